Source: an optimization exercise on an open RTL-to-GDS flow (aim: a short achievable clock period, few clock cycles per item and low power). Production flows keep margins and buffers that such runs may drop.
In this exercise RTL edits were held to simulation tests only and were not proved equivalent to the original.
Runs are listed by start time; runs that overlapped did not see each other's results, and the first one shown may already differ from the original design.
Some runs may be left out. An edit can pass the tests and still lose a function that they never use.
Power is estimated from default activity; no workload was simulated.

==> flow/design.v <==
module phz_fadd (
    input  wire [31:0] a,
    input  wire [31:0] b,
    input  wire        sub,
    output reg  [31:0] y
);
    wire [31:0] bb = {b[31] ^ sub, b[30:0]};
    wire a_nan = (a[30:23] == 8'hFF) && (a[22:0] != 0);
    wire b_nan = (bb[30:23] == 8'hFF) && (bb[22:0] != 0);
    wire a_inf = (a[30:23] == 8'hFF) && (a[22:0] == 0);
    wire b_inf = (bb[30:23] == 8'hFF) && (bb[22:0] == 0);
    wire        swap  = bb[30:0] > a[30:0];
    wire [31:0] big   = swap ? bb : a;
    wire [31:0] sml   = swap ? a : bb;
    wire [8:0]  e_big   = (big[30:23] == 0) ? 9'd1 : {1'b0, big[30:23]};
    wire [8:0]  e_small = (sml[30:23] == 0) ? 9'd1 : {1'b0, sml[30:23]};
    wire [23:0] m_big   = {big[30:23] != 0, big[22:0]};
    wire [23:0] m_small = {sml[30:23] != 0, sml[22:0]};
    wire [8:0]  diff   = e_big - e_small;
    wire [5:0]  dshift = (diff > 9'd31) ? 6'd31 : diff[5:0];
    wire [53:0] small_wide = {m_small, 3'b000, 27'd0} >> dshift;
    wire [26:0] small_al   = {small_wide[53:28], small_wide[27] | (small_wide[26:0] != 0)};
    wire [26:0] big_al     = {m_big, 3'b000};
    wire        eff_sub = big[31] ^ sml[31];
    wire [27:0] sum     = eff_sub ? ({1'b0, big_al} - {1'b0, small_al})
                                  : ({1'b0, big_al} + {1'b0, small_al});
    reg [4:0] lz;
    integer i;
    always @* begin
        lz = 5'd27;
        for (i = 0; i <= 26; i = i + 1)
            if (sum[i]) lz = 5'd26 - i[4:0];
    end
    reg [26:0] norm;
    reg [9:0]  e_norm;
    reg [4:0]  lshift;
    reg        rnd_up;
    reg [24:0] m_rnd;
    reg [9:0]  e_fin;
    always @* begin
        if (sum[27]) begin
            norm   = {sum[27:2], sum[1] | sum[0]};
            e_norm = {1'b0, e_big} + 10'd1;
            lshift = 5'd0;
        end else begin
            lshift = ({4'd0, lz} > (e_big - 9'd1)) ? e_big[4:0] - 5'd1 : lz;
            norm   = sum[26:0] << lshift;
            e_norm = {1'b0, e_big} - {5'd0, lshift};
        end
        rnd_up = norm[2] & (norm[1] | norm[0] | norm[3]);
        m_rnd  = {1'b0, norm[26:3]} + {24'd0, rnd_up};
        e_fin  = m_rnd[24] ? e_norm + 10'd1 : e_norm;
        if (a_nan || b_nan || (a_inf && b_inf && (a[31] != bb[31])))
            y = 32'h7FC00000;
        else if (a_inf || b_inf)
            y = {big[31], 8'hFF, 23'd0};
        else if (sum == 0)
            y = {eff_sub ? 1'b0 : big[31], 31'd0};
        else if (e_fin >= 10'd255)
            y = {big[31], 8'hFF, 23'd0};
        else if (m_rnd[24])
            y = {big[31], e_fin[7:0], m_rnd[23:1]};
        else if (m_rnd[23])
            y = {big[31], e_fin[7:0], m_rnd[22:0]};
        else
            y = {big[31], 8'd0, m_rnd[22:0]};
    end
endmodule
module phz_fmul (
    input  wire [31:0] a,
    input  wire [31:0] b,
    output reg  [31:0] y
);
    wire sign = a[31] ^ b[31];
    wire a_nan  = (a[30:23] == 8'hFF) && (a[22:0] != 0);
    wire b_nan  = (b[30:23] == 8'hFF) && (b[22:0] != 0);
    wire a_inf  = (a[30:23] == 8'hFF) && (a[22:0] == 0);
    wire b_inf  = (b[30:23] == 8'hFF) && (b[22:0] == 0);
    wire a_zero = (a[30:0] == 0);
    wire b_zero = (b[30:0] == 0);
    function [4:0] lz23(input [22:0] m);
        integer k;
        begin
            lz23 = 5'd23;
            for (k = 0; k <= 22; k = k + 1)
                if (m[k]) lz23 = 5'd22 - k[4:0];
        end
    endfunction
    wire        a_sub = (a[30:23] == 0);
    wire        b_sub = (b[30:23] == 0);
    wire [4:0]  lza   = a_sub ? lz23(a[22:0]) + 5'd1 : 5'd0;
    wire [4:0]  lzb   = b_sub ? lz23(b[22:0]) + 5'd1 : 5'd0;
    wire [23:0] ma    = {~a_sub, a[22:0]} << lza;
    wire [23:0] mb    = {~b_sub, b[22:0]} << lzb;
    wire signed [10:0] e0 = $signed({3'd0, a[30:23]}) + $signed({10'd0, a_sub})
                          + $signed({3'd0, b[30:23]}) + $signed({10'd0, b_sub})
                          - $signed({6'd0, lza}) - $signed({6'd0, lzb}) - 11'sd127;
    wire [47:0] prod = ma * mb;
    wire        sub    = (e0 < 11'sd1);
    wire [10:0] nsh    = -e0;
    wire [4:0]  sh     = (nsh > 11'd31) ? 5'd31 : nsh[4:0];
    wire [47:0] ps_sub = prod >> sh;
    wire [47:0] lost   = ~(48'hFFFFFFFFFFFF << sh);
    reg  [24:0] kept;    
    reg         sticky;
    always @* begin
        if (sub) begin
            kept   = ps_sub[47:23];
            sticky = (ps_sub[22:0] != 0) | ((prod & lost) != 0);
        end else if (prod[47]) begin
            kept   = prod[47:23];
            sticky = (prod[22:0] != 0);
        end else begin
            kept   = prod[46:22];
            sticky = (prod[21:0] != 0);
        end
    end
    wire        rnd_up = kept[0] & (sticky | kept[1]);
    wire [24:0] m_rnd  = {1'b0, kept[24:1]} + {24'd0, rnd_up};
    wire signed [10:0] e_nrm = e0 + $signed({10'd0, prod[47]}) + $signed({10'd0, m_rnd[24]});
    always @* begin
        if (a_nan || b_nan || (a_inf && b_zero) || (b_inf && a_zero))
            y = 32'h7FC00000;
        else if (a_inf || b_inf)
            y = {sign, 8'hFF, 23'd0};
        else if (a_zero || b_zero)
            y = {sign, 31'd0};
        else if (sub)
            y = {sign, 6'd0, m_rnd[24:23], m_rnd[22:0]};
        else if (e_nrm > 11'sd254)
            y = {sign, 8'hFF, 23'd0};
        else
            y = {sign, e_nrm[7:0], m_rnd[22:0]};
    end
endmodule
module phz_osc_core (
    input  wire        clk,
    input  wire        rst,
    input  wire        cmd_valid,
    output wire        cmd_ready,
    input  wire [1:0]  cmd_op,        
    input  wire [3:0]  cmd_type,      
    input  wire [31:0] cmd_x0,        
    input  wire [31:0] cmd_x1,        
    input  wire [31:0] cmd_x2,        
    output reg         rsp_valid,
    output wire [31:0] rsp_s0,
    output wire [31:0] rsp_s1,
    output wire [31:0] rsp_s2,
    output reg         rsp_clamp,
    output reg         rsp_err
);
    localparam OP_ADVANCE = 2'd0, OP_INIT = 2'd1, OP_LOAD = 2'd2, OP_READ = 2'd3;
    localparam T_SINE = 4'd1, T_VDP = 4'd7, T_DUF = 4'd8, T_CHUA = 4'd9, T_LOR = 4'd10;
    localparam [31:0] C_ONE       = 32'h3F800000;
    localparam [31:0] C_TWO_PI    = 32'h40C90FDB;
    localparam [31:0] C_F_MIN     = 32'h3A83126F;   
    localparam [31:0] C_IC_SMALL  = 32'h3C23D70A;   
    localparam [31:0] C_IC_CHAOS  = 32'h3DCCCCCD;   
    localparam [31:0] C_DUF_A0    = 32'hBF800000;   
    localparam [31:0] C_DUF_A1    = 32'h41200000;   
    localparam [31:0] C_DUF_C     = 32'hBDCCCCCD;   
    localparam [31:0] C_CHUA_K    = 32'h4179999A;   
    localparam [31:0] C_CHUA_C    = 32'h41E00000;   
    localparam [31:0] C_CHUA_NM1  = 32'hBF36DB6E;   
    localparam [31:0] C_CHUA_H    = 32'h3E5B6DB8;   
    localparam [31:0] C_LOR_SIGMA = 32'h41200000;   
    localparam [31:0] C_LOR_BETA  = 32'h402AAAAB;   
    localparam [31:0] C_LOR_RHO   = 32'h41E00000;   
    localparam [1:0] PH_IDLE = 2'd0, PH_PRO = 2'd1, PH_RUN = 2'd2;
    reg [3:0]  type_act;
    reg [31:0] d1, d2, d3;
    reg        b_valid;
    reg [1:0]  b_op;
    reg [3:0]  b_type;
    reg [31:0] b_x0, b_x1, b_x2;   
    reg        b_clamp;
    reg [31:0] c_dt;
    reg        c_clamp;
    reg [1:0]  phase;
    reg [2:0]  step;
    reg        la_active;    
    reg        pro_ok;       
    reg [31:0] p0, p1, p2, p3;
    reg [31:0] s0, s1, s2;
    reg [31:0] t0, t1, t2;
    reg [31:0] r0, r1, x0, x1;
    assign rsp_s0 = d1;
    assign rsp_s1 = d2;
    assign rsp_s2 = d3;
    wire type_ok = (cmd_type == T_SINE) || (cmd_type == T_VDP) || (cmd_type == T_DUF) ||
                   (cmd_type == T_CHUA) || (cmd_type == T_LOR);
    wire freq_nan  = (cmd_x0[30:23] == 8'hFF) && (cmd_x0[22:0] != 0);
    wire freq_ok   = !freq_nan && !cmd_x0[31] && (cmd_x0[30:0] >= C_F_MIN[30:0]);
    wire b_adv    = b_valid && (b_op == OP_ADVANCE);
    wire b_simple = b_valid && (b_op != OP_ADVANCE);
    reg [2:0] pro_last, run_last, la_first;
    always @* begin
        case (type_act)
        T_SINE:  begin pro_last = 3'd2; run_last = 3'd4; la_first = 3'd1; end
        T_VDP:   begin pro_last = 3'd2; run_last = 3'd5; la_first = 3'd2; end
        T_DUF:   begin pro_last = 3'd1; run_last = 3'd7; la_first = 3'd5; end
        T_CHUA:  begin pro_last = 3'd1; run_last = 3'd6; la_first = 3'd3; end
        default: begin pro_last = 3'd0; run_last = 3'd6; la_first = 3'd6; end
        endcase
    end
    wire       in_pro   = (phase == PH_PRO) || (phase == PH_IDLE && b_adv);
    wire [2:0] pstep    = (phase == PH_PRO) ? step : 3'd0;
    wire       in_run   = (phase == PH_RUN);
    wire       pro_end  = in_pro && (pstep == pro_last);
    wire       run_end  = in_run && (step == run_last);
    wire       la_start = in_run && (step == la_first) && b_adv;
    wire       la_on    = la_active || la_start;    
    wire       do_simple = (phase == PH_IDLE) && b_simple;
    wire       start_run = pro_end || (run_end && b_adv && la_on);
    wire       consume   = start_run || do_simple;
    assign cmd_ready = !b_valid || consume;
    localparam [3:0] MA_K = 4'd0, MA_R0 = 4'd1, MA_R1 = 4'd2, MA_DT = 4'd3, MA_X0 = 4'd4,
                     MA_X1 = 4'd5, MA_D1 = 4'd6, MA_D2 = 4'd7, MA_P0 = 4'd8, MA_S0 = 4'd9;
    localparam [3:0] MB_D1 = 4'd0, MB_D2 = 4'd1, MB_D3 = 4'd2, MB_BF = 4'd3, MB_BDT = 4'd4,
                     MB_S0 = 4'd5, MB_S1 = 4'd6, MB_S2 = 4'd7, MB_T2 = 4'd8, MB_X0 = 4'd9;
    localparam [3:0] MD_NONE = 4'd0, MD_P0 = 4'd1, MD_P1 = 4'd2, MD_P2 = 4'd3, MD_P3 = 4'd4,
                     MD_R0 = 4'd5, MD_R1 = 4'd6, MD_X0 = 4'd7, MD_X1 = 4'd8;
    localparam [3:0] AS_K = 4'd0, AS_D1 = 4'd1, AS_D2 = 4'd2, AS_D3 = 4'd3, AS_P0 = 4'd4,
                     AS_P1 = 4'd5, AS_P2 = 4'd6, AS_P3 = 4'd7, AS_S0 = 4'd8, AS_S1 = 4'd9,
                     AS_T0 = 4'd10, AS_R0 = 4'd11;
    localparam [1:0] AD_NONE = 2'd0, AD_S0 = 2'd1, AD_S1 = 2'd2, AD_S2 = 2'd3;
    localparam [1:0] BD_NONE = 2'd0, BD_T0 = 2'd1, BD_T1 = 2'd2, BD_T2 = 2'd3;
    reg [3:0]  ma, mb, md;
    reg [31:0] mk;                 
    reg [3:0]  aa, ab;
    reg [31:0] ak;                 
    reg        a_sub, a_abs;
    reg [1:0]  ad;
    reg [3:0]  ba, bb;
    reg [31:0] bk;                 
    reg        b_sub;
    reg [1:0]  bd;
    always @* begin
        ma = MA_K; mb = MB_D1; md = MD_NONE; mk = 32'd0;
        aa = AS_D1; ab = AS_D1; ak = 32'd0; a_sub = 1'b0; a_abs = 1'b0; ad = AD_NONE;
        ba = AS_D1; bb = AS_D1; bk = 32'd0; b_sub = 1'b0; bd = BD_NONE;
        if (in_pro) begin
            case (type_act)
            T_SINE, T_VDP: case (pstep)
                3'd0: begin ma = MA_K; mk = C_TWO_PI; mb = MB_BF; md = MD_X0; end
                3'd1: begin ma = MA_X0; mb = MB_X0; md = MD_X1; end
                default: begin ma = MA_X1; mb = MB_BDT; md = MD_R0; end
                endcase
            T_DUF: case (pstep)
                3'd0: begin ma = MA_K; mk = C_TWO_PI; mb = MB_BF; md = MD_X0; end
                default: begin ma = MA_K; mk = C_DUF_A1; mb = MB_X0; md = MD_R0; end
                endcase
            T_CHUA: case (pstep)
                3'd0: begin ma = MA_K; mk = C_CHUA_C; mb = MB_BDT; md = MD_R1; end
                default: begin ma = MA_K; mk = C_CHUA_K; mb = MB_BDT; md = MD_R0; end
                endcase
            default: begin ma = MA_K; mk = C_LOR_SIGMA; mb = MB_BDT; md = MD_R0; end
            endcase
        end else if (in_run) begin
            case (type_act)
            T_SINE: case (step)
                3'd0: begin ma = MA_R0; mb = MB_D2; md = MD_P0; end                        
                3'd1: begin aa = AS_D1; ab = AS_P0; ad = AD_S0;                             
                            if (la_on) begin ma = MA_K; mk = C_TWO_PI; mb = MB_BF; md = MD_X0; end end
                3'd2: begin ma = MA_DT; mb = MB_S0; md = MD_P0; end                        
                3'd3: begin if (la_on) begin ma = MA_X0; mb = MB_X0; md = MD_X1; end end
                default: begin aa = AS_D2; ab = AS_P0; a_sub = 1'b1;                        
                            if (la_on) begin ma = MA_X1; mb = MB_BDT; md = MD_R0; end end
                endcase
            T_VDP: case (step)
                3'd0: begin ma = MA_R0; mb = MB_D2; md = MD_P0; end                        
                3'd1: begin ma = MA_D2; mb = MB_D2; md = MD_P1;                             
                            aa = AS_D1; ab = AS_P0; ad = AD_S0; end                         
                3'd2: begin aa = AS_K; ak = C_ONE; ab = AS_P1; a_sub = 1'b1; ad = AD_S1;    
                            if (la_on) begin ma = MA_K; mk = C_TWO_PI; mb = MB_BF; md = MD_X0; end end
                3'd3: begin aa = AS_S1; ab = AS_S0; a_sub = 1'b1; ad = AD_S1;               
                            if (la_on) begin ma = MA_X0; mb = MB_X0; md = MD_X1; end end
                3'd4: begin ma = MA_DT; mb = MB_S1; md = MD_P0; end                        
                default: begin aa = AS_D2; ab = AS_P0;                                      
                            if (la_on) begin ma = MA_X1; mb = MB_BDT; md = MD_R0; end end
                endcase
            T_DUF: case (step)
                3'd0: begin ma = MA_D1; mb = MB_D1; md = MD_P0;                             
                            aa = AS_K; ak = C_DUF_A0; ab = AS_R0; a_sub = 1'b1; ad = AD_S0; end  
                3'd1: begin ma = MA_P0; mb = MB_D1; md = MD_P0; end                        
                3'd2: begin ma = MA_K; mk = C_DUF_C; mb = MB_D2; md = MD_P1; end           
                3'd3: begin ma = MA_S0; mb = MB_D1; md = MD_P2; end                        
                3'd4: begin ma = MA_DT; mb = MB_D2; md = MD_P3;                             
                            aa = AS_P1; ab = AS_P2; a_sub = 1'b1; ad = AD_S0; end           
                3'd5: begin aa = AS_S0; ab = AS_P0; a_sub = 1'b1; ad = AD_S0;               
                            if (la_on) begin ma = MA_K; mk = C_TWO_PI; mb = MB_BF; md = MD_X0; end end
                3'd6: begin ma = MA_DT; mb = MB_S0; md = MD_P1;                             
                            aa = AS_D1; ab = AS_P3; ad = AD_S1; end                         
                default: begin aa = AS_D2; ab = AS_P1;                                      
                            if (la_on) begin ma = MA_K; mk = C_DUF_A1; mb = MB_X0; md = MD_R0; end end
                endcase
            T_CHUA: case (step)
                3'd0: begin ma = MA_K; mk = C_CHUA_NM1; mb = MB_D1; md = MD_P0;             
                            aa = AS_D1; ab = AS_K; ak = C_ONE; ad = AD_S0;                  
                            ba = AS_D1; bb = AS_K; bk = C_ONE; b_sub = 1'b1; bd = BD_T0; end  
                3'd1: begin ma = MA_R1; mb = MB_D2; md = MD_P1;                             
                            aa = AS_S0; ab = AS_T0; a_sub = 1'b1; a_abs = 1'b1; ad = AD_S0;  
                            ba = AS_D2; bb = AS_D1; b_sub = 1'b1; bd = BD_T0; end           
                3'd2: begin ma = MA_K; mk = C_CHUA_H; mb = MB_S0; md = MD_P2;               
                            aa = AS_D1; ab = AS_D2; a_sub = 1'b1; ad = AD_S1;               
                            ba = AS_D3; bb = AS_P1; b_sub = 1'b1; bd = BD_T1; end           
                3'd3: begin aa = AS_P0; ab = AS_P2; a_sub = 1'b1; ad = AD_S0;               
                            ba = AS_S1; bb = AS_D3; bd = BD_T2;                             
                            if (la_on) begin ma = MA_K; mk = C_CHUA_C; mb = MB_BDT; md = MD_R1; end end
                3'd4: begin ma = MA_DT; mb = MB_T2; md = MD_P1;                             
                            aa = AS_T0; ab = AS_S0; a_sub = 1'b1; ad = AD_S0; end           
                3'd5: begin ma = MA_R0; mb = MB_S0; md = MD_P0;                             
                            aa = AS_D2; ab = AS_P1; ad = AD_S1; end                         
                default: begin aa = AS_D1; ab = AS_P0;                                      
                            if (la_on) begin ma = MA_K; mk = C_CHUA_K; mb = MB_BDT; md = MD_R0; end end
                endcase
            default: case (step)   
                3'd0: begin ma = MA_D1; mb = MB_D2; md = MD_P0;                             
                            aa = AS_K; ak = C_LOR_RHO; ab = AS_D3; a_sub = 1'b1; ad = AD_S0; end  
                3'd1: begin ma = MA_D1; mb = MB_S0; md = MD_P1;                             
                            aa = AS_D2; ab = AS_D1; a_sub = 1'b1; ad = AD_S1; end           
                3'd2: begin ma = MA_K; mk = C_LOR_BETA; mb = MB_D3; md = MD_P2;             
                            aa = AS_P1; ab = AS_D2; a_sub = 1'b1; ad = AD_S0; end           
                3'd3: begin ma = MA_DT; mb = MB_S0; md = MD_P1;                             
                            aa = AS_P0; ab = AS_P2; a_sub = 1'b1; ad = AD_S2; end           
                3'd4: begin ma = MA_R0; mb = MB_S1; md = MD_P0;                             
                            aa = AS_D2; ab = AS_P1; ad = AD_S0; end                         
                3'd5: begin ma = MA_DT; mb = MB_S2; md = MD_P2;                             
                            aa = AS_D1; ab = AS_P0; ad = AD_S1; end                         
                default: begin aa = AS_D3; ab = AS_P2;                                      
                            if (la_on) begin ma = MA_K; mk = C_LOR_SIGMA; mb = MB_BDT; md = MD_R0; end end
                endcase
            endcase
        end
    end
    reg [31:0] mul_a, mul_b;
    always @* begin
        case (ma)
        MA_R0: mul_a = r0;
        MA_R1: mul_a = r1;
        MA_DT: mul_a = c_dt;
        MA_X0: mul_a = x0;
        MA_X1: mul_a = x1;
        MA_D1: mul_a = d1;
        MA_D2: mul_a = d2;
        MA_P0: mul_a = p0;
        MA_S0: mul_a = s0;
        default: mul_a = mk;
        endcase
        case (mb)
        MB_D2:  mul_b = d2;
        MB_D3:  mul_b = d3;
        MB_BF:  mul_b = b_x0;
        MB_BDT: mul_b = b_x1;
        MB_S0:  mul_b = s0;
        MB_S1:  mul_b = s1;
        MB_S2:  mul_b = s2;
        MB_T2:  mul_b = t2;
        MB_X0:  mul_b = x0;
        default: mul_b = d1;
        endcase
    end
    function [31:0] asrc(input [3:0] sel, input [31:0] k,
                         input [31:0] v_d1, input [31:0] v_d2, input [31:0] v_d3,
                         input [31:0] v_p0, input [31:0] v_p1, input [31:0] v_p2,
                         input [31:0] v_p3, input [31:0] v_s0, input [31:0] v_s1,
                         input [31:0] v_t0, input [31:0] v_r0);
        case (sel)
        AS_D1: asrc = v_d1;
        AS_D2: asrc = v_d2;
        AS_D3: asrc = v_d3;
        AS_P0: asrc = v_p0;
        AS_P1: asrc = v_p1;
        AS_P2: asrc = v_p2;
        AS_P3: asrc = v_p3;
        AS_S0: asrc = v_s0;
        AS_S1: asrc = v_s1;
        AS_T0: asrc = v_t0;
        AS_R0: asrc = v_r0;
        default: asrc = k;
        endcase
    endfunction
    wire [31:0] a_opa = asrc(aa, ak, d1, d2, d3, p0, p1, p2, p3, s0, s1, t0, r0);
    wire [31:0] a_opb = asrc(ab, ak, d1, d2, d3, p0, p1, p2, p3, s0, s1, t0, r0);
    wire [31:0] b_opa = asrc(ba, bk, d1, d2, d3, p0, p1, p2, p3, s0, s1, t0, r0);
    wire [31:0] b_opb = asrc(bb, bk, d1, d2, d3, p0, p1, p2, p3, s0, s1, t0, r0);
    wire [31:0] a_in_a = a_abs ? {1'b0, a_opa[30:0]} : a_opa;
    wire [31:0] a_in_b = a_abs ? {1'b0, a_opb[30:0]} : a_opb;
    wire [31:0] mul_y, adda_y, addb_y;
    phz_fmul u_fmul  (.a(mul_a), .b(mul_b), .y(mul_y));
    phz_fadd u_fadd  (.a(a_in_a), .b(a_in_b), .sub(a_sub), .y(adda_y));
    phz_fadd u_fadd2 (.a(b_opa), .b(b_opb), .sub(b_sub), .y(addb_y));
    function [31:0] plus0(input [31:0] v);
        plus0 = (v[30:0] == 31'd0) ? 32'd0 : v;
    endfunction
    always @(posedge clk) begin
        case (md)
        MD_P0: p0 <= mul_y;
        MD_P1: p1 <= mul_y;
        MD_P2: p2 <= mul_y;
        MD_P3: p3 <= mul_y;
        MD_R0: r0 <= mul_y;
        MD_R1: r1 <= mul_y;
        MD_X0: x0 <= mul_y;
        MD_X1: x1 <= mul_y;
        default: ;
        endcase
        case (ad)
        AD_S0: s0 <= adda_y;
        AD_S1: s1 <= adda_y;
        AD_S2: s2 <= adda_y;
        default: ;
        endcase
        case (bd)
        BD_T0: t0 <= addb_y;
        BD_T1: t1 <= addb_y;
        BD_T2: t2 <= addb_y;
        default: ;
        endcase
        if (rst) begin
            phase     <= PH_IDLE;
            step      <= 3'd0;
            la_active <= 1'b0;
            pro_ok    <= 1'b0;
            b_valid   <= 1'b0;
            type_act  <= T_SINE;
            d1        <= C_IC_SMALL;
            d2        <= C_IC_SMALL;
            d3        <= C_IC_SMALL;
            rsp_valid <= 1'b0;
            rsp_clamp <= 1'b0;
            rsp_err   <= 1'b0;
        end else begin
            rsp_valid <= 1'b0;
            if (consume) b_valid <= 1'b0;
            if (cmd_valid && cmd_ready) begin
                b_valid <= 1'b1;
                b_op    <= cmd_op;
                b_type  <= cmd_type;
                b_x0    <= (cmd_op == OP_ADVANCE && !freq_ok) ? C_F_MIN : cmd_x0;
                b_x1    <= cmd_x1;
                b_x2    <= cmd_x2;
                b_clamp <= (cmd_op == OP_ADVANCE) && !freq_ok;
            end
            if (start_run) begin
                c_dt    <= b_x1;
                c_clamp <= b_clamp;
            end
            case (phase)
            PH_IDLE: begin
                if (do_simple) begin
                    rsp_valid <= 1'b1;
                    rsp_clamp <= 1'b0;
                    rsp_err   <= 1'b0;
                    case (b_op)
                    OP_INIT: begin
                        if (b_type == T_SINE || b_type == T_VDP || b_type == T_DUF ||
                            b_type == T_CHUA || b_type == T_LOR) begin
                            type_act <= b_type;
                            if (b_type >= 4'd7) begin
                                d1 <= C_IC_CHAOS; d2 <= C_IC_CHAOS; d3 <= C_IC_CHAOS;
                            end else begin
                                d1 <= C_IC_SMALL; d2 <= C_IC_SMALL; d3 <= C_IC_SMALL;
                            end
                        end else begin
                            rsp_err <= 1'b1;
                        end
                    end
                    OP_LOAD: begin
                        if (type_act >= 4'd7) begin
                            d1 <= b_x0; d2 <= b_x1; d3 <= b_x2;
                        end
                    end
                    default: ;
                    endcase
                end else if (b_adv) begin
                    if (pro_end) begin phase <= PH_RUN; step <= 3'd0; end
                    else         begin phase <= PH_PRO; step <= 3'd1; end
                end
            end
            PH_PRO: begin
                if (pro_end) begin phase <= PH_RUN; step <= 3'd0; end
                else         step <= step + 3'd1;
            end
            default: begin   
                if (la_start) la_active <= 1'b1;
                if (run_end) begin
                    la_active <= 1'b0;
                    rsp_valid <= 1'b1;
                    rsp_clamp <= c_clamp;
                    rsp_err   <= 1'b0;
                    case (type_act)
                    T_SINE, T_VDP: begin
                        d1 <= s0;
                        d2 <= plus0(adda_y);
                    end
                    T_DUF: begin
                        d1 <= plus0(s1);
                        d2 <= adda_y;
                    end
                    T_CHUA: begin
                        d1 <= plus0(adda_y);
                        d2 <= s1;
                        d3 <= t1;
                    end
                    default: begin
                        d1 <= plus0(s1);
                        d2 <= s0;
                        d3 <= adda_y;
                    end
                    endcase
                    if (start_run)  begin phase <= PH_RUN; step <= 3'd0; end
                    else if (b_adv) begin phase <= PH_PRO; step <= 3'd0; end
                    else            begin phase <= PH_IDLE; step <= 3'd0; end
                end else begin
                    step <= step + 3'd1;
                end
            end
            endcase
        end
    end
endmodule
==> flow/run.sh <==
#!/bin/bash
# synth_recipe.tcl (not shown) runs the flow's synth.tcl, then flattens the netlist and writes it again
# the make line also repeats each setting of config.mk as NAME=value (left out here)
make -C /OpenROAD-flow-scripts/flow DESIGN_CONFIG=/design/flow/config.mk WORK_HOME=/design/flow/orfs CLKGATE_MAP_FILE= SYNTH_SCRIPT=/design/flow/synth_recipe.tcl finish
==> flow/config.mk <==
export PLATFORM = sky130hd
export DESIGN_NAME = phz_osc_core
export DESIGN_NICKNAME = phz_osc_core
export VERILOG_FILES = /design/flow/design.v
export SDC_FILE = /design/flow/constraint.sdc
export NUM_CORES = 4
export LEC_CHECK = 0
export CAP_MARGIN = 20
export CORE_MARGIN = 2
export CORE_UTILIZATION = 25
export SLEW_MARGIN = 20
==> flow/constraint.sdc <==
create_clock -name core_clock -period 27.0 [get_ports {clk}]
set_input_delay 5.4000 -clock core_clock [delete_from_list [all_inputs] [get_ports {clk}]]
set_output_delay 5.4000 -clock core_clock [all_outputs]
set_load 0.01 [all_outputs]
==> results of run 1 <==
==> how the worst max path moves through the flow <==
stage	to	cells after the start	start	slack, ns
after floorplan	t0[23]	108	step[2]	4.43
final	d1[31]	85	step[0]	1.05
after detailed placement	d1[31]	88	step[0]	1.69
after global routing	d2[2]	86	step[0]	0.12
after CTS	d1[31]	88	step[0]	1.59
after global placement	d1[31]	89	step[0]	1.52
==> final cells by class <==
class	count	share of cell area [%]
flip-flops and latches	694	19.1
clock inverters	59	0.754
diodes	41	0.0995
multi-input cells	8497	60.8
repair buffers	1044	8.36
clock buffers	91	2.07
inverters	869	3.17
well taps	4599	5.58
==> power groups by stage <==
stage,Sequential [mW],Clock [mW],Combinational [mW]
floorplan,1.58,0,8.39
global placement,1.62,0,12.9
detailed placement,1.62,0,12.9
CTS,1.60,1.26,13.0
global route,1.60,1.30,14.4
finish,1.61,1.27,13.3
==> through the flow <==
| step | hold WS [ns] | setup slack [ns] | cells | utilization (%) | area (sq um) |
|---|---|---|---|---|---|
| final | 0.465 | 1.05 | 15900 | 29.5 | 103000 |
| after global routing | 0.508 | 0.117 | 15900 | 29.5 | 103000 |
| after global placement | 0.446 | 1.52 | 15700 | 28.6 | 100000 |
| after detailed placement | 0.457 | 1.69 | 15700 | 28.6 | 100000 |
| after floorplan | 0.400 | 4.43 | 10800 | - | 87700 |
| after CTS | 0.466 | 1.59 | 15900 | 29.5 | 103000 |
==> cells in the mapped netlist (119+ instances only) <==
library cell	instances
a21oi_1	747
mux2i_1	441
nor3_1	286
nand2_1	1371
o21ai_0	557
mux2_2	140
nor2_1	841
clkbuf_1	565
and2_1	119
fa_1	499
a211oi_1	120
a221oi_1	125
xnor2_1	162
edfxtp_1	584
a22oi_1	200
inv_1	853
ha_1	409
nand3_1	276
nand4_1	119
==> cell usage in the layout, fill, tap and decap left out, types with 120 or more instances in the layout <==
cell type and count:
a21oi_1 733, a221oi_1 125, a22oi_1 199, and2_1 120, buf_4 818, clkdlybuf4s50_1 203
edfxtp_1 584, fa_1 499, ha_1 407, inv_1 853, mux2_2 140, mux2i_1 440
nand2_1 1367, nand3_1 276, nor2_1 807, nor3_1 271, o21ai_0 545, xnor2_1 161
==> layer usage <==
layer | vias to the layer above | part of all wire, % | global-route usage, % | wire length (um)
met4 | 30 | 9.6 | 22.0 | 51900
met2 | 7282 | 41 | 42.4 | 219000
li1 | 40300 | - | - | -
met1 | 47900 | 37 | 34.9 | 199000
met3 | 2057 | 13 | 10.8 | 69000
met5 | - | 0.090 | 0.527 | 485
==> logic make-up after synthesis <==
| kind of cell | count (synthesis) | share of synthesized area, % |
|---|---|---|
| buffers and inverters | 1587 | 6.95 |
| AND/OR/NAND/NOR | 3669 | 19.6 |
| XOR/XNOR | 223 | 2.23 |
| AO/OA/AOI/OAI | 3095 | 24.2 |
| adder cells (fa/ha/maj) | 910 | 17.2 |
| multiplexers | 600 | 7.30 |
| flip-flops | 694 | 22.5 |
==> critical path, delay by kind of cell (launching register included) <==
| family | cells | cell delay [ns] |
|---|---|---|
| AOI/OAI and AO/OA | 34 | 10.33 |
| and+or+nand+nor | 32 | 9.31 |
| adders and majority gates | 6 | 2.69 |
| muxes | 1 | 0.19 |
| DFF | 1 | 0.75 |
| buffers and inverters | 12 | 2.50 |
==> run summary, run 1 <==
* Core Box Area at 0.349 sq mm
* Yosys cell types at 137
* Crit path kind: reg -> reg
* Clk pwr share at 7.8%
* Post-synth EDFFs at ~600
* CP Max Fanout at 32
* YS warnings at 3
* Fin. Hold Viols at 0
* Overall routing resource usage at between 20% and 30%
* Clock Latency Late Sink at 0.81 ns
* Main flop type after synthesis: edfxtp_1
* Worst path slowest cell: ha_1
* Setup_tns at 0 ns
* Post-Synthesis Cell Area at roughly 0.09 sq mm
* # Max-Cap Violations at 0
* H-tree levels at 3
* Clock-pin slew on the worst setup and hold paths at 0.06 ns
* Async SR Flop Fraction at 0%
* Worst Hold Class: reg -> reg
* Worst Path Required at 27.63 ns
* Cell type with the largest total area after synthesis: edfxtp_1
* Largest net degree at the start of global routing at 63
* First-pass iteration count of the detailed router at 13
* # hold bufs at CTS at 0
* First-pass GRT wire length at 740,000 um
* R2R setup slack at 1.05 ns
* Sw Pwr at 9.34 mW
* Via count at roughly 100,000
* Hold depth at 2
* Synth-to-layout area growth at 17.6%
* Pleak at ~40 nW
* Die area at 0.356 sq mm
* Power Total at 16.2 mW
* Worst r2r path cells at between 80 and 90
* Share of cells above drive strength 1 at 12.8%
* Port-buffer cells at between 200 and 250
* Nets at ~12,000
* Sw frac at just under 60%
* Sequential Area at 0.0197 sq mm
* Comb power frac at 82.2%
* Unrepaired setup endpoints after global routing: no
* Seq/Total Area, Yosys at a little under a quarter
* Post-CTS Resized at 0
* Die Ht at 596 um
* Final period util at between 90% and 100%
* Sequential power share at approximately 9.9%
* Initial antenna violation count at 61
* Pwr per Cell Area at about 160 mW/mm^2
* Top-area cell type share of the netlist area at 20.0%
* Syn Area/Cell at 8.14 sq um
* WL final at 539,000 um
* Fillers at 37,400
* Post CTS Setup Buffer Count at 0
* Hold path startpoint: rsp_clamp
* HPWL Detailed at 418,000 um
* Status: complete, no violations
* CTS tree: built
* Via-per-instance ratio at 6.14
* Vias in the first global route at 91,400
* IO Pins at 205
* Max-slew headroom at 5.30%
* Die Width at 596 um
* Final Max Tran Viols at 0
* Global placement routability congestion at 1.12
* Maximum vdd drop at 0.283 mV
* Slew @ Worst Pin at 1.42 ns
* ANT nets after route at 0
* Worst flop-to-flop path startpoint: step[0]
* Drt wl/cell at 33.9 um
* Clock sinks at 694
* # setup viols final at 0
* Initial Util at 25.1%
* CP arrival at 26.59 ns
* CP peak stage delay at 0.93 ns
* Clk_skew at 0.0731 ns
* Fmax at between 30 and 40 MHz
* FP Rows at 217
* Synthesized instance count at 10,800
* Maximum root-to-sink buffer count at 3
* CTS Root Cell: clkbuf_16
* CP Capture Type: register
* TritonCTS Buffers at 81
* Setup crit start kind: register
* Fin crit period at 25.95 ns
* Flops & latches, synth at 694
* DRC errors left at 0
* Endpoint, Worst Hold: rsp_clamp
* Top post-synthesis cells by area: edfxtp_1, fa_1, nand2_1, ha_1, mux2i_1
* Congestion Overflow GR at 0
* Int Power at 6.86 mW
* Footprint of the multi-input gates at approximately 0.063 sq mm
* Critical R2R Capture: d1[31]
* Iteration-0 DRC Markers at 15,300
Testbench counts, summed over its fixed seeds: cycles 106,456, items 16,000.
==> run 2: changes to the inputs <==
==> flow/design.v (replaced) <==
module phz_fadd (
    input  wire [31:0] a,
    input  wire [31:0] b,
    input  wire        sub,
    output reg  [31:0] y
);
    wire [31:0] bb = {b[31] ^ sub, b[30:0]};
    wire a_nan = (a[30:23] == 8'hFF) && (a[22:0] != 0);
    wire b_nan = (bb[30:23] == 8'hFF) && (bb[22:0] != 0);
    wire a_inf = (a[30:23] == 8'hFF) && (a[22:0] == 0);
    wire b_inf = (bb[30:23] == 8'hFF) && (bb[22:0] == 0);
    wire [7:0] ea = (a[30:23] == 0)  ? 8'd1 : a[30:23];
    wire [7:0] eb = (bb[30:23] == 0) ? 8'd1 : bb[30:23];
    wire [8:0] d_ab = {1'b0, ea} - {1'b0, eb};
    wire [7:0] d_ba = eb - ea;
    wire        a_ge  = !d_ab[8];
    wire [31:0] big   = a_ge ? a : bb;
    wire [31:0] sml   = a_ge ? bb : a;
    wire [7:0]  e_big = a_ge ? ea : eb;
    wire [7:0]  diff  = a_ge ? d_ab[7:0] : d_ba;
    wire [23:0] m_big   = {big[30:23] != 0, big[22:0]};
    wire [23:0] m_small = {sml[30:23] != 0, sml[22:0]};
    wire [26:0] big_al  = {m_big, 3'b000};
    wire        eff_sub = big[31] ^ sml[31];
    wire        near    = eff_sub && (diff[7:1] == 7'd0);
    wire [4:0]  dshift = (diff > 8'd31) ? 5'd31 : diff[4:0];
    wire [53:0] small_wide = {m_small, 3'b000, 27'd0} >> dshift;
    wire [26:0] small_al   = {small_wide[53:28], small_wide[27] | (small_wide[26:0] != 0)};
    wire [27:0] f_sum = eff_sub ? ({1'b0, big_al} - {1'b0, small_al})
                                : ({1'b0, big_al} + {1'b0, small_al});
    reg [26:0] f_norm;
    reg [8:0]  f_e;
    always @* begin
        if (f_sum[27]) begin
            f_norm = {f_sum[27:2], f_sum[1] | f_sum[0]};
            f_e    = {1'b0, e_big} + 9'd1;
        end else if (eff_sub && !f_sum[26]) begin
            f_norm = {f_sum[25:0], 1'b0};
            f_e    = {1'b0, e_big} - 9'd1;
        end else begin
            f_norm = f_sum[26:0];
            f_e    = {1'b0, e_big};
        end
    end
    wire [26:0] small_n = diff[0] ? {1'b0, m_small, 2'b00} : {m_small, 3'b000};
    wire [27:0] n_sub1  = {1'b0, big_al} - {1'b0, small_n};
    wire [26:0] n_sub2  = small_n - big_al;            
    wire        n_neg   = n_sub1[27];
    wire [26:0] n_sum   = n_neg ? n_sub2 : n_sub1[26:0];
    wire [26:0] limit = (e_big <= 8'd27) ? (27'h4000000 >> (e_big - 8'd1)) : 27'd0;
    function [4:0] lzc32(input [31:0] x);
        reg [15:0] x16;
        reg [7:0]  x8;
        reg [3:0]  x4;
        reg [1:0]  x2;
        reg        z16, z8, z4, z2, z1;
        begin
            z16 = (x[31:16] == 0);   x16 = z16 ? x[15:0]  : x[31:16];
            z8  = (x16[15:8] == 0);  x8  = z8  ? x16[7:0] : x16[15:8];
            z4  = (x8[7:4] == 0);    x4  = z4  ? x8[3:0]  : x8[7:4];
            z2  = (x4[3:2] == 0);    x2  = z2  ? x4[1:0]  : x4[3:2];
            z1  = !x2[1];
            lzc32 = {z16, z8, z4, z2, z1};
        end
    endfunction
    wire [4:0]  lshift = lzc32({n_sum | limit, 5'b11111});
    wire [26:0] n_norm = n_sum << lshift;
    wire [8:0]  n_e    = {1'b0, e_big} - {4'd0, lshift};
    wire [26:0] norm   = near ? n_norm : f_norm;
    wire [8:0]  e_norm = near ? n_e : f_e;
    wire        zero   = near ? (n_sum == 0) : (f_sum == 0);
    wire        r_sign = (near && n_neg) ? sml[31] : big[31];
    wire        rnd_up = norm[2] & (norm[1] | norm[0] | norm[3]);
    wire [24:0] m_rnd  = {1'b0, norm[26:3]} + {24'd0, rnd_up};
    wire [8:0]  e_fin  = m_rnd[24] ? e_norm + 9'd1 : e_norm;
    always @* begin
        if (a_nan || b_nan || (a_inf && b_inf && (a[31] != bb[31])))
            y = 32'h7FC00000;
        else if (a_inf || b_inf)
            y = {a_inf ? a[31] : bb[31], 8'hFF, 23'd0};
        else if (zero)
            y = {eff_sub ? 1'b0 : big[31], 31'd0};
        else if (e_fin >= 9'd255)
            y = {r_sign, 8'hFF, 23'd0};
        else if (m_rnd[24])
            y = {r_sign, e_fin[7:0], m_rnd[23:1]};
        else if (m_rnd[23])
            y = {r_sign, e_fin[7:0], m_rnd[22:0]};
        else
            y = {r_sign, 8'd0, m_rnd[22:0]};
    end
endmodule
module phz_fmul (
    input  wire [31:0] a,
    input  wire [31:0] b,
    input  wire        nrm,
    input  wire [23:0] na_m,
    input  wire [9:0]  na_e,
    input  wire [23:0] nb_m,
    input  wire [9:0]  nb_e,
    input  wire        sbp,
    input  wire [47:0] sp_prod,
    input  wire [10:0] sp_e0,
    output wire [47:0] prod,
    output wire [10:0] e0,
    output wire        need_sub,
    output wire [31:0] y
);
    wire sign = a[31] ^ b[31];
    wire a_max  = (a[30:23] == 8'hFF);
    wire b_max  = (b[30:23] == 8'hFF);
    wire a_zero = (a[30:0] == 0);
    wire b_zero = (b[30:0] == 0);
    wire a_nan  = a_max && (a[22:0] != 0);
    wire b_nan  = b_max && (b[22:0] != 0);
    wire is_nan = a_nan || b_nan || (a_max && b_zero) || (b_max && a_zero);
    wire is_inf = !is_nan && (a_max || b_max);
    wire is_zero = !is_nan && !a_max && !b_max && (a_zero || b_zero);
    wire finite = !a_max && !b_max && !a_zero && !b_zero;
    wire [23:0] ma = nrm ? na_m : {1'b1, a[22:0]};
    wire [23:0] mb = nrm ? nb_m : {1'b1, b[22:0]};
    wire [9:0]  ea = nrm ? na_e : {2'b00, a[30:23]};
    wire [9:0]  eb = nrm ? nb_e : {2'b00, b[30:23]};
    assign e0 = $signed({ea[9], ea}) + $signed({eb[9], eb}) - 11'sd127;
    assign need_sub = finite && $signed(e0) < 11'sd1;
    assign prod = ma * mb;
    wire        hi     = prod[47];
    wire [23:0] mh     = prod[47:24];
    wire [23:0] ml     = prod[46:23];
    wire        st_l   = (prod[21:0] != 0);
    wire        up_h   = prod[23] & (st_l | prod[22] | prod[24]);
    wire        up_l   = prod[22] & (st_l | prod[23]);
    wire [24:0] inc_h  = {1'b0, mh} + 25'd1;
    wire [24:0] inc_l  = {1'b0, ml} + 25'd1;
    wire [24:0] m_rnd  = hi ? (up_h ? inc_h : {1'b0, mh}) : (up_l ? inc_l : {1'b0, ml});
    wire [10:0] e1     = e0 + 11'd1;
    wire [10:0] e2     = e0 + 11'd2;
    wire [1:0]  esel   = {1'b0, hi} + {1'b0, m_rnd[24]};
    wire [10:0] e_nrm  = esel[1] ? e2 : esel[0] ? e1 : e0;
    wire        ovf    = esel[1] ? ($signed(e2) > 11'sd254) :
                         esel[0] ? ($signed(e1) > 11'sd254) : ($signed(e0) > 11'sd254);
    wire [10:0] nsh    = -sp_e0;
    wire [4:0]  sh     = (nsh > 11'd31) ? 5'd31 : nsh[4:0];
    wire [47:0] ps     = sp_prod >> sh;
    wire [47:0] lost   = ~(48'hFFFFFFFFFFFF << sh);
    wire [24:0] kept_s = ps[47:23];
    wire        stk_s  = (ps[22:0] != 0) | ((sp_prod & lost) != 0);
    wire        rup_s  = kept_s[0] & (stk_s | kept_s[1]);
    wire [24:0] m_rs   = {1'b0, kept_s[24:1]} + {24'd0, rup_s};
    wire use_norm = finite && !sbp && !ovf;
    wire use_sub  = finite && sbp;
    wire use_inf  = is_inf || (finite && !sbp && ovf);
    assign y = ({32{is_nan}}   & 32'h7FC00000) |
               ({32{use_inf}}  & {sign, 8'hFF, 23'd0}) |
               ({32{is_zero}}  & {sign, 31'd0}) |
               ({32{use_sub}}  & {sign, 6'd0, m_rs[24:23], m_rs[22:0]}) |
               ({32{use_norm}} & {sign, e_nrm[7:0], m_rnd[22:0]});
endmodule
module phz_fnorm (
    input  wire [31:0] a,
    output wire [23:0] m,
    output wire [9:0]  e
);
    function [4:0] lz23(input [22:0] v);
        integer k;
        begin
            lz23 = 5'd23;
            for (k = 0; k <= 22; k = k + 1)
                if (v[k]) lz23 = 5'd22 - k[4:0];
        end
    endfunction
    wire       sub = (a[30:23] == 0);
    wire [4:0] lz  = sub ? lz23(a[22:0]) + 5'd1 : 5'd0;
    assign m = {~sub, a[22:0]} << lz;
    assign e = {2'b00, a[30:23]} + {9'd0, sub} - {5'd0, lz};
endmodule
module phz_osc_core (
    input  wire        clk,
    input  wire        rst,
    input  wire        cmd_valid,
    output wire        cmd_ready,
    input  wire [1:0]  cmd_op,        
    input  wire [3:0]  cmd_type,      
    input  wire [31:0] cmd_x0,        
    input  wire [31:0] cmd_x1,        
    input  wire [31:0] cmd_x2,        
    output reg         rsp_valid,
    output wire [31:0] rsp_s0,
    output wire [31:0] rsp_s1,
    output wire [31:0] rsp_s2,
    output reg         rsp_clamp,
    output reg         rsp_err
);
    localparam OP_ADVANCE = 2'd0, OP_INIT = 2'd1, OP_LOAD = 2'd2, OP_READ = 2'd3;
    localparam T_SINE = 4'd1, T_VDP = 4'd7, T_DUF = 4'd8, T_CHUA = 4'd9, T_LOR = 4'd10;
    localparam [31:0] C_ONE       = 32'h3F800000;
    localparam [31:0] C_TWO_PI    = 32'h40C90FDB;
    localparam [31:0] C_F_MIN     = 32'h3A83126F;   
    localparam [31:0] C_IC_SMALL  = 32'h3C23D70A;   
    localparam [31:0] C_IC_CHAOS  = 32'h3DCCCCCD;   
    localparam [31:0] C_DUF_A0    = 32'hBF800000;   
    localparam [31:0] C_DUF_A1    = 32'h41200000;   
    localparam [31:0] C_DUF_C     = 32'hBDCCCCCD;   
    localparam [31:0] C_CHUA_K    = 32'h4179999A;   
    localparam [31:0] C_CHUA_C    = 32'h41E00000;   
    localparam [31:0] C_CHUA_NM1  = 32'hBF36DB6E;   
    localparam [31:0] C_CHUA_H    = 32'h3E5B6DB8;   
    localparam [31:0] C_LOR_SIGMA = 32'h41200000;   
    localparam [31:0] C_LOR_BETA  = 32'h402AAAAB;   
    localparam [31:0] C_LOR_RHO   = 32'h41E00000;   
    localparam [1:0] PH_IDLE = 2'd0, PH_PRO = 2'd1, PH_RUN = 2'd2;
    reg [3:0]  type_act;
    reg [31:0] d1, d2, d3;
    reg        b_valid;
    reg [1:0]  b_op;
    reg [3:0]  b_type;
    reg [31:0] b_x0, b_x1, b_x2;   
    reg        b_clamp;
    reg [31:0] c_dt;
    reg        c_clamp;
    reg [1:0]  phase;
    reg [2:0]  step;
    reg        la_active;    
    reg [31:0] p0, p1, p2, p3;
    reg [31:0] s0, s1, s2;
    reg [31:0] t0, t1, t2;
    reg [31:0] r0, r1, x0, x1;
    reg        nrm_ph;
    reg [23:0] na_m, nb_m;
    reg [9:0]  na_e, nb_e;
    reg        sbp_ph;
    reg [47:0] sp_prod;
    reg [10:0] sp_e0;
    assign rsp_s0 = d1;
    assign rsp_s1 = d2;
    assign rsp_s2 = d3;
    wire freq_nan  = (cmd_x0[30:23] == 8'hFF) && (cmd_x0[22:0] != 0);
    wire freq_ok   = !freq_nan && !cmd_x0[31] && (cmd_x0[30:0] >= C_F_MIN[30:0]);
    wire b_adv     = b_valid && (b_op == OP_ADVANCE);
    wire b_simple  = b_valid && (b_op != OP_ADVANCE);
    wire b_type_ok = (b_type == T_SINE) || (b_type == T_VDP) || (b_type == T_DUF) ||
                     (b_type == T_CHUA) || (b_type == T_LOR);
    localparam MA_K = 0, MA_R0 = 1, MA_R1 = 2, MA_DT = 3, MA_X0 = 4, MA_X1 = 5, MA_D1 = 6,
               MA_D2 = 7, MA_P0 = 8, MA_S0 = 9, MA_N = 10;
    localparam MK_TWO_PI = 0, MK_DUF_A1 = 1, MK_DUF_C = 2, MK_NM1 = 3, MK_H = 4, MK_CHUA_C = 5,
               MK_CHUA_K = 6, MK_SIGMA = 7, MK_BETA = 8, MK_N = 9;
    localparam MB_D1 = 0, MB_D2 = 1, MB_D3 = 2, MB_BF = 3, MB_BDT = 4, MB_S0 = 5, MB_S1 = 6,
               MB_S2 = 7, MB_T2 = 8, MB_X0 = 9, MB_N = 10;
    localparam MD_P0 = 0, MD_P1 = 1, MD_P2 = 2, MD_P3 = 3, MD_R0 = 4, MD_R1 = 5, MD_X0 = 6,
               MD_X1 = 7, MD_N = 8;
    localparam AS_K = 0, AS_D1 = 1, AS_D2 = 2, AS_D3 = 3, AS_P0 = 4, AS_P1 = 5, AS_P2 = 6,
               AS_P3 = 7, AS_S0 = 8, AS_S1 = 9, AS_T0 = 10, AS_R0 = 11, AS_N = 12;
    localparam AK_ONE = 0, AK_DUF_A0 = 1, AK_RHO = 2, AK_N = 3;
    localparam AD_0 = 0, AD_1 = 1, AD_2 = 2, AD_N = 3;
    reg [MA_N-1:0] u_ma;
    reg [MK_N-1:0] u_mk;
    reg [MB_N-1:0] u_mb;
    reg [MD_N-1:0] u_md;
    reg            u_la, u_la_first;
    reg [AS_N-1:0] u_aa, u_ab;
    reg [AK_N-1:0] u_ak;
    reg            u_asub, u_aabs;
    reg [AD_N-1:0] u_ad;
    reg [AS_N-1:0] u_ba, u_bb;
    reg            u_bsub;
    reg [AD_N-1:0] u_bd;
    reg            u_last, u_plast;
    wire in_pro    = (phase == PH_PRO);
    wire in_run    = (phase == PH_RUN);
    wire pro_end   = in_pro && u_plast;
    wire run_end   = in_run && u_last;
    wire la_start  = in_run && u_la_first && b_adv;
    wire la_on     = la_active || la_start;
    wire mul_wr    = (u_md != 0) && (!u_la || la_on);
    reg [31:0] mk, mul_a, mul_b;
    always @* begin
        mk = ({32{u_mk[MK_TWO_PI]}} & C_TWO_PI)   | ({32{u_mk[MK_DUF_A1]}} & C_DUF_A1) |
             ({32{u_mk[MK_DUF_C]}}  & C_DUF_C)    | ({32{u_mk[MK_NM1]}}    & C_CHUA_NM1) |
             ({32{u_mk[MK_H]}}      & C_CHUA_H)   | ({32{u_mk[MK_CHUA_C]}} & C_CHUA_C) |
             ({32{u_mk[MK_CHUA_K]}} & C_CHUA_K)   | ({32{u_mk[MK_SIGMA]}}  & C_LOR_SIGMA) |
             ({32{u_mk[MK_BETA]}}   & C_LOR_BETA);
        mul_a = ({32{u_ma[MA_K]}}  & mk) | ({32{u_ma[MA_R0]}} & r0) | ({32{u_ma[MA_R1]}} & r1) |
                ({32{u_ma[MA_DT]}} & c_dt) | ({32{u_ma[MA_X0]}} & x0) | ({32{u_ma[MA_X1]}} & x1) |
                ({32{u_ma[MA_D1]}} & d1) | ({32{u_ma[MA_D2]}} & d2) | ({32{u_ma[MA_P0]}} & p0) |
                ({32{u_ma[MA_S0]}} & s0);
        mul_b = ({32{u_mb[MB_D1]}} & d1) | ({32{u_mb[MB_D2]}} & d2) | ({32{u_mb[MB_D3]}} & d3) |
                ({32{u_mb[MB_BF]}} & b_x0) | ({32{u_mb[MB_BDT]}} & b_x1) |
                ({32{u_mb[MB_S0]}} & s0) | ({32{u_mb[MB_S1]}} & s1) | ({32{u_mb[MB_S2]}} & s2) |
                ({32{u_mb[MB_T2]}} & t2) | ({32{u_mb[MB_X0]}} & x0);
    end
    function [31:0] asel(input [AS_N-1:0] sel, input [31:0] k,
                         input [31:0] v_d1, input [31:0] v_d2, input [31:0] v_d3,
                         input [31:0] v_p0, input [31:0] v_p1, input [31:0] v_p2,
                         input [31:0] v_p3, input [31:0] v_s0, input [31:0] v_s1,
                         input [31:0] v_t0, input [31:0] v_r0);
        asel = ({32{sel[AS_K]}}  & k)    | ({32{sel[AS_D1]}} & v_d1) | ({32{sel[AS_D2]}} & v_d2) |
               ({32{sel[AS_D3]}} & v_d3) | ({32{sel[AS_P0]}} & v_p0) | ({32{sel[AS_P1]}} & v_p1) |
               ({32{sel[AS_P2]}} & v_p2) | ({32{sel[AS_P3]}} & v_p3) | ({32{sel[AS_S0]}} & v_s0) |
               ({32{sel[AS_S1]}} & v_s1) | ({32{sel[AS_T0]}} & v_t0) | ({32{sel[AS_R0]}} & v_r0);
    endfunction
    wire [31:0] ak = ({32{u_ak[AK_ONE]}} & C_ONE) | ({32{u_ak[AK_DUF_A0]}} & C_DUF_A0) |
                     ({32{u_ak[AK_RHO]}} & C_LOR_RHO);
    wire [31:0] a_opa = asel(u_aa, ak, d1, d2, d3, p0, p1, p2, p3, s0, s1, t0, r0);
    wire [31:0] a_opb = asel(u_ab, ak, d1, d2, d3, p0, p1, p2, p3, s0, s1, t0, r0);
    wire [31:0] b_opa = asel(u_ba, C_ONE, d1, d2, d3, p0, p1, p2, p3, s0, s1, t0, r0);
    wire [31:0] b_opb = asel(u_bb, C_ONE, d1, d2, d3, p0, p1, p2, p3, s0, s1, t0, r0);
    wire [31:0] a_in_a = {a_opa[31] & !u_aabs, a_opa[30:0]};
    wire [31:0] a_in_b = {a_opb[31] & !u_aabs, a_opb[30:0]};
    wire sub_a = (mul_a[30:23] == 8'd0) && (mul_a[22:0] != 23'd0);
    wire sub_b = (mul_b[30:23] == 8'd0) && (mul_b[22:0] != 23'd0);
    wire [23:0] fa_m, fb_m;
    wire [9:0]  fa_e, fb_e;
    phz_fnorm u_nra (.a(mul_a), .m(fa_m), .e(fa_e));
    phz_fnorm u_nrb (.a(mul_b), .m(fb_m), .e(fb_e));
    wire [31:0] mul_y, adda_y, addb_y;
    wire [47:0] mul_prod;
    wire [10:0] mul_e0;
    wire        mul_need_sub;
    phz_fmul u_fmul  (.a(mul_a), .b(mul_b), .nrm(nrm_ph), .na_m(na_m), .na_e(na_e),
                      .nb_m(nb_m), .nb_e(nb_e), .sbp(sbp_ph), .sp_prod(sp_prod), .sp_e0(sp_e0),
                      .prod(mul_prod), .e0(mul_e0), .need_sub(mul_need_sub), .y(mul_y));
    wire st_nrm = (sub_a || sub_b) && !nrm_ph;
    wire st_sub = !st_nrm && mul_need_sub && !sbp_ph;
    wire stall  = mul_wr && (st_nrm || st_sub);
    phz_fadd u_fadd  (.a(a_in_a), .b(a_in_b), .sub(u_asub), .y(adda_y));
    phz_fadd u_fadd2 (.a(b_opa), .b(b_opb), .sub(u_bsub), .y(addb_y));
    function [31:0] plus0(input [31:0] v);
        plus0 = (v[30:0] == 31'd0) ? 32'd0 : v;
    endfunction
    wire do_simple = (phase == PH_IDLE) && b_simple;
    wire start_run = !stall && (pro_end || (run_end && b_adv && la_on));
    wire consume   = start_run || do_simple;
    assign cmd_ready = !b_valid;
    wire accept    = cmd_valid && cmd_ready;
    wire b_adv_n   = b_adv && !consume;
    reg [1:0] ph_n;
    reg [2:0] st_n;
    reg [3:0] ty_n;
    always @* begin
        ph_n = phase; st_n = step; ty_n = type_act;
        if (!stall) begin
            case (phase)
            PH_IDLE: begin
                if (do_simple && b_op == OP_INIT && b_type_ok) ty_n = b_type;
                if (b_adv_n) begin ph_n = PH_PRO; st_n = 3'd0; end
            end
            PH_PRO: begin
                if (pro_end) begin ph_n = PH_RUN; st_n = 3'd0; end
                else         st_n = step + 3'd1;
            end
            default: begin
                if (run_end) begin
                    st_n = 3'd0;
                    if (start_run)    ph_n = PH_RUN;
                    else if (b_adv_n) ph_n = PH_PRO;
                    else              ph_n = PH_IDLE;
                end else begin
                    st_n = step + 3'd1;
                end
            end
            endcase
        end
    end
    integer ma, mkc, mb, md, aa, ab, akc, ad, ba, bb, bd;
    reg     la, la_first, asub, aabs, bsub, last, plast;
    reg [2:0] pro_last, run_last, la_step;
    always @* begin
        case (ty_n)
        T_SINE:  begin pro_last = 3'd2; run_last = 3'd4; la_step = 3'd1; end
        T_VDP:   begin pro_last = 3'd2; run_last = 3'd5; la_step = 3'd2; end
        T_DUF:   begin pro_last = 3'd1; run_last = 3'd7; la_step = 3'd5; end
        T_CHUA:  begin pro_last = 3'd1; run_last = 3'd6; la_step = 3'd3; end
        default: begin pro_last = 3'd0; run_last = 3'd6; la_step = 3'd6; end
        endcase
        ma = MA_N; mkc = MK_N; mb = MB_N; md = MD_N; la = 1'b0;
        aa = AS_N; ab = AS_N; akc = AK_N; asub = 1'b0; aabs = 1'b0; ad = AD_N;
        ba = AS_N; bb = AS_N; bsub = 1'b0; bd = AD_N;
        la_first = (ph_n == PH_RUN) && (st_n == la_step);
        last     = (ph_n == PH_RUN) && (st_n == run_last);
        plast    = (ph_n == PH_PRO) && (st_n == pro_last);
        if (ph_n == PH_PRO) begin
            case (ty_n)
            T_SINE, T_VDP: case (st_n)
                3'd0: begin ma = MA_K; mkc = MK_TWO_PI; mb = MB_BF; md = MD_X0; end
                3'd1: begin ma = MA_X0; mb = MB_X0; md = MD_X1; end
                default: begin ma = MA_X1; mb = MB_BDT; md = MD_R0; end
                endcase
            T_DUF: case (st_n)
                3'd0: begin ma = MA_K; mkc = MK_TWO_PI; mb = MB_BF; md = MD_X0; end
                default: begin ma = MA_K; mkc = MK_DUF_A1; mb = MB_X0; md = MD_R0; end
                endcase
            T_CHUA: case (st_n)
                3'd0: begin ma = MA_K; mkc = MK_CHUA_C; mb = MB_BDT; md = MD_R1; end
                default: begin ma = MA_K; mkc = MK_CHUA_K; mb = MB_BDT; md = MD_R0; end
                endcase
            default: begin ma = MA_K; mkc = MK_SIGMA; mb = MB_BDT; md = MD_R0; end
            endcase
        end else if (ph_n == PH_RUN) begin
            case (ty_n)
            T_SINE: case (st_n)
                3'd0: begin ma = MA_R0; mb = MB_D2; md = MD_P0; end                        
                3'd1: begin aa = AS_D1; ab = AS_P0; ad = AD_0;                              
                            la = 1'b1; ma = MA_K; mkc = MK_TWO_PI; mb = MB_BF; md = MD_X0; end
                3'd2: begin ma = MA_DT; mb = MB_S0; md = MD_P0; end                        
                3'd3: begin la = 1'b1; ma = MA_X0; mb = MB_X0; md = MD_X1; end
                default: begin aa = AS_D2; ab = AS_P0; asub = 1'b1;                         
                            la = 1'b1; ma = MA_X1; mb = MB_BDT; md = MD_R0; end
                endcase
            T_VDP: case (st_n)
                3'd0: begin ma = MA_R0; mb = MB_D2; md = MD_P0; end                        
                3'd1: begin ma = MA_D2; mb = MB_D2; md = MD_P1;                             
                            aa = AS_D1; ab = AS_P0; ad = AD_0; end                          
                3'd2: begin aa = AS_K; akc = AK_ONE; ab = AS_P1; asub = 1'b1; ad = AD_1;    
                            la = 1'b1; ma = MA_K; mkc = MK_TWO_PI; mb = MB_BF; md = MD_X0; end
                3'd3: begin aa = AS_S1; ab = AS_S0; asub = 1'b1; ad = AD_1;                 
                            la = 1'b1; ma = MA_X0; mb = MB_X0; md = MD_X1; end
                3'd4: begin ma = MA_DT; mb = MB_S1; md = MD_P0; end                        
                default: begin aa = AS_D2; ab = AS_P0;                                      
                            la = 1'b1; ma = MA_X1; mb = MB_BDT; md = MD_R0; end
                endcase
            T_DUF: case (st_n)
                3'd0: begin ma = MA_D1; mb = MB_D1; md = MD_P0;                             
                            aa = AS_K; akc = AK_DUF_A0; ab = AS_R0; asub = 1'b1; ad = AD_0; end  
                3'd1: begin ma = MA_P0; mb = MB_D1; md = MD_P0; end                        
                3'd2: begin ma = MA_K; mkc = MK_DUF_C; mb = MB_D2; md = MD_P1; end         
                3'd3: begin ma = MA_S0; mb = MB_D1; md = MD_P2; end                        
                3'd4: begin ma = MA_DT; mb = MB_D2; md = MD_P3;                             
                            aa = AS_P1; ab = AS_P2; asub = 1'b1; ad = AD_0; end             
                3'd5: begin aa = AS_S0; ab = AS_P0; asub = 1'b1; ad = AD_0;                 
                            la = 1'b1; ma = MA_K; mkc = MK_TWO_PI; mb = MB_BF; md = MD_X0; end
                3'd6: begin ma = MA_DT; mb = MB_S0; md = MD_P1;                             
                            aa = AS_D1; ab = AS_P3; ad = AD_1; end                          
                default: begin aa = AS_D2; ab = AS_P1;                                      
                            la = 1'b1; ma = MA_K; mkc = MK_DUF_A1; mb = MB_X0; md = MD_R0; end
                endcase
            T_CHUA: case (st_n)
                3'd0: begin ma = MA_K; mkc = MK_NM1; mb = MB_D1; md = MD_P0;                
                            aa = AS_D1; ab = AS_K; akc = AK_ONE; ad = AD_0;                 
                            ba = AS_D1; bb = AS_K; bsub = 1'b1; bd = AD_0; end              
                3'd1: begin ma = MA_R1; mb = MB_D2; md = MD_P1;                             
                            aa = AS_S0; ab = AS_T0; asub = 1'b1; aabs = 1'b1; ad = AD_0;    
                            ba = AS_D2; bb = AS_D1; bsub = 1'b1; bd = AD_0; end             
                3'd2: begin ma = MA_K; mkc = MK_H; mb = MB_S0; md = MD_P2;                  
                            aa = AS_D1; ab = AS_D2; asub = 1'b1; ad = AD_1;                 
                            ba = AS_D3; bb = AS_P1; bsub = 1'b1; bd = AD_1; end             
                3'd3: begin aa = AS_P0; ab = AS_P2; asub = 1'b1; ad = AD_0;                 
                            ba = AS_S1; bb = AS_D3; bd = AD_2;                              
                            la = 1'b1; ma = MA_K; mkc = MK_CHUA_C; mb = MB_BDT; md = MD_R1; end
                3'd4: begin ma = MA_DT; mb = MB_T2; md = MD_P1;                             
                            aa = AS_T0; ab = AS_S0; asub = 1'b1; ad = AD_0; end             
                3'd5: begin ma = MA_R0; mb = MB_S0; md = MD_P0;                             
                            aa = AS_D2; ab = AS_P1; ad = AD_1; end                          
                default: begin aa = AS_D1; ab = AS_P0;                                      
                            la = 1'b1; ma = MA_K; mkc = MK_CHUA_K; mb = MB_BDT; md = MD_R0; end
                endcase
            default: case (st_n)   
                3'd0: begin ma = MA_D1; mb = MB_D2; md = MD_P0;                             
                            aa = AS_K; akc = AK_RHO; ab = AS_D3; asub = 1'b1; ad = AD_0; end  
                3'd1: begin ma = MA_D1; mb = MB_S0; md = MD_P1;                             
                            aa = AS_D2; ab = AS_D1; asub = 1'b1; ad = AD_1; end             
                3'd2: begin ma = MA_K; mkc = MK_BETA; mb = MB_D3; md = MD_P2;               
                            aa = AS_P1; ab = AS_D2; asub = 1'b1; ad = AD_0; end             
                3'd3: begin ma = MA_DT; mb = MB_S0; md = MD_P1;                             
                            aa = AS_P0; ab = AS_P2; asub = 1'b1; ad = AD_2; end             
                3'd4: begin ma = MA_R0; mb = MB_S1; md = MD_P0;                             
                            aa = AS_D2; ab = AS_P1; ad = AD_0; end                          
                3'd5: begin ma = MA_DT; mb = MB_S2; md = MD_P2;                             
                            aa = AS_D1; ab = AS_P0; ad = AD_1; end                          
                default: begin aa = AS_D3; ab = AS_P2;                                      
                            la = 1'b1; ma = MA_K; mkc = MK_SIGMA; mb = MB_BDT; md = MD_R0; end
                endcase
            endcase
        end
    end
    always @(posedge clk) begin
        if (!stall) begin
            if (mul_wr) begin
                if (u_md[MD_P0]) p0 <= mul_y;
                if (u_md[MD_P1]) p1 <= mul_y;
                if (u_md[MD_P2]) p2 <= mul_y;
                if (u_md[MD_P3]) p3 <= mul_y;
                if (u_md[MD_R0]) r0 <= mul_y;
                if (u_md[MD_R1]) r1 <= mul_y;
                if (u_md[MD_X0]) x0 <= mul_y;
                if (u_md[MD_X1]) x1 <= mul_y;
            end
            if (u_ad[AD_0]) s0 <= adda_y;
            if (u_ad[AD_1]) s1 <= adda_y;
            if (u_ad[AD_2]) s2 <= adda_y;
            if (u_bd[AD_0]) t0 <= addb_y;
            if (u_bd[AD_1]) t1 <= addb_y;
            if (u_bd[AD_2]) t2 <= addb_y;
        end
        nrm_ph <= stall && (nrm_ph || st_nrm);
        sbp_ph <= stall && (sbp_ph || st_sub);
        if (stall && st_nrm) begin
            na_m <= fa_m; na_e <= fa_e;
            nb_m <= fb_m; nb_e <= fb_e;
        end
        if (stall && st_sub) begin
            sp_prod <= mul_prod;
            sp_e0   <= mul_e0;
        end
        if (rst) begin
            phase     <= PH_IDLE;
            step      <= 3'd0;
            la_active <= 1'b0;
            b_valid   <= 1'b0;
            type_act  <= T_SINE;
            d1        <= C_IC_SMALL;
            d2        <= C_IC_SMALL;
            d3        <= C_IC_SMALL;
            rsp_valid <= 1'b0;
            rsp_clamp <= 1'b0;
            rsp_err   <= 1'b0;
            nrm_ph    <= 1'b0;
            sbp_ph    <= 1'b0;
            u_md      <= {MD_N{1'b0}};
            u_ad      <= {AD_N{1'b0}};
            u_bd      <= {AD_N{1'b0}};
            u_last    <= 1'b0;
            u_plast   <= 1'b0;
            u_la_first <= 1'b0;
        end else begin
            rsp_valid <= 1'b0;
            if (consume) b_valid <= 1'b0;
            if (accept) begin
                b_valid <= 1'b1;
                b_op    <= cmd_op;
                b_type  <= cmd_type;
                b_x0    <= (cmd_op == OP_ADVANCE && !freq_ok) ? C_F_MIN : cmd_x0;
                b_x1    <= cmd_x1;
                b_x2    <= cmd_x2;
                b_clamp <= (cmd_op == OP_ADVANCE) && !freq_ok;
            end
            if (start_run) begin
                c_dt    <= b_x1;
                c_clamp <= b_clamp;
            end
            if (!stall) begin
                phase    <= ph_n;
                step     <= st_n;
                type_act <= ty_n;
                if (md != MD_N) begin
                    u_ma <= (ma == MA_N) ? {MA_N{1'b0}} : ({{(MA_N-1){1'b0}}, 1'b1} << ma);
                    u_mk <= (mkc == MK_N) ? {MK_N{1'b0}} : ({{(MK_N-1){1'b0}}, 1'b1} << mkc);
                    u_mb <= (mb == MB_N) ? {MB_N{1'b0}} : ({{(MB_N-1){1'b0}}, 1'b1} << mb);
                end
                u_md <= (md == MD_N) ? {MD_N{1'b0}} : ({{(MD_N-1){1'b0}}, 1'b1} << md);
                u_la <= la;
                u_la_first <= la_first;
                if (aa != AS_N) begin
                    u_aa <= (aa == AS_N) ? {AS_N{1'b0}} : ({{(AS_N-1){1'b0}}, 1'b1} << aa);
                    u_ab <= (ab == AS_N) ? {AS_N{1'b0}} : ({{(AS_N-1){1'b0}}, 1'b1} << ab);
                    u_ak <= (akc == AK_N) ? {AK_N{1'b0}} : ({{(AK_N-1){1'b0}}, 1'b1} << akc);
                    u_asub <= asub;
                    u_aabs <= aabs;
                end
                u_ad <= (ad == AD_N) ? {AD_N{1'b0}} : ({{(AD_N-1){1'b0}}, 1'b1} << ad);
                if (bd != AD_N) begin
                    u_ba <= (ba == AS_N) ? {AS_N{1'b0}} : ({{(AS_N-1){1'b0}}, 1'b1} << ba);
                    u_bb <= (bb == AS_N) ? {AS_N{1'b0}} : ({{(AS_N-1){1'b0}}, 1'b1} << bb);
                    u_bsub <= bsub;
                end
                u_bd <= (bd == AD_N) ? {AD_N{1'b0}} : ({{(AD_N-1){1'b0}}, 1'b1} << bd);
                u_last  <= last;
                u_plast <= plast;
                if (la_start) la_active <= 1'b1;
                if (do_simple) begin
                    rsp_valid <= 1'b1;
                    rsp_clamp <= 1'b0;
                    rsp_err   <= 1'b0;
                    case (b_op)
                    OP_INIT: begin
                        if (b_type_ok) begin
                            if (b_type >= 4'd7) begin
                                d1 <= C_IC_CHAOS; d2 <= C_IC_CHAOS; d3 <= C_IC_CHAOS;
                            end else begin
                                d1 <= C_IC_SMALL; d2 <= C_IC_SMALL; d3 <= C_IC_SMALL;
                            end
                        end else begin
                            rsp_err <= 1'b1;
                        end
                    end
                    OP_LOAD: begin
                        if (type_act >= 4'd7) begin
                            d1 <= b_x0; d2 <= b_x1; d3 <= b_x2;
                        end
                    end
                    default: ;
                    endcase
                end
                if (run_end) begin
                    la_active <= 1'b0;
                    rsp_valid <= 1'b1;
                    rsp_clamp <= c_clamp;
                    rsp_err   <= 1'b0;
                    case (type_act)
                    T_SINE, T_VDP: begin
                        d1 <= s0;
                        d2 <= plus0(adda_y);
                    end
                    T_DUF: begin
                        d1 <= plus0(s1);
                        d2 <= adda_y;
                    end
                    T_CHUA: begin
                        d1 <= plus0(adda_y);
                        d2 <= s1;
                        d3 <= t1;
                    end
                    default: begin
                        d1 <= plus0(s1);
                        d2 <= s0;
                        d3 <= adda_y;
                    end
                    endcase
                end
            end
        end
    end
endmodule
==> flow/flow/run.sh (new file) <==
#!/bin/bash
# Standard synthesis and layout (standard.sh), with repair_timing
# aiming for extra setup slack so the layout reaches a shorter period.
set -euo pipefail
bash standard.sh SETUP_SLACK_MARGIN=15 finish > standard_flow.log 2>&1
==> flow/standard.sh (new file) <==
#!/bin/bash
# synth_recipe.tcl (not shown) runs the flow's synth.tcl, then flattens the netlist and writes it again
# the make line also repeats each setting of config.mk as NAME=value (left out here)
make -C /OpenROAD-flow-scripts/flow DESIGN_CONFIG=/design/flow/config.mk WORK_HOME=/design/flow/orfs CLKGATE_MAP_FILE= SYNTH_SCRIPT=/design/flow/synth_recipe.tcl "${@:-finish}"
--- a/flow/config.mk
+++ b/flow/config.mk
@@ -9,3 +9,3 @@
 export CORE_MARGIN = 2
-export CORE_UTILIZATION = 25
+export CORE_UTILIZATION = 40
 export SLEW_MARGIN = 20
removed: flow/run.sh
==> run 2 against run 1 <==
Fmax increased by 96%. Still clean. Highest routed layer unchanged. Die area fell by 26%. Synthesized cell count increased by 15%.
==> run summary, run 2 <==
* Status: complete, no violations
* Most used cell, CP: buf_4
* Power Total at 18.1 mW
* Clock-pin slew on the worst setup and hold paths at 0.07 ns
* Initial Util at 40.1%
* H-tree levels at 3
* Synth-to-layout area growth at 30.0%
* Vias in the first global route at 115,000
* Maximum vdd drop at 1.76 mV
* Global placement routability congestion at 1.15
* TritonCTS Buffers at 101
* First-pass iteration count of the detailed router at 23
* CP bufs+invs at 10
* Via-per-instance ratio at 7.30
* Core Box Area at 0.259 sq mm
* Maximum root-to-sink buffer count at 3
* YS warnings at 3
* Async SR Flop Fraction at 0%
* Drt wl/cell at 42.0 um
* Setup_tns at 0 ns
* Fmax at 75.5 MHz
* Die Width at 514 um
* Clock sinks at 924
* Crit path kind: reg -> reg
* Die Ht at 514 um
* # Max-Cap Violations at 0
* Post-synth EDFFs at 795
* Largest net degree at the start of global routing at 72
* Most common cell in the synthesized netlist: nand2_1
* Iteration-0 DRC Markers at 22,300
* Port-buffer cells at 204
* Overall routing resource usage at 52.1%
* CP Max Fanout at 9
* Synthesized instance count at 12,400
* CP arrival at between 10 and 15 ns
* Top-area cell type share of the netlist area at between 20% and 30%
* Setup crit start kind: register
* Nets at 14,400
* Pwr per Cell Area at 134 mW/mm^2
* Worst Path Required at 27.68 ns
* Main flop type after synthesis: edfxtp_1
* Worst path slowest cell: nor3_1
* Max-slew headroom at 6.15%
* Clock Latency Late Sink at 0.85 ns
* Footprint of the multi-input gates at ~0.080 sq mm
* Flops & latches, synth at 924
* First-pass GRT wire length at 960,000 um
* Fillers at 23,900
* Yosys cell types at 127
* Syn Area/Cell at about 8.4 sq um
* Share of cells above drive strength 1 at between 20% and 30%
* Worst Hold Class: reg -> reg
* Post-Synthesis Cell Area at 0.104 sq mm
* IO Pins at ~210
* Leading cell type in the layout, fill and taps excluded: nand2_1
* Final Max Tran Viols at 0
* Fin crit period at 13.24 ns
* Die area at 0.264 sq mm
* Synth cell count leaders: nand2_1, nor2_1, inv_1
* Via count at 124,000
* FP Rows at 187
* Initial antenna violation count at between 100 and 150
* ANT nets after route at 0
* Unrepaired setup endpoints after global routing: yes
* Seq/Total Area, Yosys at 25.4%
* Top post-synthesis cells by area: edfxtp_1, fa_1, ha_1, nand2_1, nor2_1
* Cell type with the largest total area after synthesis: edfxtp_1
* Final period util at 49.0%
* WL final at 712,000 um
* CP peak stage delay at 1.10 ns
* Pleak at roughly 55 nW
* DRC errors left at 0
* # setup viols final at 0
* CTS Root Cell: clkbuf_16
* Commonest non-fill, non-tap cells in the layout: nand2_1, buf_4, nor2_1, inv_1, edfxtp_1
* Congestion Overflow GR at 0
* Slew @ Worst Pin at 1.40 ns
* HPWL Detailed at around 490,000 um
* Clk_skew at around 0.095 ns
* CP Capture Type: register
* Crit-path leading delay family: compound AO/OA/AOI/OAI gates
* Fin. Hold Viols at 0
* CTS tree: built
* Sequential Area at 0.0265 sq mm
* Max FFs per register at 48
* Reg with most FFs: sp_prod
[run 2: changes by cell type after synthesis, moves of 61 or more]
cell / delta
nor2_1: +233
a22o_1: +213
edfxtp_1: +211
a22oi_1: +191
a221oi_1: +178
clkbuf_1: +136
nand2_1: -119
mux2i_1: -108
a21o_1: +76
xnor2_1: +76
nand4_1: +73
and3_1: +61
ha_1: +61
[run 2: worst paths after layout]
kind | start | endpoint | slack (ns) | cells past startpoint
setup reg to reg | u_ak[1] | d1[13] | 13.76 | 47
setup / recovery | u_ak[1] | d1[13] | 13.76 | 47
hold / removal | u_ad[0] | u_ad[0] | 0.45 | 2
hold reg to reg | u_ad[0] | u_ad[0] | 0.45 | 2
[run 2: what timing repair did]
| action | CTS | global route |
|---|---|---|
| hold buffers | 0 | 0 |
| gates resized for setup | 1589 | 546 |
| pin swaps | 447 | 298 |
| cloned | 66 | 14 |
| endpoints found under the setup margin | 538 | 565 |
| setup buffers | 711 | 245 |
[run 2: power breakdown]
part / switching (mW) / leakage, nW / internal (mW) / total (mW)
logic: 9.82 / 44.7 / 4.87 / 14.7
registers: 0.0388 / 8.21 / 1.89 / 1.93
clock network: 0.696 / 1.67 / 0.832 / 1.53
[run 2: kinds of logic (layout without fill, tap and decap cells)]
group,count (synthesis),after routing,share of synthesized area [%]
compound gates,3847,3851,26.3
other cells,1,119,0.00360
buf+inv,1812,2788,6.69
simple gates,4040,4046,18.4
xor+xnor,333,333,2.81
fa+ha+maj,971,971,15.3
mux,500,502,5.07
flops,924,924,25.4
[run 2: area by class of cell]
cell class / instances / share of cell area, %
timing repair inverter: 3 / 0.0278
sequential: 924 / 19.6
clock buffer: 127 / 1.99
timing repair buffer: 1696 / 12.9
antenna: 99 / 0.183
inverter: 900 / 2.56
multi-input combinational: 9723 / 59.0
tap: 3402 / 3.15
clock inverter: 62 / 0.588
[run 2: worst min-delay path, stage by stage, from the launching register on]
cell     delay [ns]
dfxtp_1        0.30
nand2_1        0.05
a21oi_1        0.05
[run 2: stage by stage]
step / util [%] / cells / area (sq um) / setup slack [ns] / hold WS, ns
CTS: 50.0 / 16600 / 130000 / 14.24 / 0.447
global route: 52.1 / 16900 / 135000 / 13.79 / 0.481
finish: 52.2 / 16900 / 135000 / 13.76 / 0.446
detailed placement: 42.9 / 15600 / 111000 / 9.34 / 0.439
global placement: 42.9 / 15600 / 111000 / 9.15 / 0.435
floorplan: - / 12400 / 105000 / 15.00 / 0.400
[run 2: routing by layer]
metal / track usage [%] / wire [um] / vias to the layer above
li1: - / - / 48300
met4: 48.9 / 88400 / 64
met5: 4.07 / 1460 / -
met2: 74.5 / 289000 / 10800
met3: 26.3 / 103000 / 3836
met1: 55.0 / 230000 / 60600
Testbench counts for the RTL of run 2, summed over its fixed seeds: cycles 107,416, items 16,000.
==> run 3: changes to the inputs <==
--- a/flow/design.v
+++ b/flow/design.v
@@ -22,5 +22,2 @@
     wire [23:0] m_small = {sml[30:23] != 0, sml[22:0]};
-    wire [26:0] big_al  = {m_big, 3'b000};
-    wire        eff_sub = big[31] ^ sml[31];
-    wire        near    = eff_sub && (diff[7:1] == 7'd0);
     wire [4:0]  dshift = (diff > 8'd31) ? 5'd31 : diff[4:0];
@@ -28,23 +25,10 @@
     wire [26:0] small_al   = {small_wide[53:28], small_wide[27] | (small_wide[26:0] != 0)};
-    wire [27:0] f_sum = eff_sub ? ({1'b0, big_al} - {1'b0, small_al})
-                                : ({1'b0, big_al} + {1'b0, small_al});
-    reg [26:0] f_norm;
-    reg [8:0]  f_e;
-    always @* begin
-        if (f_sum[27]) begin
-            f_norm = {f_sum[27:2], f_sum[1] | f_sum[0]};
-            f_e    = {1'b0, e_big} + 9'd1;
-        end else if (eff_sub && !f_sum[26]) begin
-            f_norm = {f_sum[25:0], 1'b0};
-            f_e    = {1'b0, e_big} - 9'd1;
-        end else begin
-            f_norm = f_sum[26:0];
-            f_e    = {1'b0, e_big};
-        end
-    end
-    wire [26:0] small_n = diff[0] ? {1'b0, m_small, 2'b00} : {m_small, 3'b000};
-    wire [27:0] n_sub1  = {1'b0, big_al} - {1'b0, small_n};
-    wire [26:0] n_sub2  = small_n - big_al;            
-    wire        n_neg   = n_sub1[27];
-    wire [26:0] n_sum   = n_neg ? n_sub2 : n_sub1[26:0];
+    wire [26:0] big_al     = {m_big, 3'b000};
+    wire        eff_sub = big[31] ^ sml[31];
+    wire [27:0] s_add   = {1'b0, big_al} + {1'b0, small_al};
+    wire [27:0] s_sub1  = {1'b0, big_al} - {1'b0, small_al};
+    wire [26:0] s_sub2  = small_al - big_al;
+    wire        neg     = eff_sub && s_sub1[27];    
+    wire [27:0] sum     = !eff_sub ? s_add : neg ? {1'b0, s_sub2} : s_sub1;
+    wire        r_sign  = neg ? sml[31] : big[31];
     wire [26:0] limit = (e_big <= 8'd27) ? (27'h4000000 >> (e_big - 8'd1)) : 27'd0;
@@ -65,13 +49,19 @@
     endfunction
-    wire [4:0]  lshift = lzc32({n_sum | limit, 5'b11111});
-    wire [26:0] n_norm = n_sum << lshift;
-    wire [8:0]  n_e    = {1'b0, e_big} - {4'd0, lshift};
-    wire [26:0] norm   = near ? n_norm : f_norm;
-    wire [8:0]  e_norm = near ? n_e : f_e;
-    wire        zero   = near ? (n_sum == 0) : (f_sum == 0);
-    wire        r_sign = (near && n_neg) ? sml[31] : big[31];
-    wire        rnd_up = norm[2] & (norm[1] | norm[0] | norm[3]);
-    wire [24:0] m_rnd  = {1'b0, norm[26:3]} + {24'd0, rnd_up};
-    wire [8:0]  e_fin  = m_rnd[24] ? e_norm + 9'd1 : e_norm;
+    wire [4:0] lshift = lzc32({sum[26:0] | limit, 5'b11111});
+    reg [26:0] norm;
+    reg [8:0]  e_norm;
+    reg        rnd_up;
+    reg [24:0] m_rnd;
+    reg [8:0]  e_fin;
     always @* begin
+        if (sum[27]) begin
+            norm   = {sum[27:2], sum[1] | sum[0]};
+            e_norm = {1'b0, e_big} + 9'd1;
+        end else begin
+            norm   = sum[26:0] << lshift;
+            e_norm = {1'b0, e_big} - {4'd0, lshift};
+        end
+        rnd_up = norm[2] & (norm[1] | norm[0] | norm[3]);
+        m_rnd  = {1'b0, norm[26:3]} + {24'd0, rnd_up};
+        e_fin  = m_rnd[24] ? e_norm + 9'd1 : e_norm;
         if (a_nan || b_nan || (a_inf && b_inf && (a[31] != bb[31])))
@@ -80,3 +70,3 @@
             y = {a_inf ? a[31] : bb[31], 8'hFF, 23'd0};
-        else if (zero)
+        else if (sum == 0)
             y = {eff_sub ? 1'b0 : big[31], 31'd0};
==> run 3 against run 2 <==
Count of clock-buffer cells in the layout shrank 1. Register-to-register slack lost 1.9 ns. Still clean. Flip-flop and latch count is the same. Critical path depth rose by 12. Wire length is 12% lower.
==> run summary, run 3 <==
* Clock Latency Late Sink at ~0.88 ns
* Overall routing resource usage at 48.9%
* Clk_skew at 0.134 ns
* Power Total at a little over 20 mW
* ANT nets after route at 0
* Endpoint, Worst Hold: c_clamp
* Fin cells at 15,500
* Syn Area/Cell at 8.52 sq um
* Die Width at 496 um
* Critical R2R Capture: t0[1]
* Die area at 0.247 sq mm
* CP arrival at 15.72 ns
* Max-slew headroom at under 10%
* Largest net degree at the start of global routing at 84
* Hold path startpoint: b_clamp
* R2R setup slack at 11.82 ns
* IO Pins at 205
* Hold depth at 0
* Flops & latches, synth at 924
* Main flop type after synthesis: edfxtp_1
* First-pass GRT wire length at 848,000 um
* Crit path kind: reg -> reg
* CP Capture Type: register
* FP Rows at 180
* Port-buffer cells at 204
* DRC errors left at 0
* Comb power frac at 81.7%
* Post-Synthesis Cell Area at between 0.09 and 0.1 sq mm
* # Max-Cap Violations at 0
* Top-area cell type share of the netlist area at around a quarter
* Most used cell, CP: buf_4
* # setup viols final at 0
* CP bufs+invs at 10
* YS warnings at 3
* Die Ht at 496 um
* Iteration-0 DRC Markers at 21,000
* Sequential power share at 10.7%
* Share of cells above drive strength 1 at 22.8%
* Status: complete, no violations
* Congestion Overflow GR at 0
* Core Box Area at 0.241 sq mm
* Final Max Tran Viols at 0
* Crit path launch: u_ba[4]
* Clock sinks at 924
* Maximum root-to-sink buffer count at 3
* CTS Root Cell: clkbuf_16
* Pleak at approximately 49 nW
* Final period util at 56.2%
* Nets at about 13,000
* Vias in the first global route at 104,000
* Worst slack, placed at 7.93 ns
* Via-per-instance ratio at 7.21
* Drt wl/cell at slightly above 40 um
* Placed Area at 0.104 sq mm
* Slew @ Worst Pin at about 1.4 ns
* Maximum vdd drop at 0.929 mV
* CP peak stage delay at between 0.5 and 0.6 ns
* Crit path setup slack, layout at 11.82 ns
* CTS tree: built
* Seq/Total Area, Yosys at 27.3%
* Clock-pin slew on the worst setup and hold paths at around 0.060 ns
* Dpl cells at 14,300
* Fillers at 22,100
* Global placement routability congestion at between 1 and 1.5
* Leading cell type in the layout, fill and taps excluded: nand2_1
* Initial antenna violation count at 49
* Initial Util at 40.3%
* Worst path slowest cell: or4b_4
* Synth cell count leaders: nand2_1, nor2_1, inv_1
* WL final at 627,000 um
* Sw frac at 53.8%
* Footprint of the multi-input gates at 0.0721 sq mm
* TritonCTS Buffers at 104
* Top post-synthesis cells by area: edfxtp_1, fa_1, ha_1, nand2_1, nor2_1
* Cell type with the largest total area after synthesis: edfxtp_1
* Pwr per Cell Area at 164 mW/mm^2
* Commonest non-fill, non-tap cells in the layout: nand2_1, nor2_1, buf_4, inv_1, edfxtp_1
* Fin crit period at 15.18 ns
* Sw Pwr at between 10 and 15 mW
* Int Power at 9.46 mW
* Synth-to-layout area growth at 28.8%
* CP Max Fanout at 8
* Fmax at roughly 66 MHz
* Sequential Area at 0.0265 sq mm
* Clk pwr share at roughly 7.7%
* Worst Hold Class: reg -> reg
* H-tree levels at 3
* Max FFs per register at 48
* Worst Path Required at 27.54 ns
* Setup crit start kind: register
* Worst r2r path cells at 59
* Worst flop-to-flop path startpoint: u_ba[4]
* HPWL Detailed at 433,000 um
* Async SR Flop Fraction at 0%
* First-pass iteration count of the detailed router at 21
* Unrepaired setup endpoints after global routing: yes
* Setup_tns at 0 ns
* Yosys cell types at roughly 140
* Finished Cell Area at 0.125 sq mm
* Most common cell in the synthesized netlist: nand2_1
* Crit-path leading delay family: simple AND/OR/NAND/NOR gates
* Via count at between 100k and 150k
* Fin. Hold Viols at 0
* Reg with most FFs: sp_prod
* Synthesized instance count at between 10,000 and 15,000
* Post-synth EDFFs at 795
-- run 3: worst max path at each step --
stage,endpoint,depth (start not counted)
2_1_floorplan,t0[17],68
3_3_place_gp,t2[10],52
3_5_place_dp,t2[10],52
4_1_cts,t2[1],69
5_1_grt,t2[1],70
6_report,t0[1],59
-- run 3: layout make-up --
class	instances	share of cell area, %
Multi-Input combinational cell	8840	57.7
Sequential cell	924	21.2
Timing Repair Buffer	1466	12.4
Tap cell	3185	3.19
Inverter	845	2.56
Clock buffer	126	2.20
Clock inverter	70	0.705
Antenna cell	50	0.100
-- run 3: cells by family after synthesis --
logic type               synth area share, %
adder cells (fa/ha/maj)                 15.7
other                                0.00387
flip-flops                              27.3
AO/OA/AOI/OAI                           26.1
multiplexers                            3.41
AND/OR/NAND/NOR                         18.3
XOR/XNOR                                2.63
buffers and inverters                   6.56
-- run 3: layer usage --
layer	track usage, %	up-vias	routed length, um
li1	-	44000	-
met1	58.5	55100	219000
met2	68.7	9739	249000
met3	22.6	2976	95100
met4	34.4	44	61000
met5	5.48	-	2470
-- run 3: what timing repair did --
item | CTS | global route
endpoints found under the setup margin | 543 | 536
setup buffers | 635 | 225
resized for setup | 1293 | 414
pin swaps | 413 | 312
hold buffers | 0 | 0
gates cloned | 54 | 11
-- run 3: metrics by stage --
stage	hold WS (ns)	utilization, %
after global placement	0.403	43.3
after global routing	0.454	51.9
final	0.431	51.9
after detailed placement	0.416	43.3
after floorplan	0.400	-
after CTS	0.434	50.2
-- run 3: power groups by stage --
| stage | Sequential [mW] | Clock [mW] | Combinational (mW) |
|---|---|---|---|
| finish | 2.18 | 1.57 | 16.7 |
| global route | 2.17 | 1.61 | 17.8 |
| CTS | 2.17 | 1.55 | 15.2 |
| detailed placement | 2.21 | 0 | 12.5 |
| global placement | 2.21 | 0 | 12.4 |
| floorplan | 2.18 | 0 | 8.58 |
Testbench counts for the RTL of run 3, summed over its fixed seeds: cycles 107,416, items 16,000.

-- static timing again, ports no longer ideal --
How much do the figures lean on ideal ports? The routed layouts below were timed once more, with nothing changed but the port constraints. Step 1 (the two cells are an assumption about what drives the block):
set clk [get_ports {clk}]
set_driving_cell -lib_cell sky130_fd_sc_hd__clkbuf_16 $clk
set_driving_cell -lib_cell sky130_fd_sc_hd__buf_2 [delete_from_list [all_inputs] $clk]
Step 2, shift: input delay + t, output delay - t, t = (earliest + latest rising clock arrival at the registers) / 2. This alone moves slack from input paths to output paths. Three values: ideal, step 1, step 2; two values: the first two.
| run | t, ns | setup WS [ns] | slew at the worst register clock pin (ns) |
|---|---|---|---|
| run 1 | 0.863 | 1.045 / 1.045 / 1.045 | 0.08 / 0.08 |
| run 2 | 0.900 | 13.762 / 13.762 / 13.762 | 0.08 / 0.08 |
| run 3 | 0.908 | 11.817 / 11.817 / 11.817 | 0.07 / 0.07 |
After both steps setup and hold are still met in every run listed.
